What follows belongs to an exercise in optimizing a design on an open flow for small area and few clock cycles; a production flow would make more cautious choices. In this exercise RTL edits were held to simulation tests only and were not proved equivalent to the original. The runs stand in the order in which they began. Some may have run side by side, so a run need not build on the results above it, and the first need not be the original design. Some runs may be left out. An edit can pass the tests and still lose a function that they never use. Power figures rest on the tool's default switching activity, not on a simulated workload.

==> design.v <==
module geq_encoder (
    input  wire         clk,
    input  wire         rst,               
    input  wire         in_valid,
    output wire         in_ready,
    input  wire [7:0]   in_board_id,
    input  wire [7:0]   in_frame_seq,
    input  wire [7:0]   in_brightness,
    input  wire [423:0] in_bars,           
    input  wire         in_scope_en,
    input  wire [423:0] in_scope,          
    input  wire         in_vu_en,
    input  wire [31:0]  in_vu,             
    output wire         out_valid,
    input  wire         out_ready,
    output reg  [7:0]   out_byte,
    output wire         out_last
);
    localparam integer BODY_LEN = 113;
    localparam integer PKT_LEN  = 116;
    localparam [7:0] BAR_MAX   = 8'd11;
    localparam [7:0] SCOPE_MAX = 8'd10;
    localparam [7:0] VU_MAX    = 8'd53;
    function [7:0] clamp;
        input [7:0] v;
        input [7:0] max;
        clamp = (v > max) ? max : v;
    endfunction
    reg                  busy;             
    reg [6:0]            idx;              
    reg [8*BODY_LEN-1:0] body;             
    reg                  scope_en;
    reg                  vu_en;
    assign in_ready  = !busy;
    assign out_valid = busy;
    assign out_last  = (idx == PKT_LEN - 1);
    wire take = in_valid && in_ready;
    wire sent = out_valid && out_ready;
    always @(posedge clk) begin
        if (rst) begin
            busy <= 1'b0;
            idx  <= 7'd0;
        end else if (take) begin
            busy <= 1'b1;
            idx  <= 7'd0;
        end else if (sent) begin
            if (out_last)
                busy <= 1'b0;
            idx <= idx + 7'd1;
        end
    end
    always @(posedge clk) begin
        if (take) begin
            body     <= {in_vu, in_scope, in_bars, in_brightness, in_frame_seq, in_board_id};
            scope_en <= in_scope_en;
            vu_en    <= in_vu_en;
        end
    end
    reg [8*BODY_LEN-1:0] wire_body;
    integer i;
    always @* begin
        for (i = 0; i < BODY_LEN; i = i + 1) begin
            if (i < 3)
                wire_body[8*i +: 8] = body[8*i +: 8];
            else if (i < 56)
                wire_body[8*i +: 8] = clamp(body[8*i +: 8], BAR_MAX);
            else if (i < 109)
                wire_body[8*i +: 8] = scope_en ? clamp(body[8*i +: 8], SCOPE_MAX) : 8'h00;
            else
                wire_body[8*i +: 8] = vu_en ? clamp(body[8*i +: 8], VU_MAX) : 8'h00;
        end
    end
    reg [7:0] checksum;
    always @* begin
        checksum = 8'h00;
        for (i = 0; i < BODY_LEN; i = i + 1)
            checksum = checksum ^ wire_body[8*i +: 8];
    end
    always @* begin
        if (idx == 7'd0)
            out_byte = 8'hAA;
        else if (idx == 7'd1)
            out_byte = 8'h55;
        else if (idx == PKT_LEN - 1)
            out_byte = checksum;
        else
            out_byte = wire_body[8*(idx-7'd2) +: 8];
    end
endmodule
==> run.sh <==
#!/bin/bash
# synth_recipe.tcl (not shown) runs the flow's synth.tcl, then flattens the netlist and writes it again
# the make line also repeats each setting of config.mk as NAME=value (left out here)
make -C /OpenROAD-flow-scripts/flow DESIGN_CONFIG=/design/flow/config.mk WORK_HOME=/design/flow/orfs CLKGATE_MAP_FILE= SYNTH_SCRIPT=/design/flow/synth_recipe.tcl finish
==> config.mk <==
export PLATFORM = sky130hd
export DESIGN_NAME = geq_encoder
export DESIGN_NICKNAME = geq_encoder
export VERILOG_FILES = /design/flow/design.v
export SDC_FILE = /design/flow/constraint.sdc
export NUM_CORES = 4
export LEC_CHECK = 0
export CAP_MARGIN = 20
export CORE_MARGIN = 2
export CORE_UTILIZATION = 40
export SLEW_MARGIN = 20
==> constraint.sdc <==
create_clock -name core_clock -period 10.0 [get_ports {clk}]
set_input_delay 2.0000 -clock core_clock [delete_from_list [all_inputs] [get_ports {clk}]]
set_output_delay 2.0000 -clock core_clock [all_outputs]
set_load 0.01 [all_outputs]
==> impl_metrics.env, run 1 <==
export IMPL_max_stage_delay_ns=0.86
export IMPL_vias_per_cell=5.44
export IMPL_hold_viol=0
export IMPL_ys_types=69
export IMPL_start_kind="flop"
export IMPL_p_leak_uw=0.0178
export IMPL_io_buffers=920
export IMPL_worstPathMaxFanout=38
export IMPL_synth_seq_area_share_pct=67.6
export IMPL_cts_setup_buffers=0
export IMPL_ios=921
export IMPL_dp_cells=4970
export IMPL_grt_start_max_net_pins=193
export IMPL_worst_hold_startpoint="idx[6]$_SDFFE_PP0P_"
export IMPL_avgSynthCellArea_um2=14.5
export IMPL_synth_ff_type="edfxtp_1"
export IMPL_die_area_mm2=0.104
export IMPL_setup_violations_final=0
export IMPL_cts_hold_buf=0
export IMPL_synth_most_common_cell="edfxtp_1"
export IMPL_hold_depth=2
export IMPL_drive_gt1_share_pct=7.19
export IMPL_row_count=116
export IMPL_layout_nets=4689
export IMPL_grt_pass1_vias=27887
export IMPL_clkTransAtPathRegs_ns=0.07
export IMPL_min_to="idx[6]$_SDFFE_PP0P_"
export IMPL_min_period_ns=7.74
export IMPL_slowest_stage="xnor2_2"
export IMPL_cts_path_max_buffers=3
export IMPL_first_iter_violations=2748
export IMPL_synthCells=2791
export IMPL_clock_tree_root_cell="clkbuf_16"
export IMPL_r2r_start="idx[0]$_SDFFE_PP0P_"
export IMPL_p_per_area_mw_per_mm2=168
export IMPL_tightest_slew_ns=1.15
export IMPL_antenna_found_initial=42
export IMPL_fillCellCount=8481
export IMPL_cp_cell_sequence="inv_4, ha_4, xnor2_2, buf_4, and2_1, nand4_1, nor2_1, a221oi_1, a211oi_1, nor3_1, o31ai_1, clkdlybuf4s50_1"
export IMPL_ir_worst_vdd_v=0.000127
export IMPL_arrival_ns=5.74
export IMPL_r2r_cells=7
export IMPL_fin_hold_ws_ns=0.608
export IMPL_synth_edff_count=906
export IMPL_outcome="complete, no violations"
export IMPL_synth_seq_cells=914
export IMPL_cts_buffers=100
export IMPL_max_freq_ghz=0.129
export IMPL_fin_cells=5185
export IMPL_cp_top_family="buffers and inverters"
export IMPL_max_cap_viol_count=0
export IMPL_period_share_pct=77.4
export IMPL_die_h_um=322
export IMPL_syn_nets=3706
export IMPL_hpwl_um=122000
export IMPL_synth_top_cell_by_area="edfxtp_1"
export IMPL_cts_sinks=914
export IMPL_ctsHtreeMaxLevel=3
export IMPL_wire_per_inst_um=29.2
export IMPL_async_reset_ff_share_pct=0
export IMPL_grt_pass1_wl_um=206000
export IMPL_rsz0062_at_grt="no"
export IMPL_wirelength_um=152000
export IMPL_remaining_drc_errors=0
export IMPL_postRouteAntennaNets=0
export IMPL_core_region_area_mm2=0.100
export IMPL_hp_class="reg2reg"
export IMPL_fp_dieW_um=322
export IMPL_critPathBufInv=3
export IMPL_dr_pass1_iters=6
export IMPL_endpoint_kind="primary output"
export IMPL_dr_total_vias=28220
export IMPL_crit_start="idx[1]$_SDFFE_PP0P_"
export IMPL_syn_area_mm2=0.0405
export IMPL_gp_congestion=0.945
export IMPL_area_delta_synth_final_pct=35.3
export IMPL_slew_headroom_pct=22.5
export IMPL_grt_usage_pct=28.5
export IMPL_path_class="reg2out"
export IMPL_rrSetupSlack_ns=7.05
export IMPL_r2r_end="busy$_SDFFE_PP0P_"
export IMPL_post_synth_top_area_fraction_pct=67.2
export IMPL_yosys_warnings=1
export IMPL_crit_required_ns=8.00
export IMPL_synth_commonest_cells="906 x edfxtp_1, 341 x xnor2_1, 220 x nand2_1"
export IMPL_cts_resized=0
export IMPL_yosys_top_cells_area="edfxtp_1 67%, xnor2_1 7.4%, mux4_2 3.2%"
export IMPL_drv_slew=0
export IMPL_overflow=0
export IMPL_fin_skew_ns=0.0209
export IMPL_clock_latency_ns=0.68
export IMPL_cts_tree="done"
export IMPL_start_util_pct=40.4
## registers in the layout, summed over array words and instances, names as in the netlist
name	count
busy	1
body	904
idx	7
vu_en	1
scope_en	1
## per-layer routing
layer	global-route usage (%)	vias to the layer above	wire, µm
met3	7.04	192	13000
met2	48.6	1280	75900
li1	-	12721	-
met5	0	-	132
met4	8.29	20	3350
met1	35.9	14007	59300
## worst min-delay path: stages (launching register included)
cell,delay [ns]
dfxtp_1,0.39
o21ai_0,0.11
a21oi_1,0.07
## per-stage QoR
stage	util, %	power [µW]	setup TNS [ns]	area, µm²	worst slack, ns
final	54.7	9180	0	54800	2.26
after CTS	54.6	9250	0	54700	2.15
after detailed placement	51.3	5540	0	51400	2.91
after floorplan	-	5080	-5445.64	40500	-6.47
after global placement	51.3	5530	0	51400	2.88
after global routing	54.7	9470	0	54700	2.00
## cells by family (layout without fill, tap and decap cells)
| group | count (synthesis) | count (layout) | synth area share [%] |
|---|---|---|---|
| AOI/OAI and AO/OA | 447 | 447 | 6.94 |
| xor gates and xnor gates | 452 | 452 | 10.6 |
| adders and majority gates | 5 | 5 | 0.155 |
| buffers and inverters | 76 | 1140 | 0.717 |
| DFF | 914 | 914 | 67.6 |
| muxes | 83 | 83 | 3.82 |
| other | 0 | 32 | 0 |
| and+or+nand+nor | 814 | 814 | 10.1 |
## final cells by class
type	instances	area, µm²	area share [%]
timing repair buffer	952	9500	17.4
sequential	914	27400	50.0
clock inverter	64	649	1.19
antenna	32	80.1	0.146
multi-input combinational	1801	12900	23.5
clock buffer	119	2620	4.78
tap	1298	1620	2.97
inverter	5	21.3	0.0388
## how the worst max path moves through the flow
| stage | endpoint | cells past startpoint |
|---|---|---|
| finish | out_byte[3] | 12 |
| global route | out_byte[3] | 12 |
| CTS | out_byte[3] | 12 |
| detailed placement | out_byte[3] | 12 |
| global placement | out_byte[3] | 11 |
| floorplan | idx[0]$_SDFFE_PP0P_ | 4 |
## report_power, final
group / switching, µW / total (µW) / internal, µW
clock network: 1560 / 3710 / 2150
logic: 388 / 889 / 501
registers: 106 / 4580 / 4480
total: 2050 / 9180 / 7130
## cells in the final DEF, fill, tap and decap left out, types with 40 or more instances in the layout
master / netlist / layout
o21ai_0: 106 / 106
nand3_1: 85 / 85
clkdlybuf4s50_1: 0 / 920
edfxtp_1: 906 / 906
nor3_1: 57 / 57
nor2b_1: 71 / 70
a21oi_1: 144 / 144
a211oi_1: 45 / 45
nand2_1: 220 / 220
mux4_2: 57 / 57
nor4_1: 86 / 82
clkbuf_16: 0 / 101
nor2_1: 160 / 157
xnor2_1: 341 / 339
xor2_1: 86 / 85
or4_1: 40 / 40
Testbench counts, summed over its fixed seeds: cycles 140,400.
==> inputs of run 2 (changes only) <==
==> design.v (replaced) <==
module geq_encoder (
    input  wire         clk,
    input  wire         rst,               
    input  wire         in_valid,
    output wire         in_ready,
    input  wire [7:0]   in_board_id,
    input  wire [7:0]   in_frame_seq,
    input  wire [7:0]   in_brightness,
    input  wire [423:0] in_bars,           
    input  wire         in_scope_en,
    input  wire [423:0] in_scope,          
    input  wire         in_vu_en,
    input  wire [31:0]  in_vu,             
    output wire         out_valid,
    input  wire         out_ready,
    output reg  [7:0]   out_byte,
    output wire         out_last
);
    localparam [6:0] LAST = 7'd115;        
    function [3:0] code4;
        input [7:0] v;
        reg h;
        begin
            h = |v[7:4];
            code4 = {v[3] | h, v[2] | h, v[1], v[0]};
        end
    endfunction
    function [5:0] code6;
        input [7:0] v;
        reg h;
        begin
            h = v[7] | v[6];
            code6 = {v[5] | h, v[4] | h, v[3], v[2] | h, v[1] | h, v[0]};
        end
    endfunction
    reg        busy;                       
    reg [6:0]  idx;                        
    reg [7:0]  chk;                        
    reg [7:0]  hdr [0:2];
    reg [3:0]  bar [0:52];
    reg [3:0]  scp [0:52];
    reg [5:0]  vu  [0:3];
    reg        scope_en;
    reg        vu_en;
    assign out_valid = busy;
    assign out_last  = (idx == LAST);
    assign in_ready  = !busy || (out_last && out_ready);
    wire take = in_valid && in_ready;
    wire sent = out_valid && out_ready;
    always @(posedge clk) begin
        if (rst) begin
            busy <= 1'b0;
            idx  <= 7'd0;
        end else if (take) begin
            busy <= 1'b1;
            idx  <= 7'd0;
        end else if (sent) begin
            if (out_last)
                busy <= 1'b0;
            idx <= idx + 7'd1;
        end
    end
    integer i;
    always @(posedge clk) begin
        if (take) begin
            hdr[0] <= in_board_id;
            hdr[1] <= in_frame_seq;
            hdr[2] <= in_brightness;
            for (i = 0; i < 53; i = i + 1) begin
                bar[i] <= code4(in_bars[8*i +: 8]);
                scp[i] <= code4(in_scope[8*i +: 8]);
            end
            for (i = 0; i < 4; i = i + 1)
                vu[i] <= code6(in_vu[8*i +: 8]);
            scope_en <= in_scope_en;
            vu_en    <= in_vu_en;
        end
    end
    reg [7:0] code;
    always @* begin
        code = 8'h00;
        if (idx >= 7'd2 && idx < 7'd5)
            code = hdr[idx - 7'd2];
        else if (idx >= 7'd5 && idx < 7'd58)
            code = {4'h0, bar[idx - 7'd5]};
        else if (idx >= 7'd58 && idx < 7'd111)
            code = {4'h0, scp[idx - 7'd58]};
        else if (idx >= 7'd111 && idx < 7'd115)
            code = {2'b00, vu[idx - 7'd111]};
    end
    always @* begin
        if (idx == 7'd0)
            out_byte = 8'hAA;
        else if (idx == 7'd1)
            out_byte = 8'h55;
        else if (idx < 7'd5)
            out_byte = code;
        else if (idx < 7'd58)
            out_byte = (code[3] & code[2]) ? 8'd11 : code;
        else if (idx < 7'd111)
            out_byte = !scope_en ? 8'd0 :
                       (code[3] & (code[2] | (code[1] & code[0]))) ? 8'd10 : code;
        else if (idx < 7'd115)
            out_byte = !vu_en ? 8'd0 : (code > 8'd53) ? 8'd53 : code;
        else
            out_byte = chk;
    end
    always @(posedge clk) begin
        if (take)
            chk <= 8'h00;
        else if (sent && idx >= 7'd2)
            chk <= chk ^ out_byte;
    end
endmodule
==> run 2 against run 1 <==
Compared with the run above: the flow now stops in 3_2_place_iop; synthesized cell count is 33% lower; synthesized area decreased by 43%.
==> impl_metrics.env, run 2 <==
export IMPL_avgSynthCellArea_um2=12.5
export IMPL_synth_seq_area_share_pct=62.9
export IMPL_synth_commonest_cells="474 x edfxtp_1, 225 x nand2b_1, 124 x nor4_1"
export IMPL_fp_dieW_um=245
export IMPL_synth_ff_type="edfxtp_1"
export IMPL_outcome="stopped before the end"
export IMPL_syn_nets=2779
export IMPL_ys_types=88
export IMPL_syn_area_mm2=0.0232
export IMPL_yosys_warnings=5
export IMPL_synthCells=1857
export IMPL_async_reset_ff_share_pct=0
export IMPL_start_util_pct=40.3
export IMPL_synth_most_common_cell="edfxtp_1"
export IMPL_post_synth_top_area_fraction_pct=61.5
export IMPL_yosys_top_cells_area="edfxtp_1 61%, nand2b_1 6.1%, nor4_1 3.4%"
export IMPL_synth_top_cell_by_area="edfxtp_1"
export IMPL_row_count=88
export IMPL_haltStage="3_2_place_iop"
export IMPL_synth_edff_count=474
export IMPL_synth_seq_cells=490
export IMPL_tool_error="[ERROR PPL-0024] Number of IO pins (921) exceeds maximum number of available positions (880). Increase the die perimeter from 978.30um to 1252.56um."
export IMPL_die_h_um=245
==> run 2: cell types whose count changed after synthesis, sizes merged, moves of 89 or more <==
| cell | delta |
|---|---|
| a21oi | -93 |
| edfxtp | -432 |
| nand2b | +218 |
| xnor2 | -330 |
| nor2 | -89 |
| nand2 | -98 |
==> run 2: logic make-up after synthesis <==
logic type / after synthesis / share of synthesized area [%]
fa+ha+maj: 12 / 0.649
xor+xnor: 22 / 0.994
flops: 490 / 62.9
buf+inv: 124 / 2.15
mux: 43 / 2.07
compound gates: 427 / 13.7
simple gates: 739 / 17.6
Testbench counts for the RTL of run 2, summed over its fixed seeds: cycles 139,208.
==> inputs of run 3 (changes only) <==
--- a/config.mk
+++ b/config.mk
@@ -8,4 +8,4 @@
 export CAP_MARGIN = 20
-export CORE_MARGIN = 2
-export CORE_UTILIZATION = 40
+export CORE_AREA = 5 5 325 325
+export DIE_AREA = 0 0 330 330
 export SLEW_MARGIN = 20
==> run 3 against run 2 <==
Compared with the run above: now clean on timing, DRC and antenna; synthesized area unchanged; synthesized cell count unchanged.
==> impl_metrics.env, run 3 <==
export IMPL_grt_pass1_wl_um=153000
export IMPL_min_period_ns=9.20
export IMPL_cp_cell_sequence="inv_1, ha_1, xor2_4, o2111ai_1, buf_4, nor4_1, o21ai_0, o211a_1, and4b_1, nor3b_1, nor2_1, and2_1, o21a_1, o31ai_1, clkdlybuf4s50_1"
export IMPL_die_area_mm2=0.109
export IMPL_wirelength_um=114000
export IMPL_first_iter_violations=1891
export IMPL_p_leak_uw=0.0112
export IMPL_die_h_um=330
export IMPL_dpl_cell_area_mm2=0.0341
export IMPL_endpoint_kind="primary output"
export IMPL_clock_tree_root_cell="clkbuf_16"
export IMPL_start_kind="flop"
export IMPL_synth_top_cell_by_area="edfxtp_1"
export IMPL_io_buffers=920
export IMPL_rsz0062_at_grt="no"
export IMPL_drive_gt1_share_pct=6.07
export IMPL_synth_ff_type="edfxtp_1"
export IMPL_reg_largest_list="bar (212), scp (212)"
export IMPL_ios=921
export IMPL_dr_pass1_iters=6
export IMPL_synth_seq_cells=490
export IMPL_hpwl_um=91100
export IMPL_cts_hold_buf=0
export IMPL_gp_congestion=0.960
export IMPL_worstPathMaxFanout=28
export IMPL_fin_skew_ns=0.0350
export IMPL_grt_pass1_vias=20831
export IMPL_fin_hold_ws_ns=0.494
export IMPL_setup_violations_final=0
export IMPL_max_stage_delay_ns=0.95
export IMPL_ctsHtreeMaxLevel=2
export IMPL_area_delta_synth_final_pct=55.3
export IMPL_hp_class="reg2reg"
export IMPL_cts_resized=0
export IMPL_antenna_found_initial=21
export IMPL_fillCellCount=10089
export IMPL_finalSetupTns_ns=0
export IMPL_start_util_pct=22.8
export IMPL_period_share_pct=92.0
export IMPL_max_freq_ghz=0.109
export IMPL_remaining_drc_errors=0
export IMPL_tightest_slew_ns=1.24
export IMPL_async_reset_ff_share_pct=0
export IMPL_row_count=117
export IMPL_finalInstanceArea_mm2=0.0360
export IMPL_synthCells=1857
export IMPL_arrival_ns=7.20
export IMPL_grt_usage_pct=19.7
export IMPL_hold_viol=0
export IMPL_core_region_area_mm2=0.102
export IMPL_vias_per_cell=4.86
export IMPL_synth_edff_count=474
export IMPL_p_per_area_mw_per_mm2=141
export IMPL_ir_worst_vdd_v=0.000117
export IMPL_layout_commonest_cell="clkdlybuf4s50_1"
export IMPL_grt_start_max_net_pins=152
export IMPL_wire_per_inst_um=27.2
export IMPL_yosys_warnings=5
export IMPL_crit_required_ns=8.00
export IMPL_cts_sinks=490
export IMPL_max_cap_viol_count=0
export IMPL_cts_path_max_buffers=3
export IMPL_setup_ws_ns=0.802
export IMPL_synth_most_common_cell="edfxtp_1"
export IMPL_syn_area_mm2=0.0232
export IMPL_avgSynthCellArea_um2=12.5
export IMPL_ys_types=88
export IMPL_pre_cts_ws_ns=1.70
export IMPL_post_synth_top_area_fraction_pct=61.5
export IMPL_outcome="complete, no violations"
export IMPL_postRouteAntennaNets=0
export IMPL_drv_slew=0
export IMPL_clock_latency_ns=0.66
export IMPL_path_class="reg2out"
export IMPL_layout_nets=3691
export IMPL_final_cell_mix="920 x clkdlybuf4s50_1, 474 x edfxtp_1, 225 x nand2b_1"
export IMPL_clkTransAtPathRegs_ns=0.06
export IMPL_slowest_stage="nor4_1"
export IMPL_slew_headroom_pct=16.7
export IMPL_fp_dieW_um=330
export IMPL_cts_buffers=57
export IMPL_synth_commonest_cells="474 x edfxtp_1, 225 x nand2b_1, 124 x nor4_1"
export IMPL_yosys_top_cells_area="edfxtp_1 61%, nand2b_1 6.1%, nor4_1 3.4%"
export IMPL_cts_setup_buffers=0
export IMPL_overflow=0
export IMPL_synth_seq_area_share_pct=62.9
export IMPL_dr_total_vias=20347
export IMPL_syn_nets=2779
export IMPL_cts_tree="done"
run 3: cells by family (layout without fill, tap and decap cells):
family,Yosys count,in the layout,share of synthesized area [%]
AO/OA/AOI/OAI,427,427,13.7
XOR/XNOR,22,22,0.994
adder cells (fa/ha/maj),12,12,0.649
buffers and inverters,124,1082,2.15
flip-flops,490,490,62.9
multiplexers,43,43,2.07
other,0,6,0
AND/OR/NAND/NOR,739,739,17.6
run 3: per-layer routing:
metal / share of wire (%) / up-vias / GRT usage (%)
li1: - / 9237 / -
met1: 41 / 9913 / 25.8
met2: 46 / 1028 / 31.5
met3: 9.5 / 151 / 6.48
met4: 2.6 / 18 / 5.39
met5: 0.095 / - / 0
run 3: worst paths after layout:
| kind | to | startpoint | cells after the start | slack (ns) |
|---|---|---|---|---|
| min | chk[4]$_SDFFE_PP0P_ | chk[4]$_SDFFE_PP0P_ | 2 | 0.49 |
| max | out_byte[3] | idx[0]$_SDFFE_PP0P_ | 15 | 0.80 |
| max reg2reg | chk[3]$_SDFFE_PP0P_ | idx[0]$_SDFFE_PP0P_ | 15 | 3.83 |
| min reg2reg | chk[4]$_SDFFE_PP0P_ | chk[4]$_SDFFE_PP0P_ | 2 | 0.49 |
run 3: power by group:
| part | total (µW) | leakage [µW] | internal, µW | switching, µW |
|---|---|---|---|---|
| combinational | 606 | 0.00608 | 378 | 229 |
| clock | 2080 | 0.000897 | 1180 | 900 |
| sequential | 2390 | 0.00420 | 2350 | 39.0 |
run 3: critical path, delay by kind of cell (launching register included):
family | cells | cell delay [ns]
and+or+nand+nor | 5 | 1.92
buffers and inverters | 3 | 1.27
DFF | 1 | 0.83
xor gates and xnor gates | 1 | 0.83
adders and majority gates | 1 | 0.56
AOI/OAI and AO/OA | 5 | 1.11
run 3: final cells by class:
class	count	area, µm²	share of cell area [%]
Inverter	18	71.3	0.198
Tap cell	1368	1710	4.76
Multi-Input combinational cell	1243	8220	22.9
Antenna cell	6	15.0	0.0418
Timing Repair Buffer	959	9530	26.5
Sequential cell	490	14600	40.5
Clock inverter	40	387	1.08
Clock buffer	65	1460	4.05
run 3: per-stage QoR:
stage | instances | power [µW] | utilization, %
after floorplan | 1857 | 2580 | -
after global placement | 4076 | 3030 | 33.5
after detailed placement | 4077 | 3040 | 33.5
after CTS | 4182 | 5140 | 35.3
after global routing | 4189 | 5250 | 35.3
final | 4189 | 5080 | 35.3
==> inputs of run 4 (changes only) <==
==> flow/run.sh (new file) <==
#!/bin/bash
# The standard layout, with each port buffered by the smallest buffer
# (sky130_fd_sc_hd__buf_1) instead of the cell buffer_ports picks by itself.
set -euo pipefail
cd "$(dirname "$0")/.."
export BUFFER_PORTS_ARGS="-buffer_cell sky130_fd_sc_hd__buf_1"
bash standard.sh finish > standard.log 2>&1
==> standard.sh (new file) <==
#!/bin/bash
# synth_recipe.tcl (not shown) runs the flow's synth.tcl, then flattens the netlist and writes it again
# the make line also repeats each setting of config.mk as NAME=value (left out here)
make -C /OpenROAD-flow-scripts/flow DESIGN_CONFIG=/design/flow/config.mk WORK_HOME=/design/flow/orfs CLKGATE_MAP_FILE= SYNTH_SCRIPT=/design/flow/synth_recipe.tcl "${@:-finish}"
removed: run.sh
==> run 4 against run 3 <==
Compared with the run above: still clean; die area did not move; via count rose by 1.3%; synthesized cell count did not move; largest power group unchanged.
==> impl_metrics.env, run 4 <==
export IMPL_regArea_mm2=0.0146
export IMPL_post_synth_top_area_fraction_pct=61.5
export IMPL_sequentialPowerShare_pct=49.0
export IMPL_antenna_found_initial=22
export IMPL_rsz0062_at_grt="no"
export IMPL_drive_gt1_share_pct=5.97
export IMPL_synthCells=1857
export IMPL_grt_pass1_wl_um=150000
export IMPL_row_count=117
export IMPL_outcome="complete, no violations"
export IMPL_finalSetupTns_ns=0
export IMPL_clock_latency_ns=0.64
export IMPL_setup_violations_final=0
export IMPL_reg_largest_list="bar (212), scp (212)"
export IMPL_ys_types=88
export IMPL_start_kind="flop"
export IMPL_ir_worst_vdd_v=0.000113
export IMPL_core_region_area_mm2=0.102
export IMPL_die_h_um=330
export IMPL_async_reset_ff_share_pct=0
export IMPL_cts_hold_buf=0
export IMPL_rrSetupSlack_ns=4.03
export IMPL_dr_total_vias=20602
export IMPL_hpwl_um=88200
export IMPL_synth_most_common_cell="edfxtp_1"
export IMPL_grt_start_max_net_pins=193
export IMPL_fillCellCount=10539
export IMPL_cts_sinks=490
export IMPL_synth_seq_area_share_pct=62.9
export IMPL_clkTransAtPathRegs_ns=0.07
export IMPL_cts_path_max_buffers=3
export IMPL_p_per_area_mw_per_mm2=162
export IMPL_synth_edff_count=474
export IMPL_fin_skew_ns=0.0190
export IMPL_worstPathMaxFanout=28
export IMPL_grt_pass1_vias=20344
export IMPL_avgSynthCellArea_um2=12.5
export IMPL_syn_nets=2779
export IMPL_total_power_uw=4880
export IMPL_hp_class="reg2reg"
export IMPL_path_class="reg2out"
export IMPL_ios=921
export IMPL_netSwitchingPower_uw=1170
export IMPL_p_leak_uw=0.00867
export IMPL_syn_area_mm2=0.0232
export IMPL_remaining_drc_errors=0
export IMPL_synth_commonest_cells="474 x edfxtp_1, 225 x nand2b_1, 124 x nor4_1"
export IMPL_cts_resized=0
export IMPL_dp_cells=4074
export IMPL_layout_commonest_cell="buf_1"
export IMPL_io_buffers=920
export IMPL_utilization_pct=29.7
export IMPL_gp_congestion=0.958
export IMPL_layout_nets=3688
export IMPL_synth_seq_cells=490
export IMPL_wire_per_inst_um=26.8
export IMPL_synth_top_cell_by_area="edfxtp_1"
export IMPL_p_clk_share_pct=43.3
export IMPL_clock_tree_root_cell="clkbuf_16"
export IMPL_arrival_ns=6.82
export IMPL_cts_buffers=57
export IMPL_drv_slew=0
export IMPL_yosys_top_cells_area="edfxtp_1 61%, nand2b_1 6.1%, nor4_1 3.4%"
export IMPL_cts_setup_buffers=0
export IMPL_multi_input_area_mm2=0.00822
export IMPL_share_comb_of_total_power_pct=7.7
export IMPL_min_period_ns=8.82
export IMPL_netSwitchingFraction_pct=23.9
export IMPL_p_int_uw=3710
export IMPL_synth_ff_type="edfxtp_1"
export IMPL_fp_dieW_um=330
export IMPL_start_util_pct=22.8
export IMPL_ctsHtreeMaxLevel=2
export IMPL_max_cap_viol_count=0
export IMPL_fin_cells=4191
export IMPL_first_iter_violations=2232
export IMPL_wirelength_um=112000
export IMPL_period_share_pct=88.2
export IMPL_overflow=0
export IMPL_vias_per_cell=4.92
export IMPL_tightest_slew_ns=1.27
export IMPL_hold_viol=0
export IMPL_die_area_mm2=0.109
export IMPL_finalInstanceArea_mm2=0.0302
export IMPL_postRouteAntennaNets=0
export IMPL_yosys_warnings=5
export IMPL_dpl_cell_area_mm2=0.0283
export IMPL_area_delta_synth_final_pct=30.4
export IMPL_endpoint_kind="primary output"
export IMPL_slew_headroom_pct=14.4
export IMPL_crit_required_ns=8.00
export IMPL_final_cell_mix="920 x buf_1, 474 x edfxtp_1, 225 x nand2b_1"
export IMPL_max_freq_ghz=0.113
export IMPL_dr_pass1_iters=8
export IMPL_cts_tree="done"
export IMPL_grt_usage_pct=19.3
-- run 4: cell counts after synthesis --
No cell type changed its count.
-- run 4: worst max-delay path: stages, from the launching register on --
cell and delay, ns:
dfxtp_1 0.85, inv_1 0.34, ha_1 0.57, xnor2_2 0.23, buf_4 0.41, o2111ai_1 0.61
a211oi_1 0.81, o21ai_0 0.20, o211a_1 0.19, and4b_1 0.26, a211oi_2 0.33, nor2_2 0.14
o2111ai_1 0.25, nor4bb_1 0.72, buf_1 0.24
-- run 4: final cells by class --
| type | instances | share of cell area, % |
|---|---|---|
| Antenna cell | 9 | 0.0746 |
| Timing Repair Buffer | 956 | 12.4 |
| Sequential cell | 490 | 48.2 |
| Clock buffer | 70 | 5.03 |
| Clock inverter | 37 | 1.19 |
| Tap cell | 1368 | 5.67 |
| Inverter | 18 | 0.236 |
| Multi-Input combinational cell | 1243 | 27.2 |
-- run 4: metal layers --
metal | vias up | global-route usage (%) | routed length (µm)
met3 | 139 | 4.18 | 8830
li1 | 9236 | - | -
met4 | 14 | 4.56 | 2430
met1 | 10130 | 27.8 | 50500
met2 | 1083 | 29.9 | 50400
met5 | - | 0 | 93
-- run 4: final timing paths --
path                       start  cells after the start                   to
max          idx[0]$_SDFFE_PP0P_                     14          out_byte[2]
min          chk[4]$_SDFFE_PP0P_                      2  chk[4]$_SDFFE_PP0P_
max reg2reg  idx[0]$_SDFFE_PP0P_                     15  chk[1]$_SDFFE_PP0P_
min reg2reg  chk[4]$_SDFFE_PP0P_                      2  chk[4]$_SDFFE_PP0P_
-- run 4: power groups by stage --
| stage | Clock, µW | Combinational, µW | Sequential, µW |
|---|---|---|---|
| floorplan | 0 | 143 | 2440 |
| global placement | 0 | 370 | 2440 |
| detailed placement | 0 | 374 | 2430 |
| CTS | 2170 | 375 | 2390 |
| global route | 2260 | 405 | 2400 |
| finish | 2110 | 375 | 2390 |
-- run 4: cell families (layout without fill, tap and decap cells) --
family,count (synthesis),count (layout),synth area share [%]
AND/OR/NAND/NOR,739,739,17.6
other,0,9,0
XOR/XNOR,22,22,0.994
AO/OA/AOI/OAI,427,427,13.7
multiplexers,43,43,2.07
flip-flops,490,490,62.9
adder cells (fa/ha/maj),12,12,0.649
buffers and inverters,124,1081,2.15
-- run 4: per-stage QoR --
step	setup slack, ns	hold slack [ns]
6_report	1.18	0.491
5_1_grt	1.05	0.511
4_1_cts	1.33	0.491
3_5_place_dp	2.05	0.482
3_3_place_gp	2.16	0.468
2_1_floorplan	0.0499	0.452
==> inputs of run 5 (changes only) <==
--- a/design.v
+++ b/design.v
@@ -1 +1,8 @@
+module geq_aor8 (
+    input  wire [7:0] s,
+    input  wire [7:0] d,
+    output wire       y
+);
+    assign y = |(s & d);
+endmodule
 module geq_encoder (
@@ -18,3 +25,8 @@
 );
-    localparam [6:0] LAST = 7'd115;        
+    localparam [6:0] POS0  = 7'd6;            
+    localparam [6:0] P_HDR = POS0 + 7'd2;     
+    localparam [6:0] P_BAR = POS0 + 7'd5;     
+    localparam [6:0] P_SCP = POS0 + 7'd58;    
+    localparam [6:0] P_VU  = POS0 + 7'd111;   
+    localparam [6:0] P_CHK = POS0 + 7'd115;   
     function [3:0] code4;
@@ -24,3 +36,3 @@
             h = |v[7:4];
-            code4 = {v[3] | h, v[2] | h, v[1], v[0]};
+            code4 = {~(v[3] | h), ~(v[2] | h), v[1], v[0]};
         end
@@ -36,3 +48,3 @@
     reg        busy;                       
-    reg [6:0]  idx;                        
+    reg [6:0]  pos;                        
     reg [7:0]  chk;                        
@@ -45,3 +57,3 @@
     assign out_valid = busy;
-    assign out_last  = (idx == LAST);
+    assign out_last  = (pos == P_CHK);
     assign in_ready  = !busy || (out_last && out_ready);
@@ -52,6 +64,6 @@
             busy <= 1'b0;
-            idx  <= 7'd0;
+            pos  <= POS0;
         end else if (take) begin
             busy <= 1'b1;
-            idx  <= 7'd0;
+            pos  <= POS0;
         end else if (sent) begin
@@ -59,3 +71,3 @@
                 busy <= 1'b0;
-            idx <= idx + 7'd1;
+            pos <= pos + 7'd1;
         end
@@ -78,28 +90,66 @@
     end
-    reg [7:0] code;
+    reg [3:0] slot [0:127];
     always @* begin
-        code = 8'h00;
-        if (idx >= 7'd2 && idx < 7'd5)
-            code = hdr[idx - 7'd2];
-        else if (idx >= 7'd5 && idx < 7'd58)
-            code = {4'h0, bar[idx - 7'd5]};
-        else if (idx >= 7'd58 && idx < 7'd111)
-            code = {4'h0, scp[idx - 7'd58]};
-        else if (idx >= 7'd111 && idx < 7'd115)
-            code = {2'b00, vu[idx - 7'd111]};
+        for (i = 0; i < 128; i = i + 1)
+            slot[i] = 4'h0;
+        for (i = 0; i < 3; i = i + 1)
+            slot[P_HDR + i] = hdr[i][3:0];
+        for (i = 0; i < 53; i = i + 1) begin
+            slot[P_BAR + i] = bar[i];
+            slot[P_SCP + i] = scp[i];
+        end
+        for (i = 0; i < 4; i = i + 1)
+            slot[P_VU + i] = vu[i][3:0];
     end
+    wire [7:0]  col = 8'd1 << pos[2:0];
+    wire [15:0] row = 16'd1 << pos[6:3];
+    wire [3:0]  row_y [1:14];
+    genvar r, b, c;
+    generate
+        for (r = 1; r <= 14; r = r + 1) begin : g_row
+            for (b = 0; b < 4; b = b + 1) begin : g_bit
+                wire [7:0] d;
+                for (c = 0; c < 8; c = c + 1) begin : g_col
+                    assign d[c] = slot[8*r + c][b];
+                end
+                geq_aor8 u_aor (.s(col), .d(d), .y(row_y[r][b]));
+            end
+        end
+    endgenerate
+    reg [3:0] lo;
     always @* begin
-        if (idx == 7'd0)
+        lo = (pos == P_VU + 7'd3) ? vu[3][3:0] : 4'h0;
+        for (i = 1; i <= 14; i = i + 1)
+            lo = lo | (row_y[i] & {4{row[i]}});
+    end
+    reg [3:0] hi;
+    always @* begin
+        case (pos)
+            P_HDR:          hi = hdr[0][7:4];
+            P_HDR + 7'd1:   hi = hdr[1][7:4];
+            P_HDR + 7'd2:   hi = hdr[2][7:4];
+            P_VU:           hi = {2'b00, vu[0][5:4]};
+            P_VU + 7'd1:    hi = {2'b00, vu[1][5:4]};
+            P_VU + 7'd2:    hi = {2'b00, vu[2][5:4]};
+            P_VU + 7'd3:    hi = {2'b00, vu[3][5:4]};
+            default:        hi = 4'h0;
+        endcase
+    end
+    wire [3:0] c4  = lo ^ 4'b1100;
+    wire       c12 = c4[3] & c4[2];               
+    wire [7:0] c6  = {2'b00, hi[1:0], lo};
+    always @* begin
+        if (pos == POS0)
             out_byte = 8'hAA;
-        else if (idx == 7'd1)
+        else if (pos == POS0 + 7'd1)
             out_byte = 8'h55;
-        else if (idx < 7'd5)
-            out_byte = code;
-        else if (idx < 7'd58)
-            out_byte = (code[3] & code[2]) ? 8'd11 : code;
-        else if (idx < 7'd111)
+        else if (pos < P_BAR)
+            out_byte = {hi, lo};
+        else if (pos < P_SCP)
+            out_byte = c12 ? 8'd11 : {4'h0, c4};
+        else if (pos < P_VU)
             out_byte = !scope_en ? 8'd0 :
-                       (code[3] & (code[2] | (code[1] & code[0]))) ? 8'd10 : code;
-        else if (idx < 7'd115)
-            out_byte = !vu_en ? 8'd0 : (code > 8'd53) ? 8'd53 : code;
+                       (c12 || (c4[3] && c4[1] && c4[0])) ? 8'd10 : {4'h0, c4};
+        else if (pos < P_CHK)
+            out_byte = !vu_en ? 8'd0 : (c6 > 8'd53) ? 8'd53 : c6;
         else
@@ -110,3 +160,3 @@
             chk <= 8'h00;
-        else if (sent && idx >= 7'd2)
+        else if (sent && pos >= P_HDR)
             chk <= chk ^ out_byte;
--- a/config.mk
+++ b/config.mk
@@ -11 +11,2 @@
 export SLEW_MARGIN = 20
+export SYNTH_HIERARCHICAL = 1
==> run 5 against run 4 <==
Compared with the run above: die area stayed put; sequential power hardly changed; via count is 19% lower; synthesized area is 14% lower; largest cell class unchanged.
==> impl_metrics.env, run 5 <==
export IMPL_utilization_pct=26.6
export IMPL_min_period_ns=7.53
export IMPL_core_region_area_mm2=0.102
export IMPL_first_iter_violations=1608
export IMPL_overflow=0
export IMPL_worstPathMaxFanout=33
export IMPL_syn_area_mm2=0.0200
export IMPL_synth_seq_area_share_pct=72.8
export IMPL_tightest_slew_ns=1.05
export IMPL_crit_start="pos[2]$_SDFFE_PP1P_"
export IMPL_postRouteAntennaNets=0
export IMPL_avgSynthCellArea_um2=14.7
export IMPL_synthCells=1359
export IMPL_clock_latency_ns=0.64
export IMPL_slew_headroom_pct=29.9
export IMPL_max_stage_delay_ns=0.84
export IMPL_hp_class="reg2reg"
export IMPL_cts_sinks=490
export IMPL_area_delta_synth_final_pct=35.6
export IMPL_ir_worst_vdd_v=0.000117
export IMPL_hold_depth=2
export IMPL_layout_nets=3256
export IMPL_cts_resized=0
export IMPL_cts_path_max_buffers=3
export IMPL_max_freq_ghz=0.133
export IMPL_ctsHtreeMaxLevel=2
export IMPL_grt_start_max_net_pins=172
export IMPL_fin_skew_ns=0.0331
export IMPL_antenna_found_initial=35
export IMPL_fillCellCount=10556
export IMPL_r2r_end="chk[3]$_SDFFE_PP0P_"
export IMPL_io_buffers=920
export IMPL_endpoint_kind="primary output"
export IMPL_dr_total_vias=16734
export IMPL_drv_slew=0
export IMPL_start_util_pct=19.7
export IMPL_grt_pass1_wl_um=119000
export IMPL_die_area_mm2=0.109
export IMPL_period_share_pct=75.3
export IMPL_crit_required_ns=8.00
export IMPL_hold_viol=0
export IMPL_cts_tree="done"
export IMPL_cp_endpoint="out_byte[0]"
export IMPL_rrSetupSlack_ns=5.20
export IMPL_post_synth_top_area_fraction_pct=71.2
export IMPL_fp_dieW_um=330
export IMPL_hpwl_um=70300
export IMPL_outcome="complete, no violations"
export IMPL_clock_tree_root_cell="clkbuf_16"
export IMPL_r2r_cells=13
export IMPL_synth_commonest_cells="474 x edfxtp_1, 233 x nor2_1, 228 x a22oi_1"
export IMPL_syn_nets=2275
export IMPL_dr_pass1_iters=5
export IMPL_finalSetupTns_ns=0
export IMPL_synth_edff_count=474
export IMPL_row_count=117
export IMPL_cts_setup_buffers=0
export IMPL_ios=921
export IMPL_max_cap_viol_count=0
export IMPL_wire_per_inst_um=24.0
export IMPL_slowest_stage="dfxtp_1"
export IMPL_layout_commonest_cell="buf_1"
export IMPL_reg_largest_list="bar (212), scp (212)"
export IMPL_async_reset_ff_share_pct=0
export IMPL_gp_congestion=0.920
export IMPL_final_cell_mix="920 x buf_1, 474 x edfxtp_1, 231 x nor2_1"
export IMPL_grt_pass1_vias=17010
export IMPL_vias_per_cell=4.44
export IMPL_yosys_top_cells_area="edfxtp_1 71%, a22oi_1 8.6%, nor2_1 4.4%"
export IMPL_p_leak_uw=0.00832
export IMPL_cts_buffers=57
export IMPL_wirelength_um=90500
export IMPL_setup_violations_final=0
export IMPL_die_h_um=330
export IMPL_r2r_start="pos[2]$_SDFFE_PP1P_"
export IMPL_yosys_warnings=17
export IMPL_rsz0062_at_grt="no"
export IMPL_cp_cell_sequence="inv_1, ha_4, buf_4, a22oi_1, nand4_1, mux2i_1, o32ai_1, a2111oi_2, o31a_2, nand3_1, a32o_1, a31oi_1, buf_1"
export IMPL_synth_most_common_cell="edfxtp_1"
export IMPL_drive_gt1_share_pct=5.21
export IMPL_start_kind="flop"
export IMPL_synth_seq_cells=490
export IMPL_clkTransAtPathRegs_ns=0.06
export IMPL_grt_usage_pct=15.4
export IMPL_path_class="reg2out"
export IMPL_arrival_ns=5.53
export IMPL_synth_top_cell_by_area="edfxtp_1"
export IMPL_synth_ff_type="edfxtp_1"
export IMPL_ys_types=71
export IMPL_p_per_area_mw_per_mm2=176
export IMPL_cts_hold_buf=0
export IMPL_remaining_drc_errors=0
run 5: cell types whose count changed after synthesis, sizes merged, moves of 56 or more:
cell | before | now
or4 | 3 | 107
nor2 | 71 | 233
nor4 | 124 | 1
nand3 | 65 | 9
nand2 | 122 | 23
a22oi | 46 | 228
nand2b | 225 | 6
run 5: area by class of cell:
| type | instances | area [µm²] | share of cell area [%] |
|---|---|---|---|
| multi-input cells | 841 | 5340 | 19.7 |
| clock inverters | 34 | 304 | 1.12 |
| inverters | 10 | 45.0 | 0.166 |
| repair buffers | 940 | 3640 | 13.4 |
| clock buffers | 67 | 1460 | 5.40 |
| flip-flops and latches | 490 | 14600 | 53.7 |
| well taps | 1368 | 1710 | 6.32 |
| diodes | 18 | 45.0 | 0.166 |
run 5: worst min path at each step:
stage,slack (ns),startpoint,end
CTS,0.48,chk[2]$_SDFFE_PP0P_,chk[2]$_SDFFE_PP0P_
detailed placement,0.47,chk[2]$_SDFFE_PP0P_,chk[2]$_SDFFE_PP0P_
floorplan,0.44,chk[2]$_SDFFE_PP0P_,chk[2]$_SDFFE_PP0P_
global placement,0.45,chk[2]$_SDFFE_PP0P_,chk[2]$_SDFFE_PP0P_
finish,0.49,chk[2]$_SDFFE_PP0P_,chk[2]$_SDFFE_PP0P_
global route,0.50,chk[7]$_SDFFE_PP0P_,chk[7]$_SDFFE_PP0P_
run 5: power breakdown:
group / switching (µW) / leakage [µW] / internal [µW] / total, µW
registers: 39.9 / 0.00473 / 2370 / 2410
logic: 219 / 0.00273 / 130 / 349
clock network: 860 / 0.000861 / 1150 / 2010
total: 1120 / 0.00832 / 3650 / 4770
run 5: per-layer routing:
metal	vias to the layer above	wire [µm]	track usage [%]
li1	7622	-	-
met1	8048	35800	19.5
met2	907	44100	25.9
met3	145	7650	3.70
met4	12	2820	5.39
met5	-	84	0
run 5: critical path: cells and delay by family (launching register included):
family | cells | cell delay [ns]
AOI/OAI and AO/OA | 6 | 2.06
buffers and inverters | 3 | 0.90
DFF | 1 | 0.84
adders and majority gates | 1 | 0.40
muxes | 1 | 0.37
and+or+nand+nor | 2 | 0.27
run 5: cells by family after synthesis:
family | synth area share, %
and+or+nand+nor | 13.4
DFF | 72.8
AOI/OAI and AO/OA | 11.8
buffers and inverters | 0.820
muxes | 0.501
xor gates and xnor gates | 0.263
adders and majority gates | 0.375
run 5: stage by stage:
step / power [µW] / instances / setup slack [ns] / instance area [µm²] / hold slack, ns
4_1_cts: 4850 / 3750 / 2.25 / 27100 / 0.476
3_3_place_gp: 2800 / 3649 / 3.06 / 25300 / 0.450
2_1_floorplan: 2570 / 1359 / 2.47 / 20000 / 0.441
3_5_place_dp: 2810 / 3649 / 2.97 / 25300 / 0.467
5_1_grt: 4960 / 3760 / 2.16 / 27100 / 0.501
6_report: 4770 / 3768 / 2.47 / 27100 / 0.490
run 5: Yosys stat by module, one instance, submodules excluded:
module | cell area (µm²) | cells | copies in the design | flops+latches
geq_encoder | 18000 | 1079 | 1 | 490
geq_aor8 | 36.3 | 5 | 56 | 0
Testbench counts for the RTL of run 5, summed over its fixed seeds: cycles 139,208.
==> inputs of run 6 (changes only) <==
==> flow/run.sh (replaced) <==
#!/bin/bash
# The standard layout, with each port buffered by the smallest buffer
# (sky130_fd_sc_hd__buf_1) instead of the cell buffer_ports picks by itself,
# and a clock tree of small clock buffers without dummy loads.
set -euo pipefail
cd "$(dirname "$0")/.."
export BUFFER_PORTS_ARGS="-buffer_cell sky130_fd_sc_hd__buf_1"
export CTS_ARGS="-sink_clustering_enable -repair_clock_nets -buf_list sky130_fd_sc_hd__clkbuf_4 -root_buf sky130_fd_sc_hd__clkbuf_8 -dont_use_dummy_load"
bash standard.sh finish > standard.log 2>&1
==> run 6 against run 5 <==
Compared with the run above: synthesized area unchanged; via count grew 2.2%; power is 13% lower; clock-buffer cell count up 71; largest cell class unchanged; largest power group unchanged.
==> impl_metrics.env, run 6 <==
export IMPL_outcome="complete, no violations"
export IMPL_vias_per_cell=4.49
export IMPL_clock_tree_root_cell="clkbuf_8"
export IMPL_synth_compound_area_share_pct=11.8
export IMPL_layout_nets=3337
export IMPL_postRouteAntennaNets=0
export IMPL_cts_path_max_buffers=3
export IMPL_cts_resized=0
export IMPL_remaining_drc_errors=0
export IMPL_p_leak_uw=0.00810
export IMPL_fp_dieW_um=330
export IMPL_synth_seq_area_share_pct=72.8
export IMPL_ctsHtreeMaxLevel=4
export IMPL_yosys_top_cells_area="edfxtp_1 71%, a22oi_1 8.6%, nor2_1 4.4%"
export IMPL_slew_headroom_pct=30.5
export IMPL_synthAdderAreaFrac_pct=0.375
export IMPL_grt_start_max_net_pins=172
export IMPL_fin_skew_ns=0.0904
export IMPL_synthXorXnorAreaFrac_pct=0.263
export IMPL_synth_area_mux_share_pct=0.501
export IMPL_rsz0062_at_grt="no"
export IMPL_row_count=117
export IMPL_period_share_pct=76.4
export IMPL_cp_top_family="compound AO/OA/AOI/OAI gates"
export IMPL_p_per_area_mw_per_mm2=157
export IMPL_gp_congestion=0.920
export IMPL_synth_most_common_cell="edfxtp_1"
export IMPL_grt_pass1_wl_um=120000
export IMPL_slowest_stage="dfxtp_1"
export IMPL_cts_sinks=490
export IMPL_dr_pass1_iters=5
export IMPL_die_area_mm2=0.109
export IMPL_cp_cell_sequence="inv_1, ha_4, buf_4, a22oi_1, nand4_1, mux2i_1, o32ai_1, a2111oi_2, o31a_2, nand3_1, a32o_1, a31oi_1, buf_1"
export IMPL_cts_setup_buffers=0
export IMPL_synth_top_cell_by_area="edfxtp_1"
export IMPL_crit_required_ns=8.00
export IMPL_ir_worst_vdd_v=0.0000724
export IMPL_max_cap_viol_count=0
export IMPL_antenna_found_initial=34
export IMPL_ios=921
export IMPL_syn_nets=2275
export IMPL_synth_edff_count=474
export IMPL_wire_per_inst_um=23.9
export IMPL_syn_area_mm2=0.0200
export IMPL_drive_gt1_share_pct=7.52
export IMPL_clock_latency_ns=0.81
export IMPL_arrival_ns=5.64
export IMPL_critPathBufInv=3
export IMPL_synth_ff_type="edfxtp_1"
export IMPL_hold_viol=0
export IMPL_hp_class="reg2reg"
export IMPL_cts_hold_buf=0
export IMPL_overflow=0
export IMPL_post_synth_top_area_fraction_pct=71.2
export IMPL_worstPathMaxFanout=33
export IMPL_max_freq_ghz=0.131
export IMPL_cts_buffers=138
export IMPL_avgSynthCellArea_um2=14.7
export IMPL_ys_types=71
export IMPL_grt_pass1_vias=17507
export IMPL_die_h_um=330
export IMPL_endpoint_kind="primary output"
export IMPL_utilization_pct=25.9
export IMPL_synth_comb_area_leader="simple AND/OR/NAND/NOR gates"
export IMPL_start_kind="flop"
export IMPL_start_util_pct=19.7
export IMPL_total_power_uw=4150
export IMPL_yosys_area_share_simple_pct=13.4
export IMPL_hpwl_um=70300
export IMPL_wirelength_um=91000
export IMPL_clkTransAtPathRegs_ns=0.06
export IMPL_min_period_ns=7.64
export IMPL_grt_usage_pct=15.7
export IMPL_cts_tree="done"
export IMPL_synth_commonest_cells="474 x edfxtp_1, 233 x nor2_1, 228 x a22oi_1"
export IMPL_first_iter_violations=1550
export IMPL_dr_total_vias=17106
export IMPL_max_stage_delay_ns=0.83
export IMPL_reg_largest_list="bar (212), scp (212)"
export IMPL_synth_seq_cells=490
export IMPL_async_reset_ff_share_pct=0
export IMPL_finalSetupTns_ns=0
export IMPL_path_class="reg2out"
export IMPL_layout_commonest_cell="buf_1"
export IMPL_final_cell_mix="920 x buf_1, 474 x edfxtp_1, 231 x nor2_1"
export IMPL_synthCells=1359
export IMPL_tightest_slew_ns=1.04
export IMPL_drv_slew=0
export IMPL_core_region_area_mm2=0.102
export IMPL_yosys_warnings=17
export IMPL_io_buffers=920
export IMPL_area_delta_synth_final_pct=32.0
export IMPL_setup_violations_final=0
run 6: changes by cell type in the layout (fill, tap and decap cells not counted):
cell	delta
clkbuf_16	-57
clkinv_1	-11
clkbuf_1	-10
bufinv_16	-4
inv_16	-1
clkbuf_8	+1
clkinv_4	-2
inv_6	-3
clkbuf_4	+137
diode_2	+9
inv_8	-1
clkinv_2	-9
clkinvlp_4	-3
run 6: worst paths after layout:
path	start	end	slack [ns]	cells after the start
setup / recovery	pos[2]$_SDFFE_PP1P_	out_byte[0]	2.36	13
hold / removal	chk[2]$_SDFFE_PP0P_	chk[2]$_SDFFE_PP0P_	0.48	2
setup reg to reg	pos[2]$_SDFFE_PP1P_	chk[3]$_SDFFE_PP0P_	5.22	13
hold reg to reg	chk[2]$_SDFFE_PP0P_	chk[2]$_SDFFE_PP0P_	0.48	2
run 6: cell type report:
type	instances	area, µm²
inverter	10	45.0
sequential	490	14600
multi-input combinational	841	5340
antenna	27	67.6
fill	10694	75300
clock buffer	138	1040
tap	1368	1710
timing repair buffer	940	3640
run 6: power by group:
group          internal [µW]  switching [µW]
clock network            628             766
registers               2370            39.6
logic                    130             219
run 6: per-layer routing:
layer | wire length (µm) | global-route usage, % | vias up
met5 | 82 | 0 | -
met4 | 3280 | 6.72 | 12
met3 | 8240 | 4.70 | 180
met2 | 43900 | 25.6 | 977
met1 | 35500 | 19.4 | 8148
li1 | - | - | 7789
run 6: cell families after synthesis:
group	Yosys count
and+or+nand+nor	506
xor gates and xnor gates	6
DFF	490
muxes	10
adders and majority gates	6
buffers and inverters	28
AOI/OAI and AO/OA	313
run 6: worst register-to-register path, delay by kind of cell, from the launching register on:
kind | cells | cell delay, ns
fa+ha+maj | 1 | 0.40
compound gates | 6 | 1.85
flops | 1 | 0.83
buf+inv | 2 | 0.70
simple gates | 3 | 0.60
mux | 1 | 0.34
run 6: through the flow:
step / std cells / setup slack (ns) / hold slack (ns) / cell area (µm²)
finish: 3814 / 2.36 / 0.476 / 26400
global route: 3804 / 1.96 / 0.501 / 26400
CTS: 3787 / 2.06 / 0.476 / 26300
detailed placement: 3649 / 2.97 / 0.467 / 25300
global placement: 3649 / 3.06 / 0.450 / 25300
floorplan: 1359 / 2.47 / 0.441 / 20000
run 6: modules after synthesis, one instance, submodules excluded:
module       area (µm²)  times used  flip-flops and latches  cells
geq_encoder       18000           1                     490   1079
geq_aor8           36.3          56                       0      5
==> inputs of run 7 (changes only) <==
--- a/design.v
+++ b/design.v
@@ -6,2 +6,11 @@
     assign y = |(s & d);
+endmodule
+module geq_hold (
+    input  wire take,
+    input  wire hold,
+    input  wire v,
+    input  wire q,
+    output wire d
+);
+    assign d = (take & v) | (hold & q);
 endmodule
@@ -74,17 +83,45 @@
     end
+    localparam integer NSTORE = 3*8 + 53*4 + 53*4 + 4*6 + 2;
+    reg  [NSTORE-1:0] st_v;
+    wire [NSTORE-1:0] st_q = {vu_en, scope_en,
+                              vu[3], vu[2], vu[1], vu[0],
+                              scp_q, bar_q,
+                              hdr[2], hdr[1], hdr[0]};
+    wire [NSTORE-1:0] st_d;
+    wire [211:0] bar_q, scp_q;
     integer i;
+    always @* begin
+        st_v = {NSTORE{1'b0}};
+        st_v[23:0] = {in_brightness, in_frame_seq, in_board_id};
+        for (i = 0; i < 53; i = i + 1) begin
+            st_v[24 + 4*i +: 4]  = code4(in_bars[8*i +: 8]);
+            st_v[236 + 4*i +: 4] = code4(in_scope[8*i +: 8]);
+        end
+        for (i = 0; i < 4; i = i + 1)
+            st_v[448 + 6*i +: 6] = code6(in_vu[8*i +: 8]);
+        st_v[472] = in_scope_en;
+        st_v[473] = in_vu_en;
+    end
+    wire hold = !take;
+    genvar f;
+    generate
+        for (f = 0; f < NSTORE; f = f + 1) begin : g_st
+            geq_hold u_hold (.take(take), .hold(hold), .v(st_v[f]), .q(st_q[f]), .d(st_d[f]));
+        end
+        for (f = 0; f < 53; f = f + 1) begin : g_q
+            assign bar_q[4*f +: 4] = bar[f];
+            assign scp_q[4*f +: 4] = scp[f];
+        end
+    endgenerate
     always @(posedge clk) begin
-        if (take) begin
-            hdr[0] <= in_board_id;
-            hdr[1] <= in_frame_seq;
-            hdr[2] <= in_brightness;
-            for (i = 0; i < 53; i = i + 1) begin
-                bar[i] <= code4(in_bars[8*i +: 8]);
-                scp[i] <= code4(in_scope[8*i +: 8]);
-            end
-            for (i = 0; i < 4; i = i + 1)
-                vu[i] <= code6(in_vu[8*i +: 8]);
-            scope_en <= in_scope_en;
-            vu_en    <= in_vu_en;
-        end
+        for (i = 0; i < 3; i = i + 1)
+            hdr[i] <= st_d[8*i +: 8];
+        for (i = 0; i < 53; i = i + 1) begin
+            bar[i] <= st_d[24 + 4*i +: 4];
+            scp[i] <= st_d[236 + 4*i +: 4];
+        end
+        for (i = 0; i < 4; i = i + 1)
+            vu[i] <= st_d[448 + 6*i +: 6];
+        scope_en <= st_d[472];
+        vu_en    <= st_d[473];
     end
==> run 7 against run 6 <==
Compared with the run above: combinational power increased by 51%; design area decreased by 2.3%; hold slack got worse by 0.0076 ns; fmax decreased by 2.7%; critical endpoint unchanged; largest cell class unchanged.
==> impl_metrics.env, run 7 <==
export IMPL_outcome="complete, no violations"
export IMPL_finalInstanceArea_mm2=0.0258
export IMPL_path_class="reg2out"
export IMPL_fin_skew_ns=0.146
export IMPL_ctsHtreeMaxLevel=4
export IMPL_use_met2_pct=29.0
export IMPL_cp_cell_sequence="inv_1, ha_1, nand2b_1, clkinv_2, buf_4, buf_4, a22oi_1, nand4_1, a22oi_1, o22ai_1, nor4_1, a211o_1, nand2_1, o22ai_1, buf_1"
export IMPL_async_reset_ff_share_pct=0
export IMPL_synth_most_common_cell="dfxtp_1"
export IMPL_grt_usage_pct=17.3
export IMPL_fp_dieW_um=330
export IMPL_hpwl_um=77100
export IMPL_dpl_cell_area_mm2=0.0247
export IMPL_ios=921
export IMPL_wirelength_um=100000
export IMPL_clock_tree_root_cell="clkbuf_8"
export IMPL_p_leak_uw=0.00927
export IMPL_finalSetupTns_ns=0
export IMPL_synth_edff_count=0
export IMPL_cp_top_family="compound AO/OA/AOI/OAI gates"
export IMPL_gp_congestion=1.02
export IMPL_overflow=0
export IMPL_critPathBufInv=5
export IMPL_grt_pass1_vias=21030
export IMPL_remaining_drc_errors=0
export IMPL_max_freq_ghz=0.127
export IMPL_arrival_ns=5.85
export IMPL_pre_cts_ws_ns=2.98
export IMPL_post_synth_top_area_fraction_pct=50.6
export IMPL_cts_resized=0
export IMPL_max_cap_viol_count=0
export IMPL_setup_violations_final=0
export IMPL_drive_gt1_share_pct=6.52
export IMPL_start_kind="flop"
export IMPL_layout_commonest_cell="buf_1"
export IMPL_synth_seq_cells=490
export IMPL_grt_start_max_net_pins=213
export IMPL_regArea_mm2=0.00981
export IMPL_die_area_mm2=0.109
export IMPL_postRouteAntennaNets=0
export IMPL_synth_top_cell_by_area="dfxtp_1"
export IMPL_ir_worst_vdd_v=0.0000738
export IMPL_yosys_warnings=17
export IMPL_row_count=117
export IMPL_cts_hold_buf=0
export IMPL_core_region_area_mm2=0.102
export IMPL_hold_viol=0
export IMPL_synth_commonest_cells="490 x dfxtp_1, 475 x a22o_1, 231 x a22oi_1, 231 x nor2_1, 108 x or4_1"
export IMPL_cts_buffers=140
export IMPL_period_share_pct=78.5
export IMPL_dr_total_vias=20597
export IMPL_grt_use_met1_pct=21.7
export IMPL_syn_nets=2758
export IMPL_fin_cells=4285
export IMPL_layout_nets=3818
export IMPL_synth_ff_type="dfxtp_1"
export IMPL_rsz0062_at_grt="no"
export IMPL_grt_most_used_layer="met2"
export IMPL_antenna_found_initial=21
export IMPL_min_period_ns=7.85
export IMPL_cts_tree="done"
export IMPL_setup_ws_ns=2.15
export IMPL_multi_input_area_mm2=0.00947
export IMPL_hp_class="reg2reg"
export IMPL_tightest_slew_ns=1.21
export IMPL_grt_pass1_wl_um=138000
export IMPL_max_stage_delay_ns=0.86
export IMPL_p_per_area_mw_per_mm2=162
export IMPL_final_cell_mix="920 x buf_1, 487 x dfxtp_1, 475 x a22o_1"
export IMPL_slowest_stage="nor4_1"
export IMPL_clkTransAtPathRegs_ns=0.05
export IMPL_crit_required_ns=8.00
export IMPL_cts_sinks=490
export IMPL_die_h_um=330
export IMPL_synth_seq_area_share_pct=50.6
export IMPL_drv_slew=0
export IMPL_fillCellCount=11034
export IMPL_wire_per_inst_um=23.4
export IMPL_clock_latency_ns=0.84
export IMPL_synthCells=1842
export IMPL_slew_headroom_pct=19.6
export IMPL_worstPathMaxFanout=25
export IMPL_cts_path_max_buffers=3
export IMPL_io_buffers=920
export IMPL_area_delta_synth_final_pct=33.0
export IMPL_vias_per_cell=4.81
export IMPL_gr_usage_met3_pct=3.74
export IMPL_reg_largest_list="bar (212), scp (212)"
export IMPL_avgSynthCellArea_um2=10.5
export IMPL_dr_pass1_iters=5
export IMPL_endpoint_kind="primary output"
export IMPL_dp_cells=4128
export IMPL_ys_types=63
export IMPL_cts_setup_buffers=0
export IMPL_syn_area_mm2=0.0194
export IMPL_first_iter_violations=1608
export IMPL_start_util_pct=19.1
export IMPL_yosys_top_cells_area="dfxtp_1 51%, a22o_1 21%, a22oi_1 8.9%"
-- run 7: changes by cell type after synthesis, moves of 6 or more --
cell	change
a22o_1	+475
buf_2	+7
dfxtp_1	+474
edfxtp_1	-474
inv_1	+6
nor3_1	+7
-- run 7: path summary, 6_finish.rpt --
check | endpoint | from | slack, ns | cells after the start
min | scp[17][3]$_DFF_P_ | scp[17][3]$_DFF_P_ | 0.47 | 1
min reg2reg | scp[17][3]$_DFF_P_ | scp[17][3]$_DFF_P_ | 0.47 | 1
max reg2reg | chk[1]$_SDFFE_PP0P_ | pos[0]$_SDFFE_PP0P_ | 4.97 | 15
max | out_byte[0] | pos[0]$_SDFFE_PP0P_ | 2.15 | 15
-- run 7: final cells by class --
cell class,count,share of cell area [%]
antenna,17,0.165
sequential,490,38.0
multi-input combinational,1315,36.7
clock buffer,140,4.10
timing repair buffer,941,14.1
inverter,14,0.238
tap,1368,6.63
-- run 7: metrics by stage --
step	total power, µW	hold WS, ns	utilization (%)
2_1_floorplan	2520	0.439	-
3_3_place_gp	2800	0.453	24.3
3_5_place_dp	2810	0.454	24.3
4_1_cts	4250	0.471	25.3
5_1_grt	4410	0.483	25.3
6_report	4190	0.468	25.4
-- run 7: where the power goes --
part / switching, µW / internal (µW) / leakage (µW) / total, µW
Clock: 781 / 638 / 0.000647 / 1420
Sequential: 119 / 2130 / 0.00405 / 2250
Combinational: 282 / 243 / 0.00457 / 526
-- run 7: cells by family (layout without fill, tap and decap cells) --
kind of cell	after synthesis	in the layout	share of synthesized area [%]
buf+inv	37	1095	0.929
fa+ha+maj	6	6	0.387
flops	490	490	50.6
compound gates	785	785	33.3
other cells	0	17	0
xor+xnor	6	6	0.271
mux	11	11	0.645
simple gates	507	507	13.9
-- run 7: layer usage --
| metal | vias to the layer above | share of wire (%) |
|---|---|---|
| li1 | 9752 | - |
| met2 | 1000 | 48 |
| met5 | - | 0.034 |
| met1 | 9690 | 42 |
| met3 | 151 | 7.1 |
| met4 | 4 | 2.9 |
-- run 7: per-module statistics from Yosys, one instance, submodules excluded --
module       flops+latches  times used  cells inside
geq_encoder            490           1          1088
geq_aor8                 0          56             5
geq_hold                 0         474             1
-- run 7: worst reg2reg max path: stages (launching register included) --
cell,delay (ns)
dfxtp_1,0.48
inv_1,0.13
ha_1,0.31
nand2b_1,0.24
clkinv_2,0.33
buf_4,0.34
buf_4,0.32
a22oi_1,0.26
nand4_1,0.11
a22oi_1,0.62
o22ai_1,0.19
nor4_1,0.86
a21oi_1,0.09
o31ai_1,0.41
or4_1,0.17
nand2_1,0.05
Testbench counts for the RTL of run 7, summed over its fixed seeds: cycles 139,208.
==> inputs of run 8 (changes only) <==
--- a/flow/run.sh
+++ b/flow/run.sh
@@ -7,3 +7,3 @@
 export BUFFER_PORTS_ARGS="-buffer_cell sky130_fd_sc_hd__buf_1"
-export CTS_ARGS="-sink_clustering_enable -repair_clock_nets -buf_list sky130_fd_sc_hd__clkbuf_4 -root_buf sky130_fd_sc_hd__clkbuf_8 -dont_use_dummy_load"
+export CTS_ARGS="-sink_clustering_enable -repair_clock_nets -buf_list sky130_fd_sc_hd__clkbuf_4 -root_buf sky130_fd_sc_hd__clkbuf_8 -sink_clustering_size 9 -sink_clustering_max_diameter 60 -dont_use_dummy_load"
 bash standard.sh finish > standard.log 2>&1
==> run 8 against run 7 <==
Compared with the run above: combinational power about the same; design area down 1.9%; die area unchanged; global-route usage down 0.25 points; synthesized cell count unchanged; hold slack better by 0.0045 ns; critical endpoint is now out_byte[1]; largest cell class unchanged; largest power group unchanged.
==> impl_metrics.env, run 8 <==
export IMPL_yosys_warnings=17
export IMPL_hp_class="reg2reg"
export IMPL_path_class="reg2out"
export IMPL_endpoint_kind="primary output"
export IMPL_wire_per_inst_um=23.6
export IMPL_overflow=0
export IMPL_finalInstanceArea_mm2=0.0253
export IMPL_ir_worst_vdd_v=0.0000659
export IMPL_cts_resized=0
export IMPL_synth_ff_type="dfxtp_1"
export IMPL_outcome="complete, no violations"
export IMPL_dpl_cell_area_mm2=0.0247
export IMPL_gp_congestion=1.02
export IMPL_max_stage_delay_ns=0.87
export IMPL_core_region_area_mm2=0.102
export IMPL_cts_buffers=71
export IMPL_vias_per_cell=4.81
export IMPL_slowest_stage="dfxtp_1"
export IMPL_slew_headroom_pct=23.0
export IMPL_synth_compound_area_share_pct=33.3
export IMPL_grt_pass1_vias=20491
export IMPL_fillCellCount=11012
export IMPL_area_delta_synth_final_pct=30.6
export IMPL_fin_skew_ns=0.0684
export IMPL_synth_commonest_cells="490 x dfxtp_1, 475 x a22o_1, 231 x a22oi_1, 231 x nor2_1, 108 x or4_1"
export IMPL_worstPathMaxFanout=25
export IMPL_reg_largest_list="bar (212), scp (212)"
export IMPL_p_per_area_mw_per_mm2=151
export IMPL_total_power_uw=3830
export IMPL_start_kind="flop"
export IMPL_regArea_mm2=0.00981
export IMPL_synth_seq_cells=490
export IMPL_max_cap_viol_count=0
export IMPL_ys_types=63
export IMPL_yosys_area_share_simple_pct=13.9
export IMPL_row_count=117
export IMPL_grt_pass1_wl_um=137000
export IMPL_synth_edff_count=0
export IMPL_remaining_drc_errors=0
export IMPL_postRouteAntennaNets=0
export IMPL_rsz0062_at_grt="no"
export IMPL_async_reset_ff_share_pct=0
export IMPL_dr_total_vias=20258
export IMPL_cts_path_max_buffers=3
export IMPL_fp_dieW_um=330
export IMPL_syn_area_mm2=0.0194
export IMPL_yosys_top_cells_area="dfxtp_1 51%, a22o_1 21%, a22oi_1 8.9%"
export IMPL_cts_tree="done"
export IMPL_layout_commonest_cell="buf_1"
export IMPL_min_period_ns=7.67
export IMPL_clock_latency_ns=0.69
export IMPL_layout_nets=3749
export IMPL_synthCells=1842
export IMPL_cts_setup_buffers=0
export IMPL_final_cell_mix="920 x buf_1, 487 x dfxtp_1, 475 x a22o_1"
export IMPL_grt_start_max_net_pins=213
export IMPL_grt_usage_pct=17.1
export IMPL_drv_slew=0
export IMPL_critPathBufInv=4
export IMPL_multi_input_area_mm2=0.00947
export IMPL_p_leak_uw=0.00897
export IMPL_avgSynthCellArea_um2=10.5
export IMPL_tightest_slew_ns=1.16
export IMPL_cts_sinks=490
export IMPL_cts_hold_buf=0
export IMPL_ios=921
export IMPL_cp_top_family="simple AND/OR/NAND/NOR gates"
export IMPL_r2r_start="pos[2]$_SDFFE_PP1P_"
export IMPL_synth_most_common_cell="dfxtp_1"
export IMPL_io_buffers=920
export IMPL_drive_gt1_share_pct=4.24
export IMPL_die_h_um=330
export IMPL_ctsHtreeMaxLevel=3
export IMPL_synth_top_cell_by_area="dfxtp_1"
export IMPL_hpwl_um=77100
export IMPL_cp_cell_sequence="nand2b_1, clkinv_2, buf_4, buf_4, a22oi_1, nand4_1, a22oi_1, o22ai_1, nor4_1, a21oi_1, o31ai_1, nand2_1, buf_1"
export IMPL_synth_seq_area_share_pct=50.6
export IMPL_post_synth_top_area_fraction_pct=50.6
export IMPL_start_util_pct=19.1
export IMPL_crit_required_ns=8.00
export IMPL_antenna_found_initial=22
export IMPL_worst_hold_startpoint="scp[17][3]$_DFF_P_"
export IMPL_hold_viol=0
export IMPL_max_freq_ghz=0.130
export IMPL_arrival_ns=5.67
export IMPL_clkTransAtPathRegs_ns=0.08
export IMPL_syn_nets=2758
export IMPL_period_share_pct=76.7
export IMPL_synthXorXnorAreaFrac_pct=0.271
export IMPL_setup_violations_final=0
export IMPL_dr_pass1_iters=5
export IMPL_wirelength_um=99600
export IMPL_crit_start="pos[2]$_SDFFE_PP1P_"
export IMPL_finalSetupTns_ns=0
export IMPL_clock_tree_root_cell="clkbuf_8"
export IMPL_first_iter_violations=1615
export IMPL_die_area_mm2=0.109
export IMPL_synth_comb_area_leader="compound AO/OA/AOI/OAI gates"
export IMPL_synthAdderAreaFrac_pct=0.387
export IMPL_synth_area_mux_share_pct=0.645
-- run 8: cell counts after synthesis --
Identical to the previous run, type by type.
-- run 8: logic make-up (layout without fill, tap and decap cells) --
family | count (synthesis) | in the layout
buffers and inverters | 37 | 1026
adder cells (fa/ha/maj) | 6 | 6
XOR/XNOR | 6 | 6
AO/OA/AOI/OAI | 785 | 785
other | 0 | 11
multiplexers | 11 | 11
AND/OR/NAND/NOR | 507 | 507
flip-flops | 490 | 490
-- run 8: report_power, final --
part	internal (µW)	total, µW	leakage (µW)	switching (µW)
combinational	243	526	0.00457	282
clock	369	1060	0.000350	693
sequential	2120	2240	0.00405	119
total	2740	3830	0.00897	1090
-- run 8: final timing paths --
check,to,slack [ns],cells past startpoint
min,scp[17][3]$_DFF_P_,0.47,1
max,out_byte[1],2.33,13
min reg2reg,scp[17][3]$_DFF_P_,0.47,1
max reg2reg,chk[1]$_SDFFE_PP0P_,5.01,13
-- run 8: per-layer routing --
layer  vias to the layer above  track usage, %  routed length [µm]
li1                       9583               -                   -
met1                      9564            21.7               41300
met2                       962            29.0               48000
met3                       145            3.23                7030
met4                         4            5.85                3110
met5                         -               0                  35
-- run 8: per-stage QoR --
stage	cells	util (%)	setup WS, ns	hold WS (ns)
detailed placement	4128	24.3	2.98	0.454
finish	4210	24.9	2.33	0.473
global route	4206	24.9	1.77	0.490
global placement	4128	24.3	3.04	0.453
floorplan	1842	-	0.398	0.439
CTS	4199	24.9	2.18	0.476
-- run 8: cell type report --
| cell class | instances | area share (%) |
|---|---|---|
| Clock buffer | 71 | 2.33 |
| Tap cell | 1368 | 6.76 |
| Inverter | 14 | 0.242 |
| Antenna cell | 11 | 0.109 |
| Multi-Input combinational cell | 1315 | 37.4 |
| Sequential cell | 490 | 38.8 |
| Timing Repair Buffer | 941 | 14.4 |
-- run 8: per-module statistics from Yosys (local to each module, per instance) --
module       cells inside  copies in the design  flip-flops and latches
geq_aor8                5                    56                       0
geq_encoder          1088                     1                     490
geq_hold                1                   474                       0
==> inputs of run 9 (changes only) <==
--- a/config.mk
+++ b/config.mk
@@ -10,2 +10,3 @@
 export DIE_AREA = 0 0 330 330
+export PLACE_DENSITY = 0.85
 export SLEW_MARGIN = 20
==> run 9 against run 8 <==
Compared with the run above: still clean; fmax down 0.10%; setup slack worse by 0.0077 ns; sequential cell count unchanged; die area unchanged; non-clock buffer count up 2; clock-buffer cell count unchanged; critical path type unchanged.
==> impl_metrics.env, run 9 <==
export IMPL_outcome="complete, no violations"
export IMPL_avgSynthCellArea_um2=10.5
export IMPL_ctsHtreeMaxLevel=3
export IMPL_cp_cell_sequence="nand2b_1, clkinv_2, buf_4, a22oi_1, nand4_1, a22oi_1, o22ai_1, nor4_1, a21oi_1, o31ai_1, nand2_1, buf_1"
export IMPL_max_stage_delay_ns=0.88
export IMPL_grt_start_max_net_pins=191
export IMPL_endpoint_kind="primary output"
export IMPL_cts_setup_buffers=0
export IMPL_p_per_area_mw_per_mm2=151
export IMPL_gp_congestion=0.928
export IMPL_hold_viol=0
export IMPL_cts_resized=0
export IMPL_wire_per_inst_um=23.1
export IMPL_dr_pass1_iters=7
export IMPL_synth_edff_count=0
export IMPL_dp_cells=4130
export IMPL_vias_per_cell=4.98
export IMPL_cts_sinks=490
export IMPL_ys_types=63
export IMPL_start_kind="flop"
export IMPL_synth_top_cell_by_area="dfxtp_1"
export IMPL_synth_commonest_cells="490 x dfxtp_1, 475 x a22o_1, 231 x a22oi_1, 231 x nor2_1, 108 x or4_1"
export IMPL_grt_pass1_wl_um=133000
export IMPL_cts_path_max_buffers=3
export IMPL_core_region_area_mm2=0.102
export IMPL_clock_tree_root_cell="clkbuf_8"
export IMPL_ios=921
export IMPL_fillCellCount=10899
export IMPL_grt_usage_pct=16.5
export IMPL_row_count=117
export IMPL_crit_required_ns=8.00
export IMPL_die_area_mm2=0.109
export IMPL_synthCells=1842
export IMPL_slew_headroom_pct=28.1
export IMPL_min_period_ns=7.68
export IMPL_max_cap_viol_count=0
export IMPL_fin_cells=4212
export IMPL_yosys_warnings=17
export IMPL_cts_buffers=71
export IMPL_synth_seq_cells=490
export IMPL_drv_slew=0
export IMPL_area_delta_synth_final_pct=30.5
export IMPL_grt_pass1_vias=20747
export IMPL_gr_usage_met3_pct=4.55
export IMPL_cts_tree="done"
export IMPL_layout_nets=3751
export IMPL_utilization_pct=24.9
export IMPL_die_h_um=330
export IMPL_postRouteAntennaNets=0
export IMPL_rsz0062_at_grt="no"
export IMPL_clkTransAtPathRegs_ns=0.11
export IMPL_syn_nets=2758
export IMPL_async_reset_ff_share_pct=0
export IMPL_antenna_found_initial=30
export IMPL_layout_commonest_cell="buf_1"
export IMPL_drive_gt1_share_pct=4.27
export IMPL_clock_latency_ns=0.68
export IMPL_period_share_pct=76.8
export IMPL_start_util_pct=19.1
export IMPL_reg_largest_list="bar (212), scp (212)"
export IMPL_finalSetupTns_ns=0
export IMPL_io_buffers=920
export IMPL_use_met2_pct=27.1
export IMPL_overflow=0
export IMPL_hp_class="reg2reg"
export IMPL_slowest_stage="dfxtp_1"
export IMPL_synth_ff_type="dfxtp_1"
export IMPL_synth_most_common_cell="dfxtp_1"
export IMPL_ir_worst_vdd_v=0.0000858
export IMPL_critPathBufInv=3
export IMPL_cts_hold_buf=0
export IMPL_multi_input_area_mm2=0.00947
export IMPL_synth_seq_area_share_pct=50.6
export IMPL_setup_violations_final=0
export IMPL_final_cell_mix="920 x buf_1, 488 x dfxtp_1, 475 x a22o_1"
export IMPL_syn_area_mm2=0.0194
export IMPL_regArea_mm2=0.00981
export IMPL_crit_top_cell="a22oi_1"
export IMPL_fp_dieW_um=330
export IMPL_hpwl_um=75200
export IMPL_cp_top_family="compound AO/OA/AOI/OAI gates"
export IMPL_first_iter_violations=1580
export IMPL_p_leak_uw=0.00897
export IMPL_yosys_top_cells_area="dfxtp_1 51%, a22o_1 21%, a22oi_1 8.9%"
export IMPL_path_class="reg2out"
export IMPL_dr_total_vias=20988
export IMPL_post_synth_top_area_fraction_pct=50.6
export IMPL_fin_skew_ns=0.0942
export IMPL_remaining_drc_errors=0
export IMPL_grt_use_met1_pct=20.1
export IMPL_tightest_slew_ns=1.08
export IMPL_arrival_ns=5.68
export IMPL_wirelength_um=97400
export IMPL_worstPathMaxFanout=34
export IMPL_grt_most_used_layer="met2"
export IMPL_max_freq_ghz=0.130
## run 9: cell types whose count changed in the layout (fill, tap and decap cells not counted)
cell | before | now
buf_12 | 3 | 1
buf_4 | 18 | 22
dfxtp_1 | 487 | 488
dfxtp_2 | 3 | 2
## run 9: modules after synthesis (local to each module, per instance)
| module | flops+latches | area [µm²] | times used | cells |
|---|---|---|---|---|
| geq_hold | 0 | 8.76 | 474 | 1 |
| geq_encoder | 490 | 13200 | 1 | 1088 |
| geq_aor8 | 0 | 36.3 | 56 | 5 |
## run 9: area by class of cell
cell class                      instances  share of cell area (%)
Sequential cell                       490                    38.8
Clock buffer                           71                    2.33
Multi-Input combinational cell       1315                    37.4
Tap cell                             1368                    6.76
Timing Repair Buffer                  943                    14.4
Antenna cell                           11                   0.109
Inverter                               14                   0.242
## run 9: power by group
group | switching [µW] | internal [µW]
registers | 119 | 2120
logic | 279 | 243
clock network | 677 | 368
total | 1080 | 2730
## run 9: logic make-up (layout without fill, tap and decap cells)
kind of cell / after synthesis / after routing / synth area share (%)
xor+xnor: 6 / 6 / 0.271
mux: 11 / 11 / 0.645
compound gates: 785 / 785 / 33.3
other cells: 0 / 11 / 0
flops: 490 / 490 / 50.6
fa+ha+maj: 6 / 6 / 0.387
simple gates: 507 / 507 / 13.9
buf+inv: 37 / 1028 / 0.929
## run 9: per-layer routing
metal / share of wire [%] / vias up
met5: 0.16 / -
met4: 4.3 / 24
met3: 9.4 / 224
met2: 47 / 1233
met1: 39 / 9938
li1: - / 9569
## run 9: path summary, 6_finish.rpt
kind,start,to,slack [ns],cells past startpoint
setup / recovery,pos[2]$_SDFFE_PP1P_,out_byte[1],2.32,12
hold / removal,scp[32][3]$_DFF_P_,scp[32][3]$_DFF_P_,0.48,1
setup reg to reg,pos[2]$_SDFFE_PP1P_,chk[1]$_SDFFE_PP0P_,5.01,12
hold reg to reg,scp[32][3]$_DFF_P_,scp[32][3]$_DFF_P_,0.48,1
## run 9: metrics by stage
stage	total power (µW)	setup WS [ns]	hold slack (ns)	area (µm²)
3_5_place_dp	2800	3.00	0.455	24700
4_1_cts	3850	2.17	0.477	25300
6_report	3810	2.32	0.476	25300
5_1_grt	3980	1.97	0.493	25300
2_1_floorplan	2520	0.398	0.439	19400
3_3_place_gp	2790	3.10	0.452	24700
==> inputs of run 10 (changes only) <==
--- a/design.v
+++ b/design.v
@@ -15,2 +15,11 @@
     assign d = (take & v) | (hold & q);
+endmodule
+module geq_holdn (
+    input  wire x,
+    input  wire hold,
+    input  wire v,
+    input  wire q,
+    output wire d
+);
+    assign d = (~v & ~x) | (hold & q);
 endmodule
@@ -105,6 +114,18 @@
     wire hold = !take;
+    wire [105:0] fx;
     genvar f;
     generate
+        for (f = 0; f < 53; f = f + 1) begin : g_x
+            assign fx[f]      = hold | (|in_bars[8*f+4 +: 4]);
+            assign fx[53 + f] = hold | (|in_scope[8*f+4 +: 4]);
+        end
         for (f = 0; f < NSTORE; f = f + 1) begin : g_st
-            geq_hold u_hold (.take(take), .hold(hold), .v(st_v[f]), .q(st_q[f]), .d(st_d[f]));
+            if (f >= 24 && f < 448 && (f % 4) >= 2) begin : g_n
+                geq_holdn u_hold (.x(fx[(f - 24) / 4]), .hold(hold),
+                                  .v(f < 236 ? in_bars[8*((f - 24) / 4) + (f % 4)]
+                                             : in_scope[8*((f - 236) / 4) + (f % 4)]),
+                                  .q(st_q[f]), .d(st_d[f]));
+            end else begin : g_p
+                geq_hold u_hold (.take(take), .hold(hold), .v(st_v[f]), .q(st_q[f]), .d(st_d[f]));
+            end
         end
==> flow/run.sh (replaced) <==
#!/bin/bash
# The standard layout, with three changes:
# - after synthesis, every combinational cell gets the smallest drive of its
#   family (flow/downsize.tcl); the later repair steps size up where needed;
# - each port is buffered by the smallest buffer (sky130_fd_sc_hd__buf_1)
#   instead of the cell buffer_ports picks by itself;
# - a clock tree of small clock buffers without dummy loads.
set -euo pipefail
cd "$(dirname "$0")/.."
export BUFFER_PORTS_ARGS="-buffer_cell sky130_fd_sc_hd__buf_1"
export CTS_ARGS="-sink_clustering_enable -repair_clock_nets -buf_list sky130_fd_sc_hd__clkbuf_4 -root_buf sky130_fd_sc_hd__clkbuf_8 -sink_clustering_size 9 -sink_clustering_max_diameter 60 -dont_use_dummy_load"
bash standard.sh synth > synth.log 2>&1
ODB=orfs/results/sky130hd/geq_encoder/base/1_synth.odb openroad -no_init -exit flow/downsize.tcl > downsize.log 2>&1
bash standard.sh finish > standard.log 2>&1
==> flow/downsize.tcl (new file) <==
# Area recovery on the synthesized netlist: give every combinational cell the
# smallest drive strength of its family (same function and pins). The layout
# steps that follow (repair_design, repair_timing) size up again wherever
# slew, capacitance or timing need it. Registers are left as they are.
read_db $::env(ODB)
set db [ord::get_db]
set skip {^(df|edf|sdf|dl|sdl|clk|conb|tap|fill|decap|diode|lpflow|probe|ebuf|einv|macro)}
set best [dict create]
foreach lib [$db getLibs] {
  foreach m [$lib getMasters] {
    if {![regexp {^sky130_fd_sc_hd__([a-z0-9]+)_([0-9]+)$} [$m getName] -> fam d]} continue
    if {[regexp $skip $fam]} continue
    set a [expr {[$m getWidth] * [$m getHeight]}]
    if {![dict exists $best $fam] || $a < [lindex [dict get $best $fam] 1]} {
      dict set best $fam [list $m $a]
    }
  }
}
set n 0
set saved 0.0
foreach inst [[ord::get_db_block] getInsts] {
  set m [$inst getMaster]
  if {![regexp {^sky130_fd_sc_hd__([a-z0-9]+)_([0-9]+)$} [$m getName] -> fam d]} continue
  if {![dict exists $best $fam]} continue
  lassign [dict get $best $fam] bm ba
  set a [expr {[$m getWidth] * [$m getHeight]}]
  if {$ba < $a && [$inst swapMaster $bm]} {
    incr n
    set saved [expr {$saved + ($a - $ba) / 1e6}]
  }
}
puts "downsized $n cells, [format %.1f $saved] um2"
write_db $::env(ODB)
--- a/config.mk
+++ b/config.mk
@@ -10,3 +10,2 @@
 export DIE_AREA = 0 0 330 330
-export PLACE_DENSITY = 0.85
 export SLEW_MARGIN = 20
==> run 10 against run 9 <==
Compared with the run above: sequential power is essentially flat; utilization shrank 0.43 points; fmax grew 1.4%; sequential share of layout area grew 0.69 points; clock-buffer cell count grew 1; critical path type unchanged.
==> impl_metrics.env, run 10 <==
export IMPL_outcome="complete, no violations"
export IMPL_max_freq_ghz=0.132
export IMPL_die_area_mm2=0.109
export IMPL_cts_tree="done"
export IMPL_p_per_area_mw_per_mm2=154
export IMPL_layout_commonest_cell="buf_1"
export IMPL_max_stage_delay_ns=0.88
export IMPL_cts_hold_buf=0
export IMPL_dr_total_vias=19702
export IMPL_syn_area_mm2=0.0189
export IMPL_clock_tree_root_cell="clkbuf_8"
export IMPL_reg_largest_list="bar (212), scp (212)"
export IMPL_period_share_pct=75.7
export IMPL_cts_sinks=490
export IMPL_endpoint_kind="primary output"
export IMPL_cts_buffers=72
export IMPL_fin_hold_ws_ns=0.460
export IMPL_worstPathMaxFanout=56
export IMPL_die_h_um=330
export IMPL_max_cap_viol_count=0
export IMPL_start_util_pct=18.6
export IMPL_grt_start_max_net_pins=211
export IMPL_hpwl_um=82400
export IMPL_hold_viol=0
export IMPL_ctsHtreeMaxLevel=3
export IMPL_gp_congestion=0.934
export IMPL_netSwitchingFraction_pct=28.6
export IMPL_grt_usage_pct=18.0
export IMPL_drive_gt1_share_pct=4.42
export IMPL_rsz0062_at_grt="no"
export IMPL_layout_nets=3657
export IMPL_slew_headroom_pct=12.9
export IMPL_drv_slew=0
export IMPL_grt_pass1_wl_um=141000
export IMPL_antenna_found_initial=41
export IMPL_dpl_cell_area_mm2=0.0242
export IMPL_clkTransAtPathRegs_ns=0.10
export IMPL_finalSetupTns_ns=0
export IMPL_wirelength_um=105000
export IMPL_fin_skew_ns=0.0946
export IMPL_tightest_slew_ns=1.31
export IMPL_netSwitchingPower_uw=1100
export IMPL_area_delta_synth_final_pct=31.7
export IMPL_postRouteAntennaNets=0
export IMPL_core_region_area_mm2=0.102
export IMPL_path_class="reg2out"
export IMPL_min_period_ns=7.57
export IMPL_sequentialPowerShare_pct=58.7
export IMPL_slowest_stage="dfxtp_1"
export IMPL_overflow=0
export IMPL_finalInstanceArea_mm2=0.0249
export IMPL_crit_required_ns=8.00
export IMPL_cp_cell_sequence="inv_1, ha_4, a22oi_1, nand4_1, and3_1, o211a_1, a2111oi_0, nand4_1, nand2b_1, o31ai_1, o21ai_1, a21oi_1, buf_1"
export IMPL_io_buffers=920
export IMPL_avgSynthCellArea_um2=10.8
export IMPL_cts_setup_buffers=0
export IMPL_final_cell_mix="920 x buf_1, 487 x dfxtp_1, 262 x a22o_1"
export IMPL_row_count=117
export IMPL_ios=921
export IMPL_yosys_warnings=17
export IMPL_syn_nets=2672
export IMPL_p_leak_uw=0.00815
export IMPL_p_clk_share_pct=27.9
export IMPL_share_comb_of_total_power_pct=13.4
export IMPL_grt_pass1_vias=19696
export IMPL_remaining_drc_errors=0
export IMPL_hp_class="reg2reg"
export IMPL_p_int_uw=2740
export IMPL_setup_violations_final=0
export IMPL_vias_per_cell=4.76
export IMPL_dr_pass1_iters=8
export IMPL_ir_worst_vdd_v=0.0000941
export IMPL_cts_resized=0
export IMPL_cts_path_max_buffers=3
export IMPL_crit_top_cell="nand4_1"
export IMPL_start_kind="flop"
export IMPL_synthCells=1756
export IMPL_clock_latency_ns=0.70
export IMPL_wire_per_inst_um=25.4
export IMPL_arrival_ns=5.57
export IMPL_first_iter_violations=1559
export IMPL_fp_dieW_um=330
## run 10: cell count changes in the layout (fill, tap and decap cells not counted), sizes merged, moves of 8 or more
cell     before  now
o2bb2ai       0  212
diode        11   30
nand3         4   12
nor2        232   25
a22o        475  262
nand2        24  140
nor4          2  107
or4         108    1
## run 10: power by group through the flow
stage,combinational [µW],clock (µW),sequential [µW]
finish,515,1070,2250
global route,565,1190,2270
CTS,518,1120,2250
detailed placement,515,0,2290
global placement,509,0,2300
floorplan,273,0,2230
## run 10: per-layer routing
| layer | routed length, µm | vias up | GRT usage, % |
|---|---|---|---|
| li1 | - | 9320 | - |
| met5 | 123 | - | 0.621 |
| met1 | 43900 | 9401 | 22.8 |
| met2 | 48500 | 795 | 28.8 |
| met4 | 3600 | 18 | 6.69 |
| met3 | 8820 | 168 | 5.59 |
## run 10: worst max-delay path: cells and delay by family, from the launching register on
family          cells  cell delay [ns]
fa+ha+maj           1             0.49
buf+inv             2             0.50
compound gates      6             1.61
simple gates        4             1.34
flops               1             0.88
## run 10: worst paths after layout
check | from | end | slack [ns] | cells after the start
setup / recovery | pos[2]$_SDFFE_PP1P_ | out_byte[0] | 2.43 | 13
hold / removal | bar[40][3]$_DFF_P_ | bar[40][3]$_DFF_P_ | 0.46 | 1
setup reg to reg | pos[2]$_SDFFE_PP1P_ | bar[40][3]$_DFF_P_ | 5.08 | 9
hold reg to reg | bar[40][3]$_DFF_P_ | bar[40][3]$_DFF_P_ | 0.46 | 1
## run 10: layout make-up
cell class,instances,area [µm²]
Multi-Input combinational cell,1225,8990
Inverter,9,41.3
Tap cell,1368,1710
Clock buffer,72,597
Sequential cell,490,9810
Timing Repair Buffer,943,3640
Antenna cell,30,75.1
Fill cell,11162,76900
## run 10: per-stage QoR
| stage | total power, µW | setup slack, ns | instances | utilization, % |
|---|---|---|---|---|
| 2_1_floorplan | 2500 | 0.780 | 1756 | - |
| 3_3_place_gp | 2810 | 3.18 | 4034 | 23.8 |
| 3_5_place_dp | 2810 | 3.05 | 4034 | 23.8 |
| 4_1_cts | 3890 | 2.21 | 4106 | 24.4 |
| 5_1_grt | 4030 | 1.87 | 4128 | 24.4 |
| 6_report | 3840 | 2.43 | 4137 | 24.4 |
Testbench counts for the RTL of run 10, summed over its fixed seeds: cycles 139,208.
==> inputs of run 11 (changes only) <==
--- a/design.v
+++ b/design.v
@@ -1,7 +1,14 @@
-module geq_aor8 (
-    input  wire [7:0] s,
-    input  wire [7:0] d,
+module geq_aoi3 (
+    input  wire [2:0] s,
+    input  wire [2:0] d,
     output wire       y
 );
-    assign y = |(s & d);
+    assign y = ~|(s & d);
+endmodule
+module geq_aoi2 (
+    input  wire [1:0] s,
+    input  wire [1:0] d,
+    output wire       y
+);
+    assign y = ~|(s & d);
 endmodule
@@ -172,3 +179,7 @@
                 end
-                geq_aor8 u_aor (.s(col), .d(d), .y(row_y[r][b]));
+                wire [2:0] n;
+                geq_aoi3 u_a (.s(col[2:0]), .d(d[2:0]), .y(n[0]));
+                geq_aoi3 u_b (.s(col[5:3]), .d(d[5:3]), .y(n[1]));
+                geq_aoi2 u_c (.s(col[7:6]), .d(d[7:6]), .y(n[2]));
+                assign row_y[r][b] = ~&n;
             end
==> run 11 against run 10 <==
Compared with the run above: first-iteration DRC count is 46% higher; non-clock buffer count is 1 lower; sequential cell count did not move; sequential share of layout area up 0.67 points; utilization shrank 0.42 points; routed wire length is 0.79% higher; setup slack worse by 0.38 ns; clock skew is 0.0054 ns higher; hold slack improved by 0.0070 ns; combinational power is 3.9% lower; critical path type unchanged; critical endpoint is now out_byte[1]; largest cell class unchanged; highest routed layer unchanged.
==> impl_metrics.env, run 11 <==
export IMPL_outcome="complete, no violations"
export IMPL_postRouteAntennaNets=0
export IMPL_arrival_ns=5.96
export IMPL_antenna_found_initial=40
export IMPL_fin_skew_ns=0.100
export IMPL_dpl_cell_area_mm2=0.0238
export IMPL_drive_gt1_share_pct=4.34
export IMPL_cts_path_max_buffers=3
export IMPL_wirelength_um=106000
export IMPL_hold_viol=0
export IMPL_rsz0062_at_grt="no"
export IMPL_period_share_pct=79.6
export IMPL_core_region_area_mm2=0.102
export IMPL_min_period_ns=7.96
export IMPL_max_cap_viol_count=0
export IMPL_hp_class="reg2reg"
export IMPL_endpoint_kind="primary output"
export IMPL_fillCellCount=11110
export IMPL_area_delta_synth_final_pct=32.9
export IMPL_hpwl_um=83100
export IMPL_wire_per_inst_um=26.4
export IMPL_ios=921
export IMPL_syn_nets=2554
export IMPL_yosys_warnings=12
export IMPL_reg_largest_list="bar (212), scp (212)"
export IMPL_synthCells=1638
export IMPL_grt_usage_pct=17.9
export IMPL_ir_worst_vdd_v=0.0000862
export IMPL_cts_tree="done"
export IMPL_start_kind="flop"
export IMPL_row_count=117
export IMPL_layout_nets=3547
export IMPL_worstPathMaxFanout=39
export IMPL_remaining_drc_errors=0
export IMPL_clock_tree_root_cell="clkbuf_8"
export IMPL_io_buffers=920
export IMPL_overflow=0
export IMPL_die_area_mm2=0.109
export IMPL_max_freq_ghz=0.126
export IMPL_ctsHtreeMaxLevel=3
export IMPL_avgSynthCellArea_um2=11.2
export IMPL_grt_pass1_wl_um=139000
export IMPL_start_util_pct=18.1
export IMPL_grt_pass1_vias=18932
export IMPL_dr_total_vias=19558
export IMPL_pre_cts_ws_ns=2.96
export IMPL_tightest_slew_ns=1.10
export IMPL_syn_area_mm2=0.0184
export IMPL_clkTransAtPathRegs_ns=0.09
export IMPL_vias_per_cell=4.87
export IMPL_cts_hold_buf=0
export IMPL_grt_start_max_net_pins=184
export IMPL_utilization_pct=24.0
export IMPL_dr_pass1_iters=7
export IMPL_drv_slew=0
export IMPL_p_per_area_mw_per_mm2=157
export IMPL_layout_commonest_cell="buf_1"
export IMPL_crit_required_ns=8.00
export IMPL_finalSetupTns_ns=0
export IMPL_final_cell_mix="920 x buf_1, 490 x dfxtp_1, 264 x a22o_1"
export IMPL_finalInstanceArea_mm2=0.0244
export IMPL_cts_sinks=490
export IMPL_fp_dieW_um=330
export IMPL_first_iter_violations=2275
export IMPL_cts_setup_buffers=0
export IMPL_cts_resized=0
export IMPL_gp_congestion=0.921
export IMPL_clock_latency_ns=0.71
export IMPL_setup_violations_final=0
export IMPL_die_h_um=330
export IMPL_path_class="reg2out"
export IMPL_p_leak_uw=0.00793
export IMPL_slew_headroom_pct=26.7
export IMPL_setup_ws_ns=2.04
export IMPL_cts_buffers=74
-- run 11: per-layer routing --
metal	GRT usage [%]	share of wire, %	vias up
met5	0	0.18	-
met4	5.49	2.4	26
met3	6.04	9.9	154
met2	28.5	46	1070
met1	23.1	42	9236
li1	-	-	9072
-- run 11: where the power goes --
part / switching, µW / internal (µW) / total, µW
combinational: 260 / 235 / 495
clock: 708 / 382 / 1090
sequential: 130 / 2120 / 2250
-- run 11: path summary, 6_finish.rpt --
check                           start                  end  slack, ns  cells past startpoint
hold reg to reg    scp[46][2]$_DFF_P_   scp[46][2]$_DFF_P_       0.47                      1
hold / removal     scp[46][2]$_DFF_P_   scp[46][2]$_DFF_P_       0.47                      1
setup / recovery  pos[2]$_SDFFE_PP1P_          out_byte[1]       2.04                     12
setup reg to reg  pos[2]$_SDFFE_PP1P_  chk[1]$_SDFFE_PP0P_       5.02                     11
-- run 11: layout make-up --
| cell class | instances | area (µm²) | area share [%] |
|---|---|---|---|
| multi-input cells | 1115 | 8580 | 35.1 |
| repair buffers | 942 | 3640 | 14.9 |
| diodes | 19 | 47.5 | 0.195 |
| clock buffers | 74 | 612 | 2.50 |
| flip-flops and latches | 490 | 9810 | 40.1 |
| inverters | 8 | 37.5 | 0.154 |
| well taps | 1368 | 1710 | 7.00 |
-- run 11: per-stage QoR --
step,power [µW],hold slack (ns),instances
6_report,3840,0.467,4016
5_1_grt,4020,0.478,4009
4_1_cts,3900,0.470,3997
3_5_place_dp,2790,0.450,3923
3_3_place_gp,2790,0.448,3923
2_1_floorplan,2490,0.431,1638
-- run 11: worst max-delay path, cell delays in order (launching register included) --
cell	delay [ns]
dfxtp_1	0.89
inv_1	0.31
ha_4	0.45
buf_4	0.34
a222oi_1	0.42
nand3_1	0.22
a2111o_1	0.57
nor4_1	0.90
a21oi_1	0.17
o31ai_1	0.33
a21oi_1	0.13
o21ai_1	0.31
buf_1	0.21
Testbench counts for the RTL of run 11, summed over its fixed seeds: cycles 139,208.
==> inputs of run 12 (changes only) <==
--- a/config.mk
+++ b/config.mk
@@ -7,6 +7,6 @@
 export LEC_CHECK = 0
-export CAP_MARGIN = 20
+export CAP_MARGIN = 0
 export CORE_AREA = 5 5 325 325
 export DIE_AREA = 0 0 330 330
-export SLEW_MARGIN = 20
+export SLEW_MARGIN = 0
 export SYNTH_HIERARCHICAL = 1
==> run 12 against run 11 <==
Compared with the run above: still clean; first-iteration DRC count unchanged; non-clock buffer count did not move; setup slack unchanged; sequential share of layout area is the same; synthesized area did not move; power stayed put; register-to-register slack hardly changed; largest cell class unchanged.
==> impl_metrics.env, run 12 <==
export IMPL_outcome="complete, no violations"
export IMPL_avgSynthCellArea_um2=11.2
export IMPL_cts_setup_buffers=0
export IMPL_clock_latency_ns=0.71
export IMPL_fin_skew_ns=0.100
export IMPL_start_util_pct=18.1
export IMPL_utilization_pct=24.0
export IMPL_layout_commonest_cell="buf_1"
export IMPL_die_h_um=330
export IMPL_layout_nets=3547
export IMPL_min_period_ns=7.96
export IMPL_p_per_area_mw_per_mm2=157
export IMPL_dr_total_vias=19558
export IMPL_cts_resized=0
export IMPL_hold_viol=0
export IMPL_arrival_ns=5.96
export IMPL_crit_required_ns=8.00
export IMPL_cts_buffers=74
export IMPL_max_freq_ghz=0.126
export IMPL_dpl_cell_area_mm2=0.0238
export IMPL_p_leak_uw=0.00793
export IMPL_total_power_uw=3840
export IMPL_regArea_mm2=0.00981
export IMPL_ir_worst_vdd_v=0.0000862
export IMPL_grt_start_max_net_pins=184
export IMPL_final_cell_mix="920 x buf_1, 490 x dfxtp_1, 264 x a22o_1"
export IMPL_antenna_found_initial=40
export IMPL_gp_congestion=0.921
export IMPL_fp_dieW_um=330
export IMPL_first_iter_violations=2275
export IMPL_worstPathMaxFanout=39
export IMPL_synthCells=1638
export IMPL_hp_class="reg2reg"
export IMPL_die_area_mm2=0.109
export IMPL_slowest_stage="nor4_1"
export IMPL_postRouteAntennaNets=0
export IMPL_grt_pass1_vias=18932
export IMPL_cts_hold_buf=0
export IMPL_dr_pass1_iters=7
export IMPL_multi_input_area_mm2=0.00858
export IMPL_ctsHtreeMaxLevel=3
export IMPL_ios=921
export IMPL_finalSetupTns_ns=0
export IMPL_grt_usage_pct=17.9
export IMPL_wire_per_inst_um=26.4
export IMPL_grt_pass1_wl_um=139000
export IMPL_cts_tree="done"
export IMPL_setup_violations_final=0
export IMPL_remaining_drc_errors=0
export IMPL_area_delta_synth_final_pct=32.9
export IMPL_clock_tree_root_cell="clkbuf_8"
export IMPL_wirelength_um=106000
export IMPL_reg_largest_list="bar (212), scp (212)"
export IMPL_rsz0062_at_grt="no"
export IMPL_syn_area_mm2=0.0184
export IMPL_yosys_warnings=12
export IMPL_fin_hold_ws_ns=0.467
export IMPL_period_share_pct=79.6
export IMPL_crit_top_cell="a21oi_1"
export IMPL_clkTransAtPathRegs_ns=0.09
export IMPL_max_cap_viol_count=0
export IMPL_cts_path_max_buffers=3
export IMPL_syn_nets=2554
export IMPL_cts_sinks=490
export IMPL_max_stage_delay_ns=0.90
export IMPL_core_region_area_mm2=0.102
export IMPL_io_buffers=920
export IMPL_cp_top_family="compound AO/OA/AOI/OAI gates"
export IMPL_overflow=0
export IMPL_critPathBufInv=3
export IMPL_path_class="reg2out"
export IMPL_drive_gt1_share_pct=4.34
export IMPL_hpwl_um=83100
export IMPL_fillCellCount=11110
export IMPL_row_count=117
export IMPL_finalInstanceArea_mm2=0.0244
export IMPL_endpoint_kind="primary output"
export IMPL_tightest_slew_ns=1.10
export IMPL_start_kind="flop"
export IMPL_cp_cell_sequence="inv_1, ha_4, buf_4, a222oi_1, nand3_1, a2111o_1, nor4_1, a21oi_1, o31ai_1, a21oi_1, o21ai_1, buf_1"
export IMPL_slew_headroom_pct=26.7
export IMPL_drv_slew=0
export IMPL_vias_per_cell=4.87
## run 12: routing by layer
layer  GRT usage, %  wire (µm)  vias up
li1               -          -     9072
met1           23.1      44000     9236
met2           28.5      48600     1070
met3           6.04      10500      154
met4           5.49       2570       26
met5              0        186        -
## run 12: per-stage QoR
step | setup WS (ns) | cells
finish | 2.04 | 4016
global route | 1.76 | 4009
CTS | 2.10 | 3997
detailed placement | 2.96 | 3923
global placement | 2.99 | 3923
floorplan | 1.11 | 1638
## run 12: area by class of cell
| class | instances | area share, % |
|---|---|---|
| multi-input combinational | 1115 | 35.1 |
| clock buffer | 74 | 2.50 |
| timing repair buffer | 942 | 14.9 |
| inverter | 8 | 0.154 |
| sequential | 490 | 40.1 |
| antenna | 19 | 0.195 |
| tap | 1368 | 7.00 |
## run 12: worst register-to-register path: stages, from the launching register on
cell	delay [ns]
dfxtp_1	0.89
inv_1	0.31
ha_4	0.45
buf_4	0.34
a222oi_1	0.44
nand3_1	0.22
a2111o_1	0.57
nor4_1	0.90
a21oi_1	0.17
o31ai_1	0.33
a22oi_1	0.13
mux2i_1	0.14
## run 12: power breakdown
| group | internal (µW) | switching (µW) | leakage, µW |
|---|---|---|---|
| sequential | 2120 | 130 | 0.00405 |
| combinational | 235 | 260 | 0.00352 |
| clock | 382 | 708 | 0.000364 |
| total | 2740 | 1100 | 0.00793 |
## run 12: final timing paths
| check | from | end | slack (ns) | cells after the start |
|---|---|---|---|---|
| max | pos[2]$_SDFFE_PP1P_ | out_byte[1] | 2.04 | 12 |
| min | scp[46][2]$_DFF_P_ | scp[46][2]$_DFF_P_ | 0.47 | 1 |
| max reg2reg | pos[2]$_SDFFE_PP1P_ | chk[1]$_SDFFE_PP0P_ | 5.02 | 11 |
| min reg2reg | scp[46][2]$_DFF_P_ | scp[46][2]$_DFF_P_ | 0.47 | 1 |
==> inputs of run 13 (changes only) <==
--- a/flow/run.sh
+++ b/flow/run.sh
@@ -6,3 +6,4 @@
 #   instead of the cell buffer_ports picks by itself;
-# - a clock tree of small clock buffers without dummy loads.
+# - a clock tree of small clock buffers without dummy loads;
+# - pins placed as close as one routing track apart, for a smaller die.
 set -euo pipefail
@@ -10,2 +11,3 @@
 export BUFFER_PORTS_ARGS="-buffer_cell sky130_fd_sc_hd__buf_1"
+export PLACE_PINS_ARGS="-min_distance 1 -min_distance_in_tracks"
 export CTS_ARGS="-sink_clustering_enable -repair_clock_nets -buf_list sky130_fd_sc_hd__clkbuf_4 -root_buf sky130_fd_sc_hd__clkbuf_8 -sink_clustering_size 9 -sink_clustering_max_diameter 60 -dont_use_dummy_load"
--- a/config.mk
+++ b/config.mk
@@ -7,6 +7,7 @@
 export LEC_CHECK = 0
-export CAP_MARGIN = 0
-export CORE_AREA = 5 5 325 325
-export DIE_AREA = 0 0 330 330
-export SLEW_MARGIN = 0
+export CAP_MARGIN = 20
+export CORE_AREA = 5 5 195 195
+export DIE_AREA = 0 0 200 200
+export PLACE_DENSITY = 0.75
+export SLEW_MARGIN = 20
 export SYNTH_HIERARCHICAL = 1
==> run 13 against run 12 <==
Compared with the run above: highest routed layer is now met4; power down 5.2%; utilization rose by 41 points; setup slack gained 0.56 ns; still clean; critical endpoint unchanged.
==> impl_metrics.env, run 13 <==
export IMPL_ir_worst_vdd_v=0.000103
export IMPL_crit_required_ns=8.00
export IMPL_finalSetupTns_ns=0
export IMPL_vias_per_cell=6.50
export IMPL_overflow=0
export IMPL_path_class="reg2out"
export IMPL_cts_buffers=60
export IMPL_fin_skew_ns=0.0611
export IMPL_clkTransAtPathRegs_ns=0.10
export IMPL_antenna_found_initial=14
export IMPL_grt_usage_pct=34.9
export IMPL_outcome="complete, no violations"
export IMPL_fp_dieW_um=200
export IMPL_start_util_pct=51.7
export IMPL_area_delta_synth_final_pct=25.4
export IMPL_remaining_drc_errors=0
export IMPL_syn_nets=2554
export IMPL_yosys_warnings=12
export IMPL_ios=921
export IMPL_cts_setup_buffers=0
export IMPL_tightest_slew_ns=1.14
export IMPL_layout_commonest_cell="buf_1"
export IMPL_final_cell_mix="920 x buf_1, 490 x dfxtp_1, 264 x a22o_1"
export IMPL_setup_violations_final=0
export IMPL_cts_path_max_buffers=3
export IMPL_cts_sinks=490
export IMPL_clock_latency_ns=0.64
export IMPL_worstPathMaxFanout=42
export IMPL_dr_total_vias=20073
export IMPL_ctsHtreeMaxLevel=2
export IMPL_rsz0062_at_grt="no"
export IMPL_r2r_cells=12
export IMPL_postRouteAntennaNets=0
export IMPL_cts_hold_buf=0
export IMPL_p_clk_share_pct=25.4
export IMPL_rrSetupSlack_ns=4.14
export IMPL_drv_slew=0
export IMPL_worst_hold_startpoint="bar[13][2]$_DFF_P_"
export IMPL_p_per_area_mw_per_mm2=158
export IMPL_max_freq_ghz=0.135
export IMPL_netSwitchingPower_uw=983
export IMPL_die_h_um=200
export IMPL_hpwl_um=58300
export IMPL_die_area_mm2=0.0400
export IMPL_synthCells=1638
export IMPL_arrival_ns=5.40
export IMPL_first_iter_violations=2146
export IMPL_dr_pass1_iters=9
export IMPL_grt_pass1_wl_um=109000
export IMPL_slew_headroom_pct=24.1
export IMPL_core_region_area_mm2=0.0356
export IMPL_share_comb_of_total_power_pct=13.1
export IMPL_syn_area_mm2=0.0184
export IMPL_clock_tree_root_cell="clkbuf_8"
export IMPL_r2r_end="bar[10][3]$_DFF_P_"
export IMPL_p_leak_uw=0.00781
export IMPL_endpoint_kind="primary output"
export IMPL_cts_resized=0
export IMPL_cts_tree="done"
export IMPL_drive_gt1_share_pct=3.52
export IMPL_max_cap_viol_count=0
export IMPL_io_buffers=920
export IMPL_wire_per_inst_um=25.0
export IMPL_hp_class="reg2reg"
export IMPL_period_share_pct=74.0
export IMPL_avgSynthCellArea_um2=11.2
export IMPL_reg_largest_list="bar (212), scp (212)"
export IMPL_crit_start="pos[2]$_SDFFE_PP1P_"
export IMPL_layout_nets=3528
export IMPL_gp_congestion=0.935
export IMPL_sequentialPowerShare_pct=61.5
export IMPL_netSwitchingFraction_pct=27.0
export IMPL_p_int_uw=2660
export IMPL_start_kind="flop"
export IMPL_r2r_start="pos[1]$_SDFFE_PP1P_"
export IMPL_grt_start_max_net_pins=195
export IMPL_hold_viol=0
export IMPL_cp_endpoint="out_byte[1]"
export IMPL_fin_hold_ws_ns=0.473
export IMPL_row_count=69
export IMPL_min_period_ns=7.40
export IMPL_wirelength_um=77200
export IMPL_grt_pass1_vias=19686
## run 13: cell types whose count changed in the layout (fill, tap and decap cells not counted), moves of 2 or more
cell	before	now
diode_2	19	17
clkbuf_8	9	5
buf_4	20	16
ha_2	0	2
clkbuf_4	65	55
and2_2	0	3
and2_4	3	0
ha_4	2	0
nor4bb_4	2	0
## run 13: how the worst min path moves through the flow
stage	slack [ns]	depth (start not counted)	end
after global routing	0.48	1	bar[1][2]$_DFF_P_
final	0.47	1	bar[13][2]$_DFF_P_
after global placement	0.45	1	vu[3][4]$_DFF_P_
after detailed placement	0.45	1	bar[1][2]$_DFF_P_
after floorplan	0.43	1	vu[3][4]$_DFF_P_
after CTS	0.47	1	bar[1][2]$_DFF_P_
## run 13: critical path, stage by stage, from the launching register on
cell	delay (ns)
dfxtp_1	0.77
inv_1	0.28
ha_2	0.40
buf_4	0.34
a222oi_1	0.40
a31oi_1	0.15
or4_1	0.56
nor4_1	0.76
a21oi_1	0.15
o31ai_1	0.31
a21oi_1	0.11
o21ai_1	0.32
buf_1	0.21
## run 13: cell type report
cell class                      instances  area, µm²
Fill cell                            3064      12500
Sequential cell                       490       9810
Multi-Input combinational cell       1115       8520
Timing Repair Buffer                  937       3590
Tap cell                              461        577
Clock buffer                           60        482
Antenna cell                           17       42.5
Inverter                                8       37.5
## run 13: layer usage
| metal | share of wire [%] | global-route usage, % | up-vias | routed length, µm |
|---|---|---|---|---|
| li1 | - | - | 8999 | - |
| met1 | 35 | 42.3 | 9295 | 27300 |
| met2 | 45 | 55.0 | 1459 | 34800 |
| met3 | 13 | 9.62 | 320 | 9950 |
| met4 | 6.7 | 22.5 | 0 | 5190 |
| met5 | 0 | 0 | - | 0 |
## run 13: stage by stage
step                total power (µW)  std cells  worst slack, ns  util, %  instance area (µm²)
floorplan                       2490       1638             1.11        -                18400
global placement                2730       3011             3.43     63.4                22500
detailed placement              2750       3011             3.29     63.4                22500
CTS                             3640       3071             2.62     64.7                23000
global route                    3790       3081             2.27     64.8                23000
finish                          3640       3088             2.60     64.8                23100
## run 13: power by group through the flow
stage | clock network [µW] | registers, µW | logic, µW
after floorplan | 0 | 2230 | 261
after global placement | 0 | 2280 | 451
after detailed placement | 0 | 2280 | 466
after CTS | 934 | 2240 | 469
after global routing | 1020 | 2250 | 515
final | 924 | 2240 | 476
==> inputs of run 14 (changes only) <==
--- a/flow/run.sh
+++ b/flow/run.sh
@@ -1,3 +1,3 @@
 #!/bin/bash
-# The standard layout, with three changes:
+# The standard layout, with these changes:
 # - after synthesis, every combinational cell gets the smallest drive of its
--- a/config.mk
+++ b/config.mk
@@ -8,5 +8,5 @@
 export CAP_MARGIN = 20
-export CORE_AREA = 5 5 195 195
-export DIE_AREA = 0 0 200 200
-export PLACE_DENSITY = 0.75
+export CORE_AREA = 5 5 180 180
+export DIE_AREA = 0 0 185 185
+export PLACE_DENSITY = 0.85
 export SLEW_MARGIN = 20
==> run 14 against run 13 <==
Compared with the run above: synthesized cell count unchanged; via count increased by 3.2%; utilization increased by 11 points; critical endpoint is now out_byte[0]; largest cell class unchanged; largest power group unchanged; highest routed layer is now met5.
==> impl_metrics.env, run 14 <==
export IMPL_cts_resized=0
export IMPL_crit_required_ns=8.00
export IMPL_fp_dieW_um=185
export IMPL_hpwl_um=59600
export IMPL_cp_cell_sequence="inv_1, ha_2, buf_4, a222oi_1, nand3_1, and2_1, a2111oi_0, and4_1, a21oi_1, o221a_1, o21a_1, nor2_1, buf_1"
export IMPL_arrival_ns=5.17
export IMPL_period_share_pct=71.7
export IMPL_grt_usage_pct=41.8
export IMPL_start_util_pct=60.4
export IMPL_min_to="bar[1][2]$_DFF_P_"
export IMPL_drv_slew=0
export IMPL_vias_per_cell=6.83
export IMPL_gp_congestion=0.991
export IMPL_min_period_ns=7.17
export IMPL_first_iter_violations=2967
export IMPL_layout_nets=3525
export IMPL_clock_tree_root_cell="clkbuf_8"
export IMPL_pre_cts_ws_ns=3.52
export IMPL_p_int_uw=2660
export IMPL_synthCells=1638
export IMPL_netSwitchingPower_uw=983
export IMPL_rsz0062_at_grt="no"
export IMPL_dr_total_vias=20723
export IMPL_p_clk_share_pct=25.3
export IMPL_cts_setup_buffers=0
export IMPL_grt_start_max_net_pins=270
export IMPL_r2r_end="bar[31][2]$_DFF_P_"
export IMPL_cts_tree="done"
export IMPL_final_cell_mix="920 x buf_1, 490 x dfxtp_1, 264 x a22o_1"
export IMPL_outcome="complete, no violations"
export IMPL_reg_largest_list="bar (212), scp (212)"
export IMPL_core_region_area_mm2=0.0304
export IMPL_r2r_start="pos[1]$_SDFFE_PP1P_"
export IMPL_crit_start="pos[2]$_SDFFE_PP1P_"
export IMPL_ctsHtreeMaxLevel=2
export IMPL_area_delta_synth_final_pct=25.2
export IMPL_layout_commonest_cell="buf_1"
export IMPL_io_buffers=920
export IMPL_syn_nets=2554
export IMPL_rrSetupSlack_ns=5.05
export IMPL_cts_sinks=490
export IMPL_max_stage_delay_ns=0.79
export IMPL_fin_cells=3032
export IMPL_utilization_pct=75.7
export IMPL_remaining_drc_errors=0
export IMPL_path_class="reg2out"
export IMPL_grt_pass1_vias=19436
export IMPL_start_kind="flop"
export IMPL_endpoint_kind="primary output"
export IMPL_postRouteAntennaNets=0
export IMPL_overflow=0
export IMPL_slew_headroom_pct=26.8
export IMPL_ios=921
export IMPL_avgSynthCellArea_um2=11.2
export IMPL_cts_path_max_buffers=3
export IMPL_p_leak_uw=0.00782
export IMPL_antenna_found_initial=29
export IMPL_tightest_slew_ns=1.10
export IMPL_die_area_mm2=0.0342
export IMPL_setup_violations_final=0
export IMPL_max_freq_ghz=0.140
export IMPL_sequentialPowerShare_pct=61.6
export IMPL_setup_ws_ns=2.83
export IMPL_worst_hold_startpoint="bar[1][2]$_DFF_P_"
export IMPL_drive_gt1_share_pct=3.49
export IMPL_slowest_stage="a2111oi_0"
export IMPL_ir_worst_vdd_v=0.000140
export IMPL_dr_pass1_iters=14
export IMPL_grt_pass1_wl_um=111000
export IMPL_die_h_um=185
export IMPL_cp_top_family="compound AO/OA/AOI/OAI gates"
export IMPL_cts_hold_buf=0
export IMPL_clock_latency_ns=0.61
export IMPL_netSwitchingFraction_pct=27.0
export IMPL_share_comb_of_total_power_pct=13.1
export IMPL_r2r_cells=11
export IMPL_clkTransAtPathRegs_ns=0.10
export IMPL_syn_area_mm2=0.0184
export IMPL_worstPathMaxFanout=38
export IMPL_wirelength_um=78900
export IMPL_dp_cells=2942
export IMPL_fin_skew_ns=0.0388
export IMPL_row_count=64
export IMPL_hold_viol=0
export IMPL_critPathBufInv=3
export IMPL_yosys_warnings=12
export IMPL_wire_per_inst_um=26.0
export IMPL_cts_buffers=60
export IMPL_hp_class="reg2reg"
export IMPL_p_per_area_mw_per_mm2=158
export IMPL_hold_depth=1
export IMPL_finalSetupTns_ns=0
export IMPL_max_cap_viol_count=0
## run 14: per-layer routing
layer	up-vias	track usage (%)	share of wire, %
met3	392	14.9	14
met5	-	0.714	0.035
met4	4	25.9	7.1
met2	1668	63.9	44
met1	9646	50.4	35
li1	9013	-	-
## run 14: per-stage QoR
stage	instance area, µm²	power [µW]	hold slack (ns)
final	23000	3640	0.476
after global routing	23000	3760	0.487
after CTS	22900	3620	0.475
after detailed placement	22400	2740	0.451
after global placement	22400	2730	0.446
after floorplan	18400	2490	0.431
## run 14: layout make-up
type / instances / area [µm²]
diodes: 29 / 72.6
multi-input cells: 1115 / 8530
well taps: 396 / 495
flip-flops and latches: 490 / 9810
inverters: 8 / 37.5
clock buffers: 60 / 482
repair buffers: 934 / 3610
fillers: 2264 / 7390
## run 14: worst max-delay path by stage
| stage | endpoint | slack [ns] | depth (start not counted) |
|---|---|---|---|
| after floorplan | bar[0][2]$_DFF_P_ | 1.11 | 13 |
| after CTS | out_byte[0] | 2.88 | 13 |
| final | out_byte[0] | 2.83 | 13 |
| after global placement | out_byte[0] | 3.57 | 13 |
| after detailed placement | out_byte[0] | 3.52 | 13 |
| after global routing | out_byte[1] | 2.41 | 12 |
## run 14: power by group through the flow
| stage | clock (µW) | sequential [µW] | combinational [µW] |
|---|---|---|---|
| finish | 922 | 2240 | 476 |
| global route | 997 | 2260 | 513 |
| CTS | 916 | 2240 | 463 |
| detailed placement | 0 | 2280 | 458 |
| global placement | 0 | 2280 | 444 |
| floorplan | 0 | 2230 | 261 |
==> inputs of run 15 (changes only) <==
==> design.v (replaced) <==
module geq_aoi3 (
    input  wire [2:0] s,
    input  wire [2:0] d,
    output wire       y
);
    assign y = ~|(s & d);
endmodule
module geq_aoi2 (
    input  wire [1:0] s,
    input  wire [1:0] d,
    output wire       y
);
    assign y = ~|(s & d);
endmodule
module geq_tog (
    input  wire take,
    input  wire x,
    input  wire v,
    input  wire q,
    output wire d
);
    assign d = ~((v | x) & (q | take));
endmodule
module geq_encoder (
    input  wire         clk,
    input  wire         rst,               
    input  wire         in_valid,
    output wire         in_ready,
    input  wire [7:0]   in_board_id,
    input  wire [7:0]   in_frame_seq,
    input  wire [7:0]   in_brightness,
    input  wire [423:0] in_bars,           
    input  wire         in_scope_en,
    input  wire [423:0] in_scope,          
    input  wire         in_vu_en,
    input  wire [31:0]  in_vu,             
    output wire         out_valid,
    input  wire         out_ready,
    output reg  [7:0]   out_byte,
    output wire         out_last
);
    localparam [6:0] POS0  = 7'd6;            
    localparam [6:0] P_HDR = POS0 + 7'd2;     
    localparam [6:0] P_BAR = POS0 + 7'd5;     
    localparam [6:0] P_SCP = POS0 + 7'd58;    
    localparam [6:0] P_VU  = POS0 + 7'd111;   
    localparam [6:0] P_CHK = POS0 + 7'd115;   
    reg        busy;                       
    reg [6:0]  pos;                        
    reg [7:0]  chk;                        
    reg        par;                        
    reg [7:0]  hdr_t [0:2];
    reg [3:0]  bar_t [0:52];
    reg [3:0]  scp_t [0:52];
    reg [5:0]  vu_t  [0:3];
    reg        scope_en_t;
    reg        vu_en_t;
    assign out_valid = busy;
    assign out_last  = (pos == P_CHK);
    assign in_ready  = !busy || (out_last && out_ready);
    wire take = in_valid && in_ready;
    wire sent = out_valid && out_ready;
    wire hold = !take;
    always @(posedge clk) begin
        if (rst) begin
            busy <= 1'b0;
            pos  <= POS0;
        end else if (take) begin
            busy <= 1'b1;
            pos  <= POS0;
        end else if (sent) begin
            if (out_last)
                busy <= 1'b0;
            pos <= pos + 7'd1;
        end
    end
    localparam integer NSTORE = 3*8 + 53*4 + 53*4 + 4*6 + 2;
    localparam integer S_BAR = 24;
    localparam integer S_SCP = S_BAR + 53*4;
    localparam integer S_VU  = S_SCP + 53*4;
    localparam integer S_EN  = S_VU + 4*6;
    reg  [NSTORE-1:0] st_v, st_x, st_q;
    wire [NSTORE-1:0] st_d;
    integer i;
    always @* begin
        st_v = {NSTORE{1'b0}};
        st_x = {NSTORE{hold}};
        st_v[23:0] = {in_brightness, in_frame_seq, in_board_id};
        for (i = 0; i < 53; i = i + 1) begin
            st_v[S_BAR + 4*i +: 4] = in_bars[8*i +: 4];
            st_v[S_SCP + 4*i +: 4] = in_scope[8*i +: 4];
            st_x[S_BAR + 4*i + 2]  = hold | (|in_bars[8*i+4 +: 4]);
            st_x[S_BAR + 4*i + 3]  = hold | (|in_bars[8*i+4 +: 4]);
            st_x[S_SCP + 4*i + 2]  = hold | (|in_scope[8*i+4 +: 4]);
            st_x[S_SCP + 4*i + 3]  = hold | (|in_scope[8*i+4 +: 4]);
        end
        for (i = 0; i < 4; i = i + 1) begin
            st_v[S_VU + 6*i +: 6] = in_vu[8*i +: 6];
            st_x[S_VU + 6*i +: 6] = {6{hold}} | ({6{in_vu[8*i+7] | in_vu[8*i+6]}} & 6'b110110);
        end
        st_v[S_EN]     = in_scope_en;
        st_v[S_EN + 1] = in_vu_en;
        for (i = 0; i < 3; i = i + 1)
            st_q[8*i +: 8] = hdr_t[i];
        for (i = 0; i < 53; i = i + 1) begin
            st_q[S_BAR + 4*i +: 4] = bar_t[i];
            st_q[S_SCP + 4*i +: 4] = scp_t[i];
        end
        for (i = 0; i < 4; i = i + 1)
            st_q[S_VU + 6*i +: 6] = vu_t[i];
        st_q[S_EN]     = scope_en_t;
        st_q[S_EN + 1] = vu_en_t;
    end
    genvar f;
    generate
        for (f = 0; f < NSTORE; f = f + 1) begin : g_st
            geq_tog u_tog (.take(take), .x(st_x[f]), .v(st_v[f]), .q(st_q[f]), .d(st_d[f]));
        end
    endgenerate
    always @(posedge clk) begin
        for (i = 0; i < 3; i = i + 1)
            hdr_t[i] <= st_d[8*i +: 8];
        for (i = 0; i < 53; i = i + 1) begin
            bar_t[i] <= st_d[S_BAR + 4*i +: 4];
            scp_t[i] <= st_d[S_SCP + 4*i +: 4];
        end
        for (i = 0; i < 4; i = i + 1)
            vu_t[i] <= st_d[S_VU + 6*i +: 6];
        scope_en_t <= st_d[S_EN];
        vu_en_t    <= st_d[S_EN + 1];
        par        <= take | !par;
    end
    reg [3:0] slot [0:127];
    always @* begin
        for (i = 0; i < 128; i = i + 1)
            slot[i] = 4'h0;
        for (i = 0; i < 3; i = i + 1)
            slot[P_HDR + i] = hdr_t[i][3:0];
        for (i = 0; i < 53; i = i + 1) begin
            slot[P_BAR + i] = bar_t[i];
            slot[P_SCP + i] = scp_t[i];
        end
        for (i = 0; i < 4; i = i + 1)
            slot[P_VU + i] = vu_t[i][3:0];
    end
    wire [7:0]  col = 8'd1 << pos[2:0];
    wire [15:0] row = 16'd1 << pos[6:3];
    wire [3:0]  row_y [1:14];
    genvar r, b, c;
    generate
        for (r = 1; r <= 14; r = r + 1) begin : g_row
            for (b = 0; b < 4; b = b + 1) begin : g_bit
                wire [7:0] d;
                for (c = 0; c < 8; c = c + 1) begin : g_col
                    assign d[c] = slot[8*r + c][b];
                end
                wire [2:0] n;
                geq_aoi3 u_a (.s(col[2:0]), .d(d[2:0]), .y(n[0]));
                geq_aoi3 u_b (.s(col[5:3]), .d(d[5:3]), .y(n[1]));
                geq_aoi2 u_c (.s(col[7:6]), .d(d[7:6]), .y(n[2]));
                assign row_y[r][b] = ~&n;
            end
        end
    endgenerate
    reg [3:0] lo_t;
    always @* begin
        lo_t = (pos == P_VU + 7'd3) ? vu_t[3][3:0] : 4'h0;
        for (i = 1; i <= 14; i = i + 1)
            lo_t = lo_t | (row_y[i] & {4{row[i]}});
    end
    reg [3:0] hi_t;
    always @* begin
        case (pos)
            P_HDR:          hi_t = hdr_t[0][7:4];
            P_HDR + 7'd1:   hi_t = hdr_t[1][7:4];
            P_HDR + 7'd2:   hi_t = hdr_t[2][7:4];
            P_VU:           hi_t = {2'b00, vu_t[0][5:4]};
            P_VU + 7'd1:    hi_t = {2'b00, vu_t[1][5:4]};
            P_VU + 7'd2:    hi_t = {2'b00, vu_t[2][5:4]};
            P_VU + 7'd3:    hi_t = {2'b00, vu_t[3][5:4]};
            default:        hi_t = 4'h0;
        endcase
    end
    wire [3:0] lo       = lo_t ^ {4{par}};
    wire [3:0] hi       = hi_t ^ {4{par}};
    wire       scope_en = scope_en_t ^ par;
    wire       vu_en    = vu_en_t ^ par;
    wire       c12      = lo[3] & lo[2];          
    wire [7:0] c6       = {2'b00, hi[1:0], lo};   
    always @* begin
        if (pos == POS0)
            out_byte = 8'hAA;
        else if (pos == POS0 + 7'd1)
            out_byte = 8'h55;
        else if (pos < P_BAR)
            out_byte = {hi, lo};
        else if (pos < P_SCP)
            out_byte = c12 ? 8'd11 : {4'h0, lo};
        else if (pos < P_VU)
            out_byte = !scope_en ? 8'd0 :
                       (c12 || (lo[3] && lo[1] && lo[0])) ? 8'd10 : {4'h0, lo};
        else if (pos < P_CHK)
            out_byte = !vu_en ? 8'd0 : (c6 > 8'd53) ? 8'd53 : c6;
        else
            out_byte = chk;
    end
    always @(posedge clk) begin
        if (take)
            chk <= 8'h00;
        else if (sent && pos >= P_HDR)
            chk <= chk ^ out_byte;
    end
endmodule
--- a/config.mk
+++ b/config.mk
@@ -8,5 +8,5 @@
 export CAP_MARGIN = 20
-export CORE_AREA = 5 5 180 180
-export DIE_AREA = 0 0 185 185
-export PLACE_DENSITY = 0.85
+export CORE_AREA = 5 5 195 195
+export DIE_AREA = 0 0 200 200
+export PLACE_DENSITY = 0.75
 export SLEW_MARGIN = 20
==> run 15 against run 14 <==
Compared with the run above: setup slack worse by 0.12 ns; still clean on timing, DRC and antenna; synthesized area is 5.7% lower; non-clock buffer count is 3 higher; clock-buffer cell count stayed put; hold slack worse by 0.035 ns; global-route usage is 4.8 points lower; fmax is 1.7% lower; cell count is 3.2% higher; synthesized cell count is 1.3% higher; utilization is 14 points lower.
==> impl_metrics.env, run 15 <==
export IMPL_hp_class="reg2reg"
export IMPL_grt_usage_pct=37.0
export IMPL_arrival_ns=5.29
export IMPL_max_cap_viol_count=0
export IMPL_die_area_mm2=0.0400
export IMPL_clock_latency_ns=0.62
export IMPL_antenna_found_initial=40
export IMPL_postRouteAntennaNets=0
export IMPL_layout_commonest_cell="buf_1"
export IMPL_dpl_cell_area_mm2=0.0215
export IMPL_path_class="reg2out"
export IMPL_rsz0062_at_grt="no"
export IMPL_row_count=69
export IMPL_dr_total_vias=20379
export IMPL_slew_headroom_pct=14.9
export IMPL_min_period_ns=7.29
export IMPL_cts_path_max_buffers=3
export IMPL_hpwl_um=63000
export IMPL_grt_pass1_wl_um=114000
export IMPL_period_share_pct=72.9
export IMPL_drv_slew=0
export IMPL_cts_hold_buf=0
export IMPL_cts_buffers=60
export IMPL_ctsHtreeMaxLevel=2
export IMPL_cts_tree="done"
export IMPL_r2r_cells=11
export IMPL_setup_ws_ns=2.71
export IMPL_clkTransAtPathRegs_ns=0.11
export IMPL_finalInstanceArea_mm2=0.0221
export IMPL_p_per_area_mw_per_mm2=176
export IMPL_synthCells=1659
export IMPL_start_util_pct=48.8
export IMPL_endpoint_kind="primary output"
export IMPL_dr_pass1_iters=10
export IMPL_core_region_area_mm2=0.0356
export IMPL_cts_setup_buffers=0
export IMPL_finalSetupTns_ns=0
export IMPL_start_kind="flop"
export IMPL_setup_violations_final=0
export IMPL_fin_skew_ns=0.0478
export IMPL_ir_worst_vdd_v=0.000112
export IMPL_first_iter_violations=2519
export IMPL_layout_nets=3544
export IMPL_vias_per_cell=6.51
export IMPL_hold_viol=0
export IMPL_slowest_stage="nor3_1"
export IMPL_syn_nets=2575
export IMPL_tightest_slew_ns=1.26
export IMPL_wire_per_inst_um=25.8
export IMPL_io_buffers=920
export IMPL_min_to="scp_t[28][3]$_DFF_P_"
export IMPL_r2r_start="pos[1]$_SDFFE_PP1P_"
export IMPL_outcome="complete, no violations"
export IMPL_ios=921
export IMPL_crit_required_ns=8.00
export IMPL_avgSynthCellArea_um2=10.5
export IMPL_rrSetupSlack_ns=4.69
export IMPL_wirelength_um=80700
export IMPL_reg_largest_list="bar_t (212), scp_t (212)"
export IMPL_drive_gt1_share_pct=3.88
export IMPL_clock_tree_root_cell="clkbuf_8"
export IMPL_cp_cell_sequence="inv_1, ha_1, nor2b_4, buf_4, a222oi_1, nand3_1, a22o_1, or3_1, nor3_1, mux2_2, mux2_2, a32oi_1, o21ai_0, buf_1"
export IMPL_r2r_end="scp_t[7][2]$_DFF_P_"
export IMPL_grt_start_max_net_pins=253
export IMPL_max_freq_ghz=0.137
export IMPL_worst_hold_startpoint="scp_t[28][3]$_DFF_P_"
export IMPL_fp_dieW_um=200
export IMPL_cts_sinks=491
export IMPL_cts_resized=0
export IMPL_worstPathMaxFanout=42
export IMPL_overflow=0
export IMPL_pre_cts_ws_ns=3.42
export IMPL_yosys_warnings=12
export IMPL_area_delta_synth_final_pct=27.4
export IMPL_p_leak_uw=0.00733
export IMPL_crit_top_cell="mux2_2"
export IMPL_max_stage_delay_ns=0.56
export IMPL_remaining_drc_errors=0
export IMPL_final_cell_mix="920 x buf_1, 491 x dfxtp_1, 475 x o22ai_1"
export IMPL_hold_depth=1
export IMPL_syn_area_mm2=0.0173
export IMPL_die_h_um=200
export IMPL_gp_congestion=1.04
export IMPL_utilization_pct=62.1
export IMPL_grt_pass1_vias=19542
==> run 15: changes by cell type in the layout (fill, tap and decap cells not counted), moves of 5 or more <==
cell	delta
or3_1	-8
xnor2_1	+10
buf_4	+6
nand3_1	+25
a31oi_1	-24
or4_1	-6
o2bb2ai_1	-212
diode_2	+14
a21oi_1	+5
a22o_1	-254
o22ai_1	+474
o21ai_0	+7
==> run 15: critical path, delay by kind of cell, from the launching register on <==
family,cells,cell delay (ns)
flip-flops,1,0.46
multiplexers,2,0.66
adder cells (fa/ha/maj),1,0.33
AO/OA/AOI/OAI,4,1.19
AND/OR/NAND/NOR,4,1.36
buffers and inverters,3,0.67
==> run 15: area by class of cell <==
| type | instances | area (µm²) |
|---|---|---|
| fillers | 3155 | 13500 |
| flip-flops and latches | 491 | 9830 |
| multi-input cells | 1131 | 7480 |
| repair buffers | 937 | 3590 |
| well taps | 461 | 577 |
| clock buffers | 60 | 482 |
| diodes | 43 | 108 |
| inverters | 7 | 33.8 |
==> run 15: layer usage <==
metal	GRT usage, %	routed length, µm	part of all wire [%]	up-vias
li1	-	-	-	9090
met1	45.4	28500	35	9429
met2	57.4	36200	45	1545
met3	11.5	10900	14	311
met4	21.7	5070	6.3	4
met5	2.75	24	0.030	-
==> run 15: per-stage QoR <==
| step | power, µW | instances | hold WS [ns] |
|---|---|---|---|
| floorplan | 2680 | 1659 | 0.407 |
| global placement | 2970 | 3027 | 0.420 |
| detailed placement | 2980 | 3027 | 0.427 |
| CTS | 3870 | 3087 | 0.441 |
| global route | 4040 | 3123 | 0.452 |
| finish | 3880 | 3130 | 0.441 |
==> run 15: where the power goes <==
group / leakage (µW) / internal, µW / switching (µW)
clock: 0.000289 / 301 / 613
combinational: 0.00291 / 252 / 283
sequential: 0.00413 / 2230 / 201
==> run 15: worst max-delay path by stage <==
stage	from	to	slack (ns)	depth (start not counted)
5_1_grt	pos[2]$_SDFFE_PP1P_	out_byte[1]	2.49	13
3_3_place_gp	pos[0]$_SDFFE_PP0P_	out_byte[1]	3.50	14
2_1_floorplan	pos[1]$_SDFFE_PP1P_	bar_t[0][2]$_DFF_P_	1.17	12
6_report	pos[0]$_SDFFE_PP0P_	out_byte[1]	2.71	14
4_1_cts	pos[0]$_SDFFE_PP0P_	out_byte[1]	2.78	14
3_5_place_dp	pos[2]$_SDFFE_PP1P_	out_byte[1]	3.42	13
Testbench counts for the RTL of run 15, summed over its fixed seeds: cycles 139,208.
==> inputs of run 16 (changes only) <==
--- a/design.v
+++ b/design.v
@@ -91,6 +91,4 @@
             st_v[S_SCP + 4*i +: 4] = in_scope[8*i +: 4];
-            st_x[S_BAR + 4*i + 2]  = hold | (|in_bars[8*i+4 +: 4]);
-            st_x[S_BAR + 4*i + 3]  = hold | (|in_bars[8*i+4 +: 4]);
-            st_x[S_SCP + 4*i + 2]  = hold | (|in_scope[8*i+4 +: 4]);
-            st_x[S_SCP + 4*i + 3]  = hold | (|in_scope[8*i+4 +: 4]);
+            st_x[S_BAR + 4*i +: 4] = {4{hold | (|in_bars[8*i+4 +: 4])}};
+            st_x[S_SCP + 4*i +: 4] = {4{hold | (|in_scope[8*i+4 +: 4])}};
         end
@@ -98,3 +96,3 @@
             st_v[S_VU + 6*i +: 6] = in_vu[8*i +: 6];
-            st_x[S_VU + 6*i +: 6] = {6{hold}} | ({6{in_vu[8*i+7] | in_vu[8*i+6]}} & 6'b110110);
+            st_x[S_VU + 6*i +: 6] = {6{hold | in_vu[8*i+7] | in_vu[8*i+6]}};
         end
==> run 16 against run 15 <==
Compared with the run above: still clean on timing, DRC and antenna; utilization is 0.060 points lower; fmax is 7.8% lower; clock skew is 0.015 ns higher.
==> impl_metrics.env, run 16 <==
export IMPL_die_h_um=200
export IMPL_clkTransAtPathRegs_ns=0.10
export IMPL_cts_sinks=491
export IMPL_remaining_drc_errors=0
export IMPL_cts_buffers=61
export IMPL_syn_nets=2591
export IMPL_wirelength_um=82100
export IMPL_start_util_pct=49.0
export IMPL_worstPathMaxFanout=31
export IMPL_hpwl_um=63900
export IMPL_gp_congestion=0.983
export IMPL_grt_pass1_wl_um=115000
export IMPL_dr_pass1_iters=10
export IMPL_final_cell_mix="920 x buf_1, 491 x dfxtp_1, 476 x o22ai_1"
export IMPL_crit_required_ns=8.00
export IMPL_cts_resized=0
export IMPL_grt_usage_pct=37.4
export IMPL_slowest_stage="nor4_1"
export IMPL_area_delta_synth_final_pct=26.8
export IMPL_cts_tree="done"
export IMPL_drive_gt1_share_pct=3.59
export IMPL_first_iter_violations=3212
export IMPL_grt_start_max_net_pins=216
export IMPL_yosys_warnings=12
export IMPL_outcome="complete, no violations"
export IMPL_clock_latency_ns=0.62
export IMPL_synthCells=1675
export IMPL_arrival_ns=5.91
export IMPL_antenna_found_initial=22
export IMPL_drv_slew=0
export IMPL_dr_total_vias=20853
export IMPL_overflow=0
export IMPL_hold_viol=0
export IMPL_reg_largest_list="bar_t (212), scp_t (212)"
export IMPL_vias_per_cell=6.68
export IMPL_syn_area_mm2=0.0174
export IMPL_start_kind="flop"
export IMPL_cts_setup_buffers=0
export IMPL_endpoint_kind="primary output"
export IMPL_cts_path_max_buffers=3
export IMPL_rsz0062_at_grt="no"
export IMPL_clock_tree_root_cell="clkbuf_8"
export IMPL_hp_class="reg2reg"
export IMPL_ir_worst_vdd_v=0.000108
export IMPL_fp_dieW_um=200
export IMPL_cp_cell_sequence="inv_1, ha_2, buf_4, a222oi_1, a31oi_1, or4_1, nor4_1, xnor2_1, a221oi_1, o21ai_0, nor2_1, nor2_1, buf_1"
export IMPL_cts_hold_buf=0
export IMPL_avgSynthCellArea_um2=10.4
export IMPL_ios=921
export IMPL_max_stage_delay_ns=0.94
export IMPL_row_count=69
export IMPL_wire_per_inst_um=26.3
export IMPL_slew_headroom_pct=26.4
export IMPL_fin_skew_ns=0.0623
export IMPL_dpl_cell_area_mm2=0.0215
export IMPL_path_class="reg2out"
export IMPL_min_period_ns=7.91
export IMPL_grt_pass1_vias=20125
export IMPL_ctsHtreeMaxLevel=2
export IMPL_finalInstanceArea_mm2=0.0221
export IMPL_tightest_slew_ns=1.09
export IMPL_max_freq_ghz=0.126
export IMPL_io_buffers=920
export IMPL_p_per_area_mw_per_mm2=175
export IMPL_core_region_area_mm2=0.0356
export IMPL_period_share_pct=79.1
export IMPL_layout_commonest_cell="buf_1"
export IMPL_postRouteAntennaNets=0
export IMPL_setup_violations_final=0
export IMPL_crit_top_cell="nor2_1"
export IMPL_p_leak_uw=0.00729
export IMPL_layout_nets=3562
export IMPL_die_area_mm2=0.0400
export IMPL_max_cap_viol_count=0
export IMPL_finalSetupTns_ns=0
-- run 16: changes by cell type in the layout (fill, tap and decap cells not counted), moves of 5 or more --
cell / before / now
or4_1: 0 / 5
nand2_1: 125 / 136
diode_2: 43 / 18
nand3_1: 45 / 26
a22o_1: 10 / 4
a31oi_1: 18 / 38
-- run 16: worst max-delay path: cells and delay by family, from the launching register on --
kind            cells  cell delay (ns)
simple gates        4             1.71
compound gates      4             1.10
flops               1             0.85
buf+inv             3             0.87
xor+xnor            1             0.28
fa+ha+maj           1             0.51
-- run 16: path summary, 6_finish.rpt --
path                         from              endpoint  slack, ns  cells after the start
max           pos[2]$_SDFFE_PP1P_           out_byte[2]       2.09                     13
min          scp_t[11][1]$_DFF_P_  scp_t[11][1]$_DFF_P_       0.44                      1
max reg2reg   pos[2]$_SDFFE_PP1P_   chk[2]$_SDFFE_PP0P_       4.68                     11
min reg2reg  scp_t[11][1]$_DFF_P_  scp_t[11][1]$_DFF_P_       0.44                      1
-- run 16: per-layer routing --
layer / wire length [µm] / part of all wire (%) / up-vias / global-route usage, %
met5: 46 / 0.056 / - / 0
li1: - / - / 9166 / -
met1: 29400 / 36 / 9706 / 46.0
met2: 37400 / 46 / 1620 / 59.1
met3: 10100 / 12 / 355 / 10.4
met4: 5070 / 6.2 / 6 / 22.0
-- run 16: power by group --
part           internal, µW  switching [µW]
combinational           235             280
clock                   305             626
sequential             2220             203
-- run 16: cell type report --
type | instances | area [µm²]
fillers | 3173 | 13500
flip-flops and latches | 491 | 9830
multi-input cells | 1146 | 7510
repair buffers | 936 | 3590
well taps | 461 | 577
clock buffers | 61 | 489
inverters | 10 | 45.0
diodes | 18 | 45.0
-- run 16: per-stage QoR --
step	std cells	hold WS (ns)	utilization, %	setup slack, ns	total power, µW
after floorplan	1675	0.403	-	1.36	2650
after global placement	3044	0.420	60.5	3.00	2950
after detailed placement	3044	0.426	60.5	2.89	2950
after CTS	3105	0.440	61.9	2.25	3850
after global routing	3123	0.451	62.1	1.89	4020
final	3123	0.441	62.1	2.09	3870
Testbench counts for the RTL of run 16, summed over its fixed seeds: cycles 139,208.

-- separate check: timing with driven ports --
The results above use ideal ports. As a check the final layouts listed here were re-extracted and re-timed, cells and wires unchanged.
Step 1: set_driving_cell puts a clkbuf_16 on clk and a buf_2 on each other input, an assumption about the parent block.
Step 2 times the ports against the registers' clock, not the clock port: input delays grow and output delays shrink by t, the midpoint of the rising clock arrivals with the driver on.
Slacks: no drivers / after step 1 / after step 2; pairs: no drivers / after step 1.
run | shift t [ns] | slack for setup (ns) | worst hold slack (ns) | worst setup path at the end | slew at the worst register clock pin (ns)
run 1 | 0.747 | 2.259 / 2.188 / 2.935 | 0.608 / 0.608 / 0.608 | register to output | 0.07 / 0.07
run 3 | 0.712 | 0.802 / 0.737 / 1.449 | 0.494 / 0.494 / 0.494 | register to output | 0.07 / 0.07
run 4 | 0.689 | 1.179 / 1.119 / 1.808 | 0.491 / 0.491 / 0.491 | register to output | 0.07 / 0.07
run 5 | 0.683 | 2.466 / 2.407 / 3.090 | 0.490 / 0.490 / 0.490 | register to output | 0.07 / 0.07
run 6 | 0.813 | 2.363 / 2.308 / 3.121 | 0.476 / 0.476 / 0.476 | register to output | 0.07 / 0.07
run 7 | 0.831 | 2.147 / 2.081 / 2.912 | 0.468 / 0.468 / 0.468 | register to output | 0.07 / 0.07
run 8 | 0.724 | 2.326 / 2.261 / 2.985 | 0.473 / 0.473 / 0.473 | register to output | 0.11 / 0.11
run 9 | 0.704 | 2.319 / 2.251 / 2.955 | 0.476 / 0.476 / 0.476 | register to output | 0.11 / 0.11
run 10 | 0.711 | 2.425 / 2.374 / 3.085 | 0.460 / 0.460 / 0.460 | register to output | 0.11 / 0.11
run 11 | 0.714 | 2.044 / 1.986 / 2.700 | 0.467 / 0.467 / 0.467 | register to output | 0.11 / 0.11
run 12 | 0.714 | 2.044 / 1.986 / 2.700 | 0.467 / 0.467 / 0.467 | register to output | 0.11 / 0.11
run 13 | 0.657 | 2.603 / 2.555 / 3.211 | 0.473 / 0.473 / 0.473 | register to output | 0.11 / 0.11
run 14 | 0.640 | 2.832 / 2.781 / 3.421 | 0.476 / 0.476 / 0.476 | register to output | 0.11 / 0.11
run 15 | 0.644 | 2.708 / 2.657 / 3.301 | 0.441 / 0.441 / 0.441 | register to output | 0.11 / 0.11
run 16 | 0.649 | 2.094 / 2.036 / 2.685 | 0.441 / 0.441 / 0.441 | register to output | 0.12 / 0.12
After both steps setup and hold are still met in every run listed.
